This is an optimization exercise on Yosys and OpenROAD, whose aim is small area, not a production implementation.
At most, simulation tests tie the RTL to the original design; equivalence was not proved.
The runs stand in the order in which they began. Some may have run side by side, so a run need not build on the results above it, and the first need not be the original design.
Some runs may be left out. An edit can pass the tests and still lose a function that they never use.
Only the layout flow was run in runs 4 to 6; the RTL was not checked for function there.
No activity file was given, so power comes from the tool's default toggle rates.

<file path="flow/design.v">
module edge_capture_fsm #(
    parameter integer TICKS_PER_US  = 1,
    parameter integer THRESHOLD_US  = 35,
    parameter integer CAPTURE_TICKS = 10000,
    parameter integer MAX_EDGES     = 83,
    parameter integer TS_W          = 32,
    parameter integer CW            = $clog2(MAX_EDGES + 1)
) (
    input  wire            clk,
    input  wire            rst,
    input  wire            start,
    input  wire            line_level,
    input  wire            line_err,
    input  wire [CW-1:0]   dbg_edge_idx,
    input  wire [CW-1:0]   dbg_bit_idx,
    output wire            busy,
    output wire [1:0]      phase,
    output wire [2:0]      status,
    output wire            have_reading,
    output wire            host_viol,
    output wire [7:0]      status_word,
    output wire [15:0]     humidity_x10,
    output wire [15:0]     temperature_x10,
    output wire            temp_sign,
    output wire [39:0]     frame,
    output wire [CW-1:0]   frame_offset,
    output wire [CW-1:0]   edge_count,
    output wire [CW-1:0]   bit_count,
    output wire [CW-1:0]   rejects,
    output wire [TS_W-1:0] elapsed,
    output wire            dbg_edge_valid,
    output wire [TS_W-1:0] dbg_edge_ts,
    output wire            dbg_edge_kind,
    output wire            dbg_bit_valid,
    output wire            dbg_bit
);
    localparam integer THRESH_TICKS = THRESHOLD_US * TICKS_PER_US;
    localparam integer BIT_CAP      = MAX_EDGES - 1;
    localparam integer FRAME_BITS   = 40;
    localparam [1:0] PH_IDLE     = 2'd0;
    localparam [1:0] PH_CAPTURE  = 2'd1;
    localparam [1:0] PH_CLASSIFY = 2'd2;
    localparam [1:0] PH_DECODE   = 2'd3;
    localparam [2:0] ST_NONE     = 3'd0;
    localparam [2:0] ST_BUSY     = 3'd1;
    localparam [2:0] ST_OK       = 3'd2;
    localparam [2:0] ST_LINE_IO  = 3'd3;
    localparam [2:0] ST_INSUF    = 3'd4;
    localparam [2:0] ST_NO_FRAME = 3'd5;
    reg [1:0]      phase_q;
    reg [2:0]      status_q;
    reg [TS_W-1:0] elapsed_q;
    reg            last_level_q;
    reg            have_last_q;
    reg [CW-1:0]   edge_cnt_q;
    reg [CW-1:0]   cls_idx_q;
    reg [CW-1:0]   bit_cnt_q;
    reg [CW-1:0]   win_off_q;
    reg [CW-1:0]   rejects_q;
    reg [15:0]     res_hum_q;
    reg [15:0]     res_temp_q;
    reg            res_tsign_q;
    reg [39:0]     res_frame_q;
    reg [CW-1:0]   res_off_q;
    reg            have_reading_q;
    reg            host_viol_q;
    reg [TS_W-1:0]      edge_ts   [0:MAX_EDGES-1];
    reg [MAX_EDGES-1:0] edge_kind;
    reg [BIT_CAP-1:0]   bits_q;
    wire changed   = (line_level != last_level_q);
    wire cap_edge  = have_last_q && changed;
    wire [CW:0] edge_cnt_next = edge_cnt_q + (cap_edge ? 1'b1 : 1'b0);
    wire cap_end   = (edge_cnt_next == MAX_EDGES) || (elapsed_q == CAPTURE_TICKS);
    wire [CW:0]     cls_next       = cls_idx_q + 1'b1;
    wire            pair_avail     = (cls_next < edge_cnt_q);
    wire            second_falling = pair_avail && !edge_kind[cls_next[CW-1:0]];
    wire [TS_W-1:0] pulse_len      = edge_ts[cls_next[CW-1:0]] - edge_ts[cls_idx_q];
    wire            pulse_bit      = (pulse_len > THRESH_TICKS);
    wire [BIT_CAP-1:0]    bits_shifted = bits_q >> win_off_q;
    reg  [FRAME_BITS-1:0] window;
    integer m;
    always @(*) begin
        for (m = 0; m < FRAME_BITS; m = m + 1)
            window[FRAME_BITS-1-m] = bits_shifted[m];
    end
    wire [7:0] b0 = window[39:32];
    wire [7:0] b1 = window[31:24];
    wire [7:0] b2 = window[23:16];
    wire [7:0] b3 = window[15:8];
    wire [7:0] b4 = window[7:0];
    wire [7:0] sum8  = b0 + b1 + b2 + b3;
    wire       ck_ok = (sum8 == b4);
    wire        short_seq = (bit_cnt_q < FRAME_BITS);
    wire        win_avail = ({1'b0, win_off_q} + FRAME_BITS) <= bit_cnt_q;
    wire [15:0] tmag      = {1'b0, b2[6:0], b3};
    wire [15:0] temp16    = b2[7] ? (16'd0 - tmag) : tmag;
    always @(posedge clk) begin
        if (rst) begin
            phase_q        <= PH_IDLE;
            status_q       <= ST_NONE;
            elapsed_q      <= {TS_W{1'b0}};
            last_level_q   <= 1'b0;
            have_last_q    <= 1'b0;
            edge_cnt_q     <= {CW{1'b0}};
            cls_idx_q      <= {CW{1'b0}};
            bit_cnt_q      <= {CW{1'b0}};
            win_off_q      <= {CW{1'b0}};
            rejects_q      <= {CW{1'b0}};
            res_hum_q      <= 16'd0;
            res_temp_q     <= 16'd0;
            res_tsign_q    <= 1'b0;
            res_frame_q    <= 40'd0;
            res_off_q      <= {CW{1'b0}};
            have_reading_q <= 1'b0;
            host_viol_q    <= 1'b0;
        end else begin
            if (start && phase_q != PH_IDLE)
                host_viol_q <= 1'b1;
            case (phase_q)
                PH_IDLE: begin
                    if (start) begin
                        phase_q      <= PH_CAPTURE;
                        status_q     <= ST_BUSY;
                        elapsed_q    <= {TS_W{1'b0}};
                        last_level_q <= 1'b0;
                        have_last_q  <= 1'b0;
                        edge_cnt_q   <= {CW{1'b0}};
                        cls_idx_q    <= {CW{1'b0}};
                        bit_cnt_q    <= {CW{1'b0}};
                        win_off_q    <= {CW{1'b0}};
                        rejects_q    <= {CW{1'b0}};
                    end
                end
                PH_CAPTURE: begin
                    if (line_err) begin
                        phase_q  <= PH_IDLE;
                        status_q <= ST_LINE_IO;
                    end else begin
                        elapsed_q <= elapsed_q + 1'b1;
                        if (!have_last_q) begin
                            last_level_q <= line_level;
                            have_last_q  <= 1'b1;
                        end else if (changed) begin
                            last_level_q <= line_level;
                            edge_cnt_q   <= edge_cnt_next[CW-1:0];
                        end
                        if (cap_end) begin
                            phase_q   <= PH_CLASSIFY;
                            cls_idx_q <= {CW{1'b0}};
                        end
                    end
                end
                PH_CLASSIFY: begin
                    if (pair_avail) begin
                        cls_idx_q <= cls_next[CW-1:0];
                        if (second_falling)
                            bit_cnt_q <= bit_cnt_q + 1'b1;
                    end else begin
                        phase_q   <= PH_DECODE;
                        win_off_q <= {CW{1'b0}};
                    end
                end
                PH_DECODE: begin
                    if (short_seq) begin
                        phase_q  <= PH_IDLE;
                        status_q <= ST_INSUF;
                    end else if (!win_avail) begin
                        phase_q  <= PH_IDLE;
                        status_q <= ST_NO_FRAME;
                    end else if (ck_ok) begin
                        phase_q        <= PH_IDLE;
                        status_q       <= ST_OK;
                        res_frame_q    <= window;
                        res_hum_q      <= {b0, b1};
                        res_tsign_q    <= b2[7];
                        res_temp_q     <= temp16;
                        res_off_q      <= win_off_q;
                        have_reading_q <= 1'b1;
                    end else begin
                        rejects_q <= rejects_q + 1'b1;
                        win_off_q <= win_off_q + 1'b1;
                    end
                end
            endcase
        end
    end
    always @(posedge clk) begin
        if (!rst && phase_q == PH_CAPTURE && !line_err && cap_edge) begin
            edge_ts[edge_cnt_q[CW-1:0]]   <= elapsed_q;
            edge_kind[edge_cnt_q[CW-1:0]] <= line_level;
        end
        if (!rst && phase_q == PH_CLASSIFY && second_falling)
            bits_q[bit_cnt_q] <= pulse_bit;
    end
    assign busy            = (phase_q != PH_IDLE);
    assign phase           = phase_q;
    assign status          = status_q;
    assign have_reading    = have_reading_q;
    assign host_viol       = host_viol_q;
    assign status_word     = {busy, host_viol_q, have_reading_q, status_q, phase_q};
    assign humidity_x10    = res_hum_q;
    assign temperature_x10 = res_temp_q;
    assign temp_sign       = res_tsign_q;
    assign frame           = res_frame_q;
    assign frame_offset    = res_off_q;
    assign edge_count      = edge_cnt_q;
    assign bit_count       = bit_cnt_q;
    assign rejects         = rejects_q;
    assign elapsed         = elapsed_q;
    assign dbg_edge_valid  = (dbg_edge_idx < edge_cnt_q);
    assign dbg_edge_ts     = edge_ts[dbg_edge_idx];
    assign dbg_edge_kind   = edge_kind[dbg_edge_idx];
    assign dbg_bit_valid   = (dbg_bit_idx < bit_cnt_q);
    assign dbg_bit         = bits_q[dbg_bit_idx];
endmodule
</file>
<file path="flow/constraint.sdc">
create_clock -name core_clock -period 10.0 [get_ports {clk}]
set_input_delay 2.0000 -clock core_clock [delete_from_list [all_inputs] [get_ports {clk}]]
set_output_delay 2.0000 -clock core_clock [all_outputs]
set_load 0.01 [all_outputs]
</file>
<file path="flow/config.mk">
export PLATFORM = sky130hd
export DESIGN_NAME = edge_capture_fsm
export DESIGN_NICKNAME = edge_capture_fsm
export VERILOG_FILES = /design/flow/design.v
export SDC_FILE = /design/flow/constraint.sdc
export NUM_CORES = 4
export LEC_CHECK = 0
export CAP_MARGIN = 30
export CORE_MARGIN = 2
export CORE_UTILIZATION = 35
export SLEW_MARGIN = 40
</file>
<file path="flow/run.sh">
#!/bin/bash
# synth_recipe.tcl (not shown) runs the flow's synth.tcl, then flattens the netlist and writes it again
# the make line also repeats each setting of config.mk as NAME=value (left out here)
make -C /OpenROAD-flow-scripts/flow DESIGN_CONFIG=/design/flow/config.mk WORK_HOME=/design/flow/orfs CLKGATE_MAP_FILE= SYNTH_SCRIPT=/design/flow/synth_recipe.tcl finish
</file>
==> flow_metrics.tcl, run 1 <==
set metrics [dict create \
    drt_iter0_markers 17412 \
    clock-sinks 2966 \
    status "complete, no violations" \
    nets 9504 \
    power_mw 26.9 \
    worst_slack_ps 1120 \
    netlist_instances 9294 \
    h-tree-depth 5 \
    finalCritPeriodShare 0.888 \
    wl_um 642000 \
    overflow 0 \
    first_pass_iters 6 \
    grt_first_pass_wirelength_um 886000 \
    slew_violations 0 \
    crit_arrival_ps 9580 \
    busiest_layer "met2" \
    dp_hpwl_um 389000 \
    multi_input_area_mm2 0.0781 \
    grt_max_degree 124 \
    drive_above_1_share 0.398 \
    cp_slowest_stage_delay_ps 720 \
    io_buffers 203 \
    ant_nets 0 \
    mostFrequentLayoutCells "2821 x edfxtp_1, 2685 x mux4_2, 441 x nor2_1" \
    max_freq_ghz 0.113 \
    worstMarginPinSlew_ps 987 \
    vias_per_cell 6.83 \
    clk_pin_slew_ps 70 \
    fp.coreArea_mm2 0.479 \
    synth_edf_count 2821 \
    setup_tns_ps 0 \
    clock_skew_ps 121 \
    ys_types 89 \
    use_met1 0.328 \
    synth-seq-area-share 0.520 \
    postCtsSetupBuffers 0 \
    place_area_mm2 0.181 \
    fin_hold_ws_ps 470 \
    ir_worst_vdd_v 0.000133 \
    io_pins 204 \
    grt_util_met3 0.0733 \
    drcViolationCount 0 \
    initial_core_util 0.352 \
    start_kind "flip-flop" \
    hold_violations 0 \
    min-delay-path-class "reg2reg" \
    grt_pass1_vias 107897 \
    synthFlopType "edfxtp_1" \
    cap_violations 0 \
    clockBufferDepth 4 \
    required_ps 10700 \
    clk_latency_ps 1000 \
    rows 254 \
    cts_root_buf "clkbuf_16" \
    setup_viol_count_final 0 \
    wire_per_inst_um 39.9 \
    leakage_nw 60.5 \
    place.gp.congestion 0.922 \
    syn_to_final_growth_pct 13.8 \
    synth_warnings 1 \
    cts_resized 0 \
    cts_tree "done" \
    synth_area_mm2 0.169 \
    slew_headroom 0.342 \
    fp.dieW_um 698 \
    syn_avg_cell_area_um2 18.1 \
    critPathMaxFanout 82 \
    nFillCells 42340 \
    path_class "reg2reg" \
    cts_buffers 332 \
    stdcell_area_mm2 0.192 \
    track_usage 0.258 \
    grt_antenna_before_repair 18 \
    power_density_mw_per_mm2 140 \
    crit_chain "buf_12 -> buf_16 -> buf_4 -> mux4_2 -> mux4_2 -> mux4_2 -> nand2_1 -> o21ai_0 -> ha_1 -> a21o_1 -> a2111oi_0 -> or3_1 -> and2_1 -> mux2i_1 -> a2111oi_0 -> and4_1 -> nand4_1 -> nor4_4 -> buf_12 -> a31oi_1" \
    gr-usage-met2 0.389 \
    regArea_mm2 0.0877 \
    place_ws_ps 1430 \
    end_kind "flip-flop" \
    synth.ff_latch_count 2966 \
    final_common_cell "edfxtp_1" \
    async_flop_share 0 \
    rsz0062_at_grt "no" \
    crit_top_cell "mux4_2" \
    cts_hold_buf 0 \
    fin_crit_ps 8880 \
    rrSetupSlack_ps 1120 \
    vias 109695 \
    die_area_mm2 0.487 \
    slowest_stage "dfxtp_4" \
    dieHeight_um 698 \
]
[flip-flops by register name (all words and copies together), names as in the netlist, 15 cells and up, named ones only]
register,count
edge_kind,83
res_frame_q,25
res_temp_q,15
bits_q,82
edge_ts,2656
res_hum_q,15
elapsed_q,32
[logic make-up after synthesis]
| group | after synthesis | synth area share |
|---|---|---|
| fa+ha+maj | 98 | 0.00794 |
| flops | 2966 | 0.520 |
| compound gates | 942 | 0.0329 |
| buf+inv | 915 | 0.0221 |
| mux | 3055 | 0.381 |
| simple gates | 1254 | 0.0325 |
| xor+xnor | 64 | 0.00345 |
[metal layers]
metal,share of wire,up-vias
li1,-,40687
met1,0.34,58267
met2,0.45,8953
met3,0.13,1778
met4,0.079,10
met5,0.000092,-
[cell usage after synthesis (27+ instances only)]
library cell,instances,area (µm²)
nand2_1,404,1520
edfxtp_1,2821,84700
mux2i_1,286,2860
mux4_2,2685,60500
mux2_2,84,946
a211oi_1,34,255
nand3_1,74,370
dfxtp_1,145,2900
buf_1,225,845
inv_1,66,248
nor3_1,58,290
ha_1,83,1040
o21ai_0,292,1460
nand4_1,30,188
a31oi_1,75,469
o22ai_1,27,169
a21o_1,39,293
clkbuf_1,522,1960
nor2_1,534,2000
buf_4,33,248
xnor2_1,47,412
a21oi_1,319,1600
buf_2,51,255
[path summary, 6_finish.rpt]
kind,start,end,cells after the start
worst min-delay path,have_last_q,have_last_q,2
worst max-delay path,cls_idx_q[0],bits_q[53],20
worst max register to register,cls_idx_q[0],bits_q[53],20
worst min register to register,have_last_q,have_last_q,2
[report_power, final]
group          switching [mW]  internal (mW)  leakage [nW]
clock                    5.33           7.16          5.27
combinational           0.584          0.377          24.2
sequential             0.0135           13.4          31.0
[per-stage QoR]
stage,std cells,utilization
4_1_cts,16043,0.400
3_5_place_dp,15442,0.377
3_3_place_gp,15407,0.375
2_1_floorplan,9294,-
5_1_grt,16056,0.400
6_report,16072,0.400
[final cells by class]
| cell class | instances | area share |
|---|---|---|
| Timing Repair Buffer | 603 | 0.0356 |
| Inverter | 71 | 0.00139 |
| Sequential cell | 2966 | 0.457 |
| Multi-Input combinational cell | 5413 | 0.407 |
| Clock inverter | 189 | 0.0104 |
| Clock buffer | 412 | 0.0462 |
| Antenna cell | 18 | 0.000235 |
| Tap cell | 6400 | 0.0418 |
[critical path, delay by kind of cell (launching register included)]
| kind | cells | cell delay [ps] |
|---|---|---|
| AO/OA/AOI/OAI | 5 | 1780 |
| adder cells (fa/ha/maj) | 1 | 420 |
| buffers and inverters | 4 | 1710 |
| flip-flops | 1 | 720 |
| multiplexers | 4 | 1700 |
| AND/OR/NAND/NOR | 6 | 1810 |
==> inputs of run 2 (changes only) <==
==> flow/design.v (replaced) <==
module edge_capture_fsm #(
    parameter integer TICKS_PER_US  = 1,
    parameter integer THRESHOLD_US  = 35,
    parameter integer CAPTURE_TICKS = 10000,
    parameter integer MAX_EDGES     = 83,
    parameter integer TS_W          = 32,
    parameter integer CW            = $clog2(MAX_EDGES + 1)
) (
    input  wire            clk,
    input  wire            rst,
    input  wire            start,
    input  wire            line_level,
    input  wire            line_err,
    input  wire [CW-1:0]   dbg_edge_idx,
    input  wire [CW-1:0]   dbg_bit_idx,
    output wire            busy,
    output wire [1:0]      phase,
    output wire [2:0]      status,
    output wire            have_reading,
    output wire            host_viol,
    output wire [7:0]      status_word,
    output wire [15:0]     humidity_x10,
    output wire [15:0]     temperature_x10,
    output wire            temp_sign,
    output wire [39:0]     frame,
    output wire [CW-1:0]   frame_offset,
    output wire [CW-1:0]   edge_count,
    output wire [CW-1:0]   bit_count,
    output wire [CW-1:0]   rejects,
    output wire [TS_W-1:0] elapsed,
    output wire            dbg_edge_valid,
    output wire [TS_W-1:0] dbg_edge_ts,
    output wire            dbg_edge_kind,
    output wire            dbg_bit_valid,
    output wire            dbg_bit
);
    localparam integer THRESH_TICKS = THRESHOLD_US * TICKS_PER_US;
    localparam integer FRAME_BITS   = 40;
    localparam integer NBITS        = (MAX_EDGES - 1 + 1) / 2;       
    localparam integer ES_W         = $clog2(CAPTURE_TICKS + 2);     
    localparam integer PC_W         = $clog2(THRESH_TICKS + 2);      
    localparam integer LO_W         = 9;
    localparam integer HI_W         = ES_W - LO_W;
    localparam integer NWRAP        = CAPTURE_TICKS >> LO_W;          
    localparam [1:0] PH_IDLE     = 2'd0;
    localparam [1:0] PH_CAPTURE  = 2'd1;
    localparam [1:0] PH_CLASSIFY = 2'd2;
    localparam [1:0] PH_DECODE   = 2'd3;
    localparam [2:0] ST_NONE     = 3'd0;
    localparam [2:0] ST_BUSY     = 3'd1;
    localparam [2:0] ST_OK       = 3'd2;
    localparam [2:0] ST_LINE_IO  = 3'd3;
    localparam [2:0] ST_INSUF    = 3'd4;
    localparam [2:0] ST_NO_FRAME = 3'd5;
    function lt_u;
        input [CW-1:0] a;
        input [CW-1:0] b;
        integer k;
        begin
            lt_u = 1'b0;
            for (k = 0; k < CW; k = k + 1)
                lt_u = (~a[k] & b[k]) | (~a[k] & lt_u) | (b[k] & lt_u);
        end
    endfunction
    reg [1:0]      phase_q;
    reg [2:0]      status_q;
    reg [ES_W-1:0] elapsed_q;
    reg            last_level_q;
    reg [CW-1:0]   edge_cnt_q;
    reg [CW-1:0]   cls_idx_q;
    reg [1:0]      rejects_q;       
    reg [PC_W-1:0] pulse_q;         
    reg [39:0]     res_frame_q;
    reg            res_off_q;
    reg            have_reading_q;
    reg            host_viol_q;
    reg [LO_W-1:0] edge_lo [0:MAX_EDGES-1];    
    reg [CW-1:0]   wrap_cnt [1:NWRAP];         
    reg [NBITS-1:0] bits_q;
    wire in_cap    = (phase_q == PH_CAPTURE);
    wire first_pol = (elapsed_q == {ES_W{1'b0}});
    wire cap_edge  = !first_pol && (line_level != last_level_q);
    wire cap_end   = (cap_edge && edge_cnt_q == MAX_EDGES - 1) ||
                     (elapsed_q == CAPTURE_TICKS);
    wire pulse_long = (pulse_q > THRESH_TICKS);
    wire [CW-2:0] bit_wr_idx = (edge_cnt_q - 1'b1) >> 1;
    wire kind0 = last_level_q ^ edge_cnt_q[0] ^ 1'b1;
    wire [CW:0]   cls_next   = cls_idx_q + 1'b1;
    wire          pair_avail = lt_u(cls_next[CW-1:0], edge_cnt_q) && !cls_next[CW];
    wire [CW:0]   bc_sum     = cls_idx_q + kind0;
    wire [CW-1:0] bit_cnt    = bc_sum[CW:1];
    reg  [FRAME_BITS-1:0] window;
    integer m;
    always @(*) begin
        for (m = 0; m < FRAME_BITS; m = m + 1)
            window[FRAME_BITS-1-m] = rejects_q[0] ? bits_q[m+1] : bits_q[m];
    end
    wire [7:0] b0 = window[39:32];
    wire [7:0] b1 = window[31:24];
    wire [7:0] b2 = window[23:16];
    wire [7:0] b3 = window[15:8];
    wire [7:0] b4 = window[7:0];
    wire [7:0] sum8  = b0 + b1 + b2 + b3;
    wire       ck_ok = (sum8 == b4);
    wire short_seq = (bit_cnt < FRAME_BITS);
    wire win_avail = (rejects_q == 2'd0) ||
                     (rejects_q == 2'd1 && bit_cnt == FRAME_BITS + 1);
    always @(posedge clk) begin
        if (rst) begin
            phase_q        <= PH_IDLE;
            status_q       <= ST_NONE;
            elapsed_q      <= {ES_W{1'b0}};
            last_level_q   <= 1'b0;
            edge_cnt_q     <= {CW{1'b0}};
            cls_idx_q      <= {CW{1'b0}};
            rejects_q      <= 2'd0;
            res_frame_q    <= 40'd0;
            res_off_q      <= 1'b0;
            have_reading_q <= 1'b0;
            host_viol_q    <= 1'b0;
        end else begin
            if (start && phase_q != PH_IDLE)
                host_viol_q <= 1'b1;
            case (phase_q)
                PH_IDLE: begin
                    if (start) begin
                        phase_q    <= PH_CAPTURE;
                        status_q   <= ST_BUSY;
                        elapsed_q  <= {ES_W{1'b0}};
                        edge_cnt_q <= {CW{1'b0}};
                        cls_idx_q  <= {CW{1'b0}};
                        rejects_q  <= 2'd0;
                    end
                end
                PH_CAPTURE: begin
                    if (line_err) begin
                        phase_q  <= PH_IDLE;
                        status_q <= ST_LINE_IO;
                    end else begin
                        elapsed_q    <= elapsed_q + 1'b1;
                        last_level_q <= line_level;
                        if (cap_edge)
                            edge_cnt_q <= edge_cnt_q + 1'b1;
                        if (cap_end)
                            phase_q <= PH_CLASSIFY;
                    end
                end
                PH_CLASSIFY: begin
                    if (pair_avail)
                        cls_idx_q <= cls_next[CW-1:0];
                    else
                        phase_q <= PH_DECODE;
                end
                PH_DECODE: begin
                    if (short_seq) begin
                        phase_q  <= PH_IDLE;
                        status_q <= ST_INSUF;
                    end else if (!win_avail) begin
                        phase_q  <= PH_IDLE;
                        status_q <= ST_NO_FRAME;
                    end else if (ck_ok) begin
                        phase_q        <= PH_IDLE;
                        status_q       <= ST_OK;
                        res_frame_q    <= window;
                        res_off_q      <= rejects_q[0];
                        have_reading_q <= 1'b1;
                    end else begin
                        rejects_q <= rejects_q + 1'b1;
                    end
                end
            endcase
        end
    end
    always @(posedge clk) begin
        if (in_cap && !line_err) begin
            if (cap_edge)
                pulse_q <= 1;
            else if (!pulse_long)
                pulse_q <= pulse_q + 1'b1;
        end
        if (!rst && in_cap && !line_err && cap_edge)
            edge_lo[edge_cnt_q] <= elapsed_q[LO_W-1:0];
        if (!rst && in_cap && !line_err && elapsed_q[LO_W-1:0] == {LO_W{1'b0}} &&
            !first_pol)
            wrap_cnt[elapsed_q[ES_W-1:LO_W]] <= edge_cnt_q;
        if (!rst && in_cap && !line_err && cap_edge && !line_level &&
            edge_cnt_q != {CW{1'b0}})
            bits_q[bit_wr_idx] <= pulse_long;
    end
    wire [14:0] tmag = res_frame_q[22:8];
    reg [LO_W-1:0]  dbg_lo;
    reg             dbg_bit_r;
    integer r;
    always @(*) begin
        dbg_lo = {LO_W{1'b0}};
        for (r = 0; r < MAX_EDGES; r = r + 1)
            if (dbg_edge_idx == r)
                dbg_lo = dbg_lo | edge_lo[r];
        dbg_bit_r = 1'b0;
        for (r = 0; r < NBITS; r = r + 1)
            if (dbg_bit_idx == r)
                dbg_bit_r = dbg_bit_r | bits_q[r];
    end
    reg [NWRAP+1:0] thermo;
    reg [HI_W-1:0]  dbg_hi;
    integer w;
    always @(*) begin
        thermo[0]       = 1'b1;
        thermo[NWRAP+1] = 1'b0;
        for (w = 1; w <= NWRAP; w = w + 1)
            thermo[w] = (elapsed_q > (w << LO_W)) && !lt_u(dbg_edge_idx, wrap_cnt[w]);
        dbg_hi = {HI_W{1'b0}};
        for (w = 1; w <= NWRAP; w = w + 1)
            if (thermo[w] && !thermo[w+1])
                dbg_hi = dbg_hi | w;
    end
    assign busy            = (phase_q != PH_IDLE);
    assign phase           = phase_q;
    assign status          = status_q;
    assign have_reading    = have_reading_q;
    assign host_viol       = host_viol_q;
    assign status_word     = {busy, host_viol_q, have_reading_q, status_q, phase_q};
    assign humidity_x10    = res_frame_q[39:24];
    assign temp_sign       = res_frame_q[23];
    assign temperature_x10 = res_frame_q[23] ? (16'd0 - {1'b0, tmag}) : {1'b0, tmag};
    assign frame           = res_frame_q;
    assign frame_offset    = {{(CW-1){1'b0}}, res_off_q};
    assign edge_count      = edge_cnt_q;
    assign bit_count       = bit_cnt;
    assign rejects         = {{(CW-2){1'b0}}, rejects_q};
    assign elapsed         = {{(TS_W-ES_W){1'b0}}, elapsed_q};
    assign dbg_edge_valid  = lt_u(dbg_edge_idx, edge_cnt_q);
    assign dbg_edge_ts     = {{(TS_W-ES_W){1'b0}}, dbg_hi, dbg_lo};
    assign dbg_edge_kind   = kind0 ^ dbg_edge_idx[0];
    assign dbg_bit_valid   = lt_u(dbg_bit_idx, bit_cnt);
    assign dbg_bit         = dbg_bit_r;
endmodule
==> run 2 against run 1 <==
- still clean on timing, DRC and antenna
- global-route usage down 1.7 points
- cell count shrank 69%
- non-clock buffer count decreased by 328
- worst setup slack worse by 70 ps
- hold slack better by 23 ps
- utilization is 1.2 points higher
- synthesized cell count is 67% lower
- critical path type is now in2out
==> flow_metrics.tcl, run 2 <==
set metrics [dict create \
    cts_buffers 103 \
    rsz0062_at_grt "no" \
    cts_root_buf "clkbuf_16" \
    worstMarginPinSlew_ps 970 \
    placedCellCount 4747 \
    p_switching_mw 2.03 \
    ir_worst_vdd_v 0.000135 \
    largest_reg_flops 747 \
    pwr-share-seq 0.517 \
    synthFlopType "edfxtp_1" \
    nets 3284 \
    place.gp.congestion 1.11 \
    clk_latency_ps 750 \
    min-delay-path-class "reg2reg" \
    vias 29881 \
    slew_violations 0 \
    cap_violations 0 \
    synth_area_leader_cell "edfxtp_1" \
    fin_crit_ps 8950 \
    syn_avg_cell_area_um2 14.1 \
    rows 128 \
    path_class "in2out" \
    switching_share 0.229 \
    synthDominantCellAreaShare 0.649 \
    drive_above_1_share 0.139 \
    track_usage 0.241 \
    wire_per_inst_um 31.3 \
    p_int_mw 6.82 \
    ys_types 91 \
    drcViolationCount 0 \
    clockBufferDepth 3 \
    dieHeight_um 354 \
    synth_warnings 1 \
    synth_area_mm2 0.0429 \
    postCtsSetupBuffers 0 \
    use_met1 0.317 \
    leakage_nw 16.3 \
    async_flop_share 0 \
    wl_um 154000 \
    required_ps 8000 \
    initial_core_util 0.352 \
    grt_antenna_before_repair 7 \
    mostFrequentLayoutCells "927 x edfxtp_1, 231 x nor2_1, 167 x a22oi_1" \
    io_buffers 156 \
    synthTopCellsByArea "edfxtp_1 65%, dfxtp_1 3.7%, a22oi_1 2.9%" \
    power_density_mw_per_mm2 176 \
    status "complete, no violations" \
    synth-seq-area-share 0.686 \
    fp.coreArea_mm2 0.122 \
    grt_max_degree 84 \
    die_area_mm2 0.125 \
    ys_top_cells_by_count "927 x edfxtp_1, 303 x nor2_1, 167 x a22oi_1" \
    cts_hold_buf 0 \
    slew_headroom 0.353 \
    io_pins 204 \
    finalCritPeriodShare 0.895 \
    p_clk_frac 0.430 \
    cts_resized 0 \
    gr-usage-met2 0.360 \
    dp_hpwl_um 102000 \
    h-tree-depth 3 \
    syn_to_final_growth_pct 17.1 \
    grt_first_pass_wirelength_um 216000 \
    clk_pin_slew_ps 60 \
    nFillCells 11131 \
    synth_edf_count 927 \
    start_kind "input port" \
    busiest_layer "met2" \
    clock-sinks 1006 \
    crit_arrival_ps 6950 \
    fin_util 0.412 \
    critPathMaxFanout 22 \
    end_kind "output pin" \
    fp.dieW_um 354 \
    netlist_instances 3046 \
    grt_util_met3 0.0724 \
    clock_skew_ps 73.8 \
    first_pass_iters 6 \
    overflow 0 \
    max_freq_ghz 0.112 \
    yosysMostFrequentCell "edfxtp_1" \
    instances_no_fill 4937 \
    grt_pass1_vias 28044 \
    vias_per_cell 6.05 \
    setup_tns_ps 0 \
    pwr-share-comb 0.053 \
    final_common_cell "edfxtp_1" \
    setup_viol_count_final 0 \
    hold_violations 0 \
    ant_nets 0 \
    synth.ff_latch_count 1006 \
    drt_iter0_markers 5037 \
    cts_tree "done" \
]
[run 2: final cells by class]
class / instances / area (µm²) / area share
flip-flops and latches: 1006 / 29500 / 0.587
multi-input cells: 1789 / 12700 / 0.253
clock buffers: 134 / 2780 / 0.0553
repair buffers: 275 / 2520 / 0.0502
well taps: 1625 / 2030 / 0.0405
clock inverters: 49 / 524 / 0.0104
inverters: 55 / 206 / 0.00411
diodes: 4 / 10.0 / 0.000199
[run 2: worst paths after layout]
check / from / endpoint / slack [ps] / cells after the start
setup / recovery: dbg_edge_idx[5] / dbg_edge_ts[4] / 1050 / 10
hold / removal: res_off_q / res_off_q / 490 / 2
setup reg to reg: rejects_q[0] / res_frame_q[10] / 4030 / 16
hold reg to reg: res_off_q / res_off_q / 490 / 2
[run 2: worst max-delay path, stage by stage]
cell and delay [ps]:
clkdlybuf4s50_1 590, buf_4 400, or3_1 770, nor2_1 460, a32oi_1 370, nand4_1 130
or4_1 640, a2111oi_0 630, o211ai_1 340, clkdlybuf4s50_1 570
[run 2: metrics by stage]
stage          area (µm²)  hold slack [ps]  total power [mW]  setup WS [ps]
4_1_cts             50100              498              8.85           1430
6_report            50200              493              8.85           1050
2_1_floorplan       43000              462              4.93           3920
3_3_place_gp        46500              476              5.12           1430
5_1_grt             50200              511              9.05           1240
3_5_place_dp        46800              489              5.13           1430
[run 2: logic make-up (layout without fill, tap and decap cells)]
group | count (synthesis) | count (layout) | share of synthesized area
flops | 1006 | 1006 | 0.686
simple gates | 758 | 758 | 0.0853
compound gates | 721 | 721 | 0.128
buf+inv | 297 | 513 | 0.0348
mux | 100 | 100 | 0.0250
fa+ha+maj | 85 | 85 | 0.0245
xor+xnor | 78 | 78 | 0.0163
other cells | 1 | 51 | 0.0000875
[run 2: metal layers]
layer,routed length [µm],part of all wire
met3,19600,0.13
met1,58700,0.38
met2,66700,0.43
met4,9370,0.061
met5,62,0.00040
[run 2: power by group through the flow]
stage                     Combinational (mW)  Clock (mW)  Sequential [mW]
after CTS                              0.460        3.81             4.58
after detailed placement               0.458           0             4.67
final                                  0.470        3.80             4.58
after floorplan                        0.265           0             4.67
after global placement                 0.451           0             4.67
after global routing                   0.497        3.98             4.58
==> inputs of run 3 (changes only) <==
--- a/flow/config.mk
+++ b/flow/config.mk
@@ -5,7 +5,8 @@
 export SDC_FILE = /design/flow/constraint.sdc
 export NUM_CORES = 4
 export LEC_CHECK = 0
-export CAP_MARGIN = 30
+export CAP_MARGIN = 20
 export CORE_MARGIN = 2
-export CORE_UTILIZATION = 35
-export SLEW_MARGIN = 40
+export CORE_UTILIZATION = 60
+export CTS_BUF_LIST = sky130_fd_sc_hd__clkbuf_4
+export SLEW_MARGIN = 20
==> run 3 against run 2 <==
- still clean
- design area down 2.7%
- die area down 41%
- critical path depth unchanged
- worst setup slack better by 54 ps
- critical path type unchanged
- highest routed layer unchanged
==> flow_metrics.tcl, run 3 <==
set metrics [dict create \
    busiest_layer "met2" \
    leakage_nw 16.5 \
    clk_pin_slew_ps 70 \
    reg2regPathDepth 15 \
    synth_edf_count 927 \
    grt_first_pass_wirelength_um 220000 \
    ir_worst_vdd_v 0.000120 \
    gr-usage-met2 0.606 \
    wire_per_inst_um 35.0 \
    synthAdderAreaFrac 0.0245 \
    synth_area_leader_cell "edfxtp_1" \
    cts_root_buf "clkbuf_4" \
    fin_crit_ps 8890 \
    cts_hold_buf 0 \
    required_ps 8000 \
    synth_compound_area_frac 0.128 \
    setup_viol_count_final 0 \
    rsz0062_at_grt "no" \
    crit_chain "clkdlybuf4s50_1 -> inv_1 -> nand3_1 -> nor2_1 -> a32oi_1 -> o21ai_0 -> nor4_1 -> nand4_1 -> or4_1 -> clkdlybuf4s50_1" \
    postCtsSetupBuffers 0 \
    max_freq_ghz 0.112 \
    synth_area_mm2 0.0429 \
    finalCritPeriodShare 0.889 \
    drcViolationCount 0 \
    synthDominantCellAreaShare 0.649 \
    fp.coreArea_mm2 0.0711 \
    drive_above_1_share 0.186 \
    clock-sinks 1006 \
    cts_buffers 237 \
    instances_no_fill 4506 \
    dp_hpwl_um 102000 \
    grt_max_degree 86 \
    clk_latency_ps 1150 \
    synthFlopType "edfxtp_1" \
    mostFrequentLayoutCells "927 x edfxtp_1, 345 x clkbuf_4, 248 x nor2_1" \
    crit_arrival_ps 6890 \
    overflow 0 \
    track_usage 0.425 \
    path_class "in2out" \
    first_pass_iters 7 \
    syn_avg_cell_area_um2 14.1 \
    power_density_mw_per_mm2 171 \
    dieHeight_um 271 \
    ys_top_cells_by_count "927 x edfxtp_1, 303 x nor2_1, 167 x a22oi_1" \
    min-delay-path-class "reg2reg" \
    vias_per_cell 7.08 \
    rows 98 \
    wl_um 158000 \
    cts_tree "done" \
    fp.dieW_um 271 \
    p_switching_mw 2.05 \
    switching_share 0.245 \
    synth-xor-area-share 0.0163 \
    status "complete, no violations" \
    synth_warnings 1 \
    async_flop_share 0 \
    p_int_mw 6.32 \
    place.gp.congestion 1.04 \
    use_met1 0.581 \
    p_clk_frac 0.398 \
    nFillCells 5001 \
    grt_pass1_vias 30082 \
    cts_resized 0 \
    largest_reg_flops 747 \
    yosys-mux-area-fraction 0.0250 \
    h-tree-depth 4 \
    r2r_start "rejects_q[0]" \
    pwr-share-comb 0.056 \
    yosysMostFrequentCell "edfxtp_1" \
    slew_violations 0 \
    clock_skew_ps 90.3 \
    yosys.area_share.simple 0.0853 \
    worstMarginPinSlew_ps 1270 \
    setup_tns_ps 0 \
    initial_core_util 0.603 \
    final_common_cell "edfxtp_1" \
    hp-start "status_q[0]" \
    end_kind "output pin" \
    synth.ff_latch_count 1006 \
    synthTopCellsByArea "edfxtp_1 65%, dfxtp_1 3.7%, a22oi_1 2.9%" \
    synth-seq-area-share 0.686 \
    cp_slowest_stage_delay_ps 890 \
    drt_iter0_markers 6052 \
    cap_violations 0 \
    clockBufferDepth 3 \
    nets 3427 \
    hold-path-endpoint "status_q[0]" \
    pwr-share-seq 0.546 \
    grt_antenna_before_repair 12 \
    synth_comb_area_leader "compound AO/OA/AOI/OAI gates" \
    io_pins 204 \
    critPathMaxFanout 9 \
    regToRegEndpoint "res_frame_q[33]" \
    crit_top_cell "clkdlybuf4s50_1" \
    io_buffers 156 \
    placedCellCount 4083 \
    ys_types 91 \
    slowest_stage "clkdlybuf4s50_1" \
    syn_to_final_growth_pct 13.9 \
    ant_nets 0 \
    vias 31919 \
    rrSetupSlack_ps 4060 \
    slew_headroom 0.154 \
    die_area_mm2 0.0736 \
    hold_violations 0 \
    grt_util_met3 0.163 \
    holdPathStages 2 \
    start_kind "input port" \
    netlist_instances 3046 \
]
[run 3: cell counts after synthesis]
No cell type changed its count.
[run 3: critical path: cells and delay by family]
kind	cells	cell delay, ps
buffers and inverters	3	1640
AOI/OAI and AO/OA	2	810
and+or+nand+nor	5	2420
[run 3: worst max-delay path by stage]
stage	to	start	cells after the start
2_1_floorplan	dbg_edge_ts[12]	dbg_edge_idx[2]	9
3_3_place_gp	dbg_edge_ts[3]	dbg_edge_idx[5]	10
3_5_place_dp	dbg_edge_ts[3]	dbg_edge_idx[5]	10
4_1_cts	dbg_edge_ts[3]	dbg_edge_idx[5]	10
5_1_grt	dbg_edge_ts[3]	dbg_edge_idx[5]	10
6_report	dbg_edge_ts[3]	dbg_edge_idx[6]	10
[run 3: stage by stage]
| stage | setup WS, ps | power [mW] | hold slack, ps | utilization | cell area (µm²) |
|---|---|---|---|---|---|
| 2_1_floorplan | 3920 | 4.93 | 462 | - | 43000 |
| 3_3_place_gp | 1570 | 5.10 | 471 | 0.642 | 45700 |
| 3_5_place_dp | 1670 | 5.11 | 483 | 0.643 | 45800 |
| 4_1_cts | 1660 | 8.35 | 500 | 0.686 | 48800 |
| 5_1_grt | 1250 | 8.59 | 539 | 0.687 | 48800 |
| 6_report | 1110 | 8.37 | 494 | 0.687 | 48800 |
[run 3: routing by layer]
layer  vias to the layer above  wire length, µm
met2                      3010            66900
li1                      12748                -
met4                        12             8640
met5                         -              115
met3                       569            26000
met1                     15580            56100
[run 3: final cells by class]
type	instances	area (µm²)	share of cell area
sequential	1006	29500	0.603
tap	950	1190	0.0243
antenna	5	12.5	0.000256
inverter	55	206	0.00423
clock inverter	73	450	0.00922
timing repair buffer	284	2540	0.0520
multi-input combinational	1789	12400	0.254
clock buffer	344	2580	0.0529
[run 3: cell families (layout without fill, tap and decap cells)]
logic type / Yosys count / in the layout
muxes: 100 / 100
and+or+nand+nor: 758 / 758
other: 1 / 52
adders and majority gates: 85 / 85
DFF: 1006 / 1006
xor gates and xnor gates: 78 / 78
buffers and inverters: 297 / 756
AOI/OAI and AO/OA: 721 / 721
[run 3: power by group through the flow]
stage / registers [mW] / logic [mW] / clock network (mW)
after detailed placement: 4.66 / 0.446 / 0
after CTS: 4.57 / 0.448 / 3.33
after global routing: 4.57 / 0.485 / 3.53
final: 4.57 / 0.469 / 3.33
after floorplan: 4.67 / 0.265 / 0
after global placement: 4.66 / 0.436 / 0
==> inputs of run 4 (changes only) <==
--- a/flow/design.v
+++ b/flow/design.v
@@ -39,7 +39,7 @@
     localparam integer NBITS        = (MAX_EDGES - 1 + 1) / 2;       
     localparam integer ES_W         = $clog2(CAPTURE_TICKS + 2);     
     localparam integer PC_W         = $clog2(THRESH_TICKS + 2);      
-    localparam integer LO_W         = 9;
+    localparam integer LO_W         = 10;
     localparam integer HI_W         = ES_W - LO_W;
     localparam integer NWRAP        = CAPTURE_TICKS >> LO_W;          
     localparam [1:0] PH_IDLE     = 2'd0;
@@ -67,9 +67,8 @@
     reg [ES_W-1:0] elapsed_q;
     reg            last_level_q;
     reg [CW-1:0]   edge_cnt_q;
-    reg [CW-1:0]   cls_idx_q;
+    reg [CW-1:0]   cnt_q;           
     reg [1:0]      rejects_q;       
-    reg [PC_W-1:0] pulse_q;         
     reg [39:0]     res_frame_q;
     reg            res_off_q;
     reg            have_reading_q;
@@ -82,13 +81,14 @@
     wire cap_edge  = !first_pol && (line_level != last_level_q);
     wire cap_end   = (cap_edge && edge_cnt_q == MAX_EDGES - 1) ||
                      (elapsed_q == CAPTURE_TICKS);
-    wire pulse_long = (pulse_q > THRESH_TICKS);
+    wire pulse_long = (cnt_q > THRESH_TICKS);
     wire [CW-2:0] bit_wr_idx = (edge_cnt_q - 1'b1) >> 1;
+    wire [CW-1:0] edge_cnt_nx = edge_cnt_q + (in_cap && !line_err && cap_edge);
     wire kind0 = last_level_q ^ edge_cnt_q[0] ^ 1'b1;
-    wire [CW:0]   cls_next   = cls_idx_q + 1'b1;
+    wire [CW:0]   cls_next   = cnt_q + 1'b1;
     wire          pair_avail = lt_u(cls_next[CW-1:0], edge_cnt_q) && !cls_next[CW];
-    wire [CW:0]   bc_sum     = cls_idx_q + kind0;
-    wire [CW-1:0] bit_cnt    = bc_sum[CW:1];
+    wire [CW:0]   bc_sum     = cnt_q + kind0;
+    wire [CW-1:0] bit_cnt    = in_cap ? {CW{1'b0}} : bc_sum[CW:1];
     reg  [FRAME_BITS-1:0] window;
     integer m;
     always @(*) begin
@@ -110,9 +110,8 @@
             phase_q        <= PH_IDLE;
             status_q       <= ST_NONE;
             elapsed_q      <= {ES_W{1'b0}};
-            last_level_q   <= 1'b0;
             edge_cnt_q     <= {CW{1'b0}};
-            cls_idx_q      <= {CW{1'b0}};
+            cnt_q          <= {CW{1'b0}};
             rejects_q      <= 2'd0;
             res_frame_q    <= 40'd0;
             res_off_q      <= 1'b0;
@@ -128,7 +127,6 @@
                         status_q   <= ST_BUSY;
                         elapsed_q  <= {ES_W{1'b0}};
                         edge_cnt_q <= {CW{1'b0}};
-                        cls_idx_q  <= {CW{1'b0}};
                         rejects_q  <= 2'd0;
                     end
                 end
@@ -136,18 +134,23 @@
                     if (line_err) begin
                         phase_q  <= PH_IDLE;
                         status_q <= ST_LINE_IO;
+                        cnt_q    <= {CW{1'b0}};
                     end else begin
                         elapsed_q    <= elapsed_q + 1'b1;
                         last_level_q <= line_level;
-                        if (cap_edge)
-                            edge_cnt_q <= edge_cnt_q + 1'b1;
-                        if (cap_end)
+                        edge_cnt_q   <= edge_cnt_nx;
+                        if (cap_end) begin
                             phase_q <= PH_CLASSIFY;
+                            cnt_q   <= {CW{1'b0}};
+                        end else if (cap_edge)
+                            cnt_q <= 1;
+                        else if (!pulse_long)
+                            cnt_q <= cnt_q + 1'b1;
                     end
                 end
                 PH_CLASSIFY: begin
                     if (pair_avail)
-                        cls_idx_q <= cls_next[CW-1:0];
+                        cnt_q <= cls_next[CW-1:0];
                     else
                         phase_q <= PH_DECODE;
                 end
@@ -172,19 +175,9 @@
         end
     end
     always @(posedge clk) begin
-        if (in_cap && !line_err) begin
-            if (cap_edge)
-                pulse_q <= 1;
-            else if (!pulse_long)
-                pulse_q <= pulse_q + 1'b1;
-        end
-        if (!rst && in_cap && !line_err && cap_edge)
-            edge_lo[edge_cnt_q] <= elapsed_q[LO_W-1:0];
-        if (!rst && in_cap && !line_err && elapsed_q[LO_W-1:0] == {LO_W{1'b0}} &&
-            !first_pol)
-            wrap_cnt[elapsed_q[ES_W-1:LO_W]] <= edge_cnt_q;
-        if (!rst && in_cap && !line_err && cap_edge && !line_level &&
-            edge_cnt_q != {CW{1'b0}})
+        edge_lo[edge_cnt_q] <= elapsed_q[LO_W-1:0];
+        wrap_cnt[elapsed_q[ES_W-1:LO_W] + 1'b1] <= edge_cnt_nx;
+        if (last_level_q)
             bits_q[bit_wr_idx] <= pulse_long;
     end
     wire [14:0] tmag = res_frame_q[22:8];
@@ -208,7 +201,7 @@
         thermo[0]       = 1'b1;
         thermo[NWRAP+1] = 1'b0;
         for (w = 1; w <= NWRAP; w = w + 1)
-            thermo[w] = (elapsed_q > (w << LO_W)) && !lt_u(dbg_edge_idx, wrap_cnt[w]);
+            thermo[w] = (elapsed_q[ES_W-1:LO_W] >= w) && !lt_u(dbg_edge_idx, wrap_cnt[w]);
         dbg_hi = {HI_W{1'b0}};
         for (w = 1; w <= NWRAP; w = w + 1)
             if (thermo[w] && !thermo[w+1])
==> flow/flow/run.sh (new file) <==
#!/bin/bash
# The standard layout (standard.sh) with these changes:
#  - synthesis runs flow/synth.tcl: the standard synthesis script, with abc
#    using the area-oriented script flow/area.abc;
#  - ports are buffered with buf_1 cells;
#  - clock tree synthesis uses clkbuf_16 cells, sink clusters of up to 25
#    flip-flops, and no dummy loads.
# make's full output (every tool's log is also kept by ORFS under orfs/logs)
# goes to flow_make.log in the work folder.
set -euo pipefail
W=$(pwd)
export AREA_ABC_SCRIPT="$W/flow/area.abc"
export BUFFER_PORTS_ARGS="-buffer_cell sky130_fd_sc_hd__buf_1"
export CTS_ARGS="-sink_clustering_enable -repair_clock_nets -dont_use_dummy_load -buf_list sky130_fd_sc_hd__clkbuf_16 -sink_clustering_size 25 -sink_clustering_max_diameter 80"
sed "s#SYNTH_SCRIPT=[^ ]*#SYNTH_SCRIPT=$W/flow/synth.tcl#" standard.sh > own_standard.sh
grep -q "SYNTH_SCRIPT=$W/flow/synth.tcl" own_standard.sh
bash own_standard.sh finish > flow_make.log 2>&1
==> flow/flow/area.abc (new file) <==
&get -n
&st
&syn2
&dch
&nf -R 1000 -p
&st
&dch
&nf -R 1000 -p
&put
==> flow/flow/synth.tcl (new file) <==
# The standard synthesis script (synth_recipe.tcl), with one change: abc maps
# the logic with flow/area.abc, an area-oriented script, in place of the
# flow's abc script. Registers are mapped before abc, so they are the
# standard synthesis's.
proc synth {args} { yosys synth -nofsm -noshare {*}$args }
proc abc {args} {
  set i [lsearch -exact $args -script]
  if {$i >= 0} { lset args [expr {$i+1}] $::env(AREA_ABC_SCRIPT) }
  yosys abc {*}$args
}
source $::env(SCRIPTS_DIR)/synth.tcl
# left out here: clear keep_hierarchy, flatten, clean up, hide names made inside functions, write 1_2_yosys.v
==> flow/standard.sh (new file) <==
#!/bin/bash
# synth_recipe.tcl (not shown) runs the flow's synth.tcl, then flattens the netlist and writes it again
# the make line also repeats each setting of config.mk as NAME=value (left out here)
make -C /OpenROAD-flow-scripts/flow DESIGN_CONFIG=/design/flow/config.mk WORK_HOME=/design/flow/orfs CLKGATE_MAP_FILE= SYNTH_SCRIPT=/design/flow/synth_recipe.tcl "${@:-finish}"
--- a/flow/config.mk
+++ b/flow/config.mk
@@ -7,6 +7,5 @@
 export LEC_CHECK = 0
 export CAP_MARGIN = 20
 export CORE_MARGIN = 2
-export CORE_UTILIZATION = 60
-export CTS_BUF_LIST = sky130_fd_sc_hd__clkbuf_4
+export CORE_UTILIZATION = 50
 export SLEW_MARGIN = 20
removed: flow/run.sh
==> run 4 against run 3 <==
- still clean
- combinational power down 31%
- design area down 9.4%
- via count down 9.6%
- hold slack better by 2.3 ps
- clock skew down 41 ps
- sequential power about the same
- critical path depth unchanged
- clock power down 34%
- cell count down 11%
- largest power group unchanged
- highest routed layer unchanged
==> flow_metrics.tcl, run 4 <==
set metrics [dict create \
    vias 28848 \
    initial_core_util 0.506 \
    synth-seq-area-share 0.740 \
    critPathMaxFanout 21 \
    path_class "in2out" \
    rrSetupSlack_ps 3450 \
    io_pins 204 \
    p_switching_mw 1.55 \
    grt_first_pass_wirelength_um 217000 \
    setup_viol_count_final 0 \
    grt_pass1_vias 27009 \
    cts_tree "done" \
    finalCritPeriodShare 0.876 \
    min-delay-path-class "reg2reg" \
    rsz0062_at_grt "no" \
    ys_types 57 \
    drcViolationCount 0 \
    synth.ff_latch_count 1013 \
    grt_antenna_before_repair 10 \
    yosysMostFrequentCell "edfxtp_1" \
    die_area_mm2 0.0824 \
    end_kind "output pin" \
    ant_nets 0 \
    leakage_nw 12.8 \
    clk_pin_slew_ps 60 \
    slew_violations 0 \
    grt_max_degree 93 \
    async_flop_share 0 \
    vias_per_cell 7.18 \
    max_freq_ghz 0.114 \
    dieHeight_um 287 \
    p_int_mw 5.58 \
    fin_crit_ps 8760 \
    synth_area_mm2 0.0401 \
    wire_per_inst_um 39.7 \
    crit_arrival_ps 6760 \
    final_common_cell "edfxtp_1" \
    drive_above_1_share 0.0980 \
    io_buffers 156 \
    switching_share 0.218 \
    worstMarginPinSlew_ps 1280 \
    h-tree-depth 2 \
    synthFlopType "edfxtp_1" \
    cap_violations 0 \
    nets 3013 \
    wl_um 159000 \
    mostFrequentLayoutCells "935 x edfxtp_1, 186 x nor2_1, 155 x buf_1" \
    synthTopCellsByArea "edfxtp_1 70%, dfxtp_1 3.9%, a222oi_1 3.4%" \
    power_density_mw_per_mm2 161 \
    syn_avg_cell_area_um2 15.1 \
    place_ws_ps 1730 \
    dp_hpwl_um 105000 \
    p_clk_frac 0.310 \
    clockBufferDepth 3 \
    track_usage 0.383 \
    overflow 0 \
    worst_slack_ps 1240 \
    pwr-share-comb 0.046 \
    slew_headroom 0.146 \
    ir_worst_vdd_v 0.000136 \
    syn_to_final_growth_pct 10.5 \
    fp.dieW_um 287 \
    drt_iter0_markers 5806 \
    synth_warnings 1 \
    cts_root_buf "clkbuf_16" \
    cts_buffers 51 \
    synth_area_leader_cell "edfxtp_1" \
    first_pass_iters 9 \
    fp.coreArea_mm2 0.0791 \
    synthDominantCellAreaShare 0.701 \
    cts_hold_buf 0 \
    postCtsSetupBuffers 0 \
    required_ps 8000 \
    place.gp.congestion 1.04 \
    pwr-share-seq 0.644 \
    setup_tns_ps 0 \
    clk_latency_ps 650 \
    clock_skew_ps 49.1 \
    synth_edf_count 935 \
    clock-sinks 1013 \
    ys_top_cells_by_count "935 x edfxtp_1, 280 x nor2_1, 142 x nand2_1" \
    largest_reg_flops 830 \
    rows 103 \
    netlist_instances 2650 \
    start_kind "input port" \
    cts_resized 0 \
    hold_violations 0 \
    nFillCells 6443 \
    status "complete, no violations" \
]
[run 4: cell types whose count changed after synthesis, sizes merged, moves of 39 or more]
cell | previous run | this run
o21ai | 79 | 124
a32oi | 51 | 4
clkinv | 2 | 54
maj3 | 50 | 2
nand2 | 96 | 142
clkbuf | 116 | 0
a22oi | 167 | 128
a222oi | 27 | 135
inv | 53 | 0
mux2 | 47 | 1
buf | 126 | 74
[run 4: power groups by stage]
stage	registers [mW]	clock network [mW]	logic [mW]
global route	4.60	2.33	0.343
floorplan	4.70	0	0.188
CTS	4.59	2.20	0.313
global placement	4.69	0	0.307
detailed placement	4.69	0	0.311
finish	4.59	2.21	0.325
[run 4: layout make-up]
cell class | count | area [µm²] | area share
timing repair buffer | 286 | 1630 | 0.0368
multi-input combinational | 1555 | 10100 | 0.229
tap | 1050 | 1310 | 0.0297
inverter | 54 | 203 | 0.00458
clock buffer | 51 | 1280 | 0.0288
antenna | 7 | 17.5 | 0.000396
sequential | 1013 | 29700 | 0.671
[run 4: logic make-up (layout without fill, tap and decap cells)]
kind of cell | Yosys count | count (layout) | synth area share
other cells | 1 | 54 | 0.0000936
compound gates | 698 | 698 | 0.130
buf+inv | 128 | 391 | 0.0189
mux | 37 | 37 | 0.00928
simple gates | 691 | 691 | 0.0777
fa+ha+maj | 35 | 35 | 0.0134
flops | 1013 | 1013 | 0.740
xor+xnor | 47 | 47 | 0.0103
[run 4: critical path: stages]
cell and delay (ps):
buf_1 440, clkinv_1 760, nor2_1 530, nand2_1 440, nor2_1 1070, a221oi_1 450
nand3_1 320, nor3_1 140, nand3_1 380, buf_1 200
[run 4: path summary, 6_finish.rpt]
check,startpoint,endpoint,cells past startpoint
max,dbg_edge_idx[1],dbg_edge_ts[3],10
min,host_viol_q,host_viol_q,2
max reg2reg,rejects_q[0],status_q[0],18
min reg2reg,host_viol_q,host_viol_q,2
[run 4: layer usage]
layer	up-vias	global-route usage	share of wire
li1	11326	-	-
met3	512	0.123	0.14
met5	-	0	0.00031
met2	2652	0.574	0.44
met4	4	0.224	0.071
met1	14354	0.492	0.35
[run 4: metrics by stage]
| stage | power [mW] | hold slack, ps | area (µm²) | util | instances |
|---|---|---|---|---|---|
| floorplan | 4.88 | 470 | 40200 | - | 2696 |
| global placement | 5.00 | 473 | 42700 | 0.540 | 3946 |
| detailed placement | 5.00 | 479 | 42900 | 0.542 | 3955 |
| CTS | 7.11 | 503 | 44200 | 0.558 | 4006 |
| global route | 7.27 | 537 | 44200 | 0.559 | 4009 |
| finish | 7.13 | 497 | 44300 | 0.559 | 4016 |
==> inputs of run 5 (changes only) <==
==> flow/flow/run.sh (replaced) <==
#!/bin/bash
# The standard layout (standard.sh) with these changes:
#  - synthesis runs flow/synth.tcl: the standard synthesis script, with abc
#    using the area-oriented script flow/area.abc;
#  - ports are buffered with buf_1 cells;
#  - clock tree synthesis uses clkbuf_8 cells, sink clusters of up to 12
#    flip-flops, and no dummy loads.
# make's full output (every tool's log is also kept by ORFS under orfs/logs)
# goes to flow_make.log in the work folder.
set -euo pipefail
W=$(pwd)
export AREA_ABC_SCRIPT="$W/flow/area.abc"
export BUFFER_PORTS_ARGS="-buffer_cell sky130_fd_sc_hd__buf_1"
export CTS_ARGS="-sink_clustering_enable -repair_clock_nets -dont_use_dummy_load -buf_list sky130_fd_sc_hd__clkbuf_8 -sink_clustering_size 12 -sink_clustering_max_diameter 60"
sed "s#SYNTH_SCRIPT=[^ ]*#SYNTH_SCRIPT=$W/flow/synth.tcl#" standard.sh > own_standard.sh
grep -q "SYNTH_SCRIPT=$W/flow/synth.tcl" own_standard.sh
bash own_standard.sh finish > flow_make.log 2>&1
==> run 5 against run 4 <==
- utilization up 0.087 points
- worst setup slack better by 110 ps
- fmax up 1.3%
- routed wire length up 0.48%
==> flow_metrics.tcl, run 5 <==
set metrics [dict create \
    ant_nets 0 \
    p_clk_frac 0.313 \
    worstMarginPinSlew_ps 1320 \
    cts_root_buf "clkbuf_8" \
    synthFlopType "edfxtp_1" \
    grt_antenna_before_repair 6 \
    fin_crit_ps 8650 \
    path_class "in2out" \
    largest_reg_flops 830 \
    regToRegEndpoint "res_frame_q[19]" \
    fin_hold_ws_ps 498 \
    nets 3059 \
    min-delay-path-class "reg2reg" \
    worst_slack_ps 1350 \
    async_flop_share 0 \
    rrSetupSlack_ps 3490 \
    rows 103 \
    wl_um 160000 \
    place.gp.congestion 1.04 \
    io_pins 204 \
    setup_tns_ps 0 \
    end_kind "output pin" \
    synthDominantCellAreaShare 0.701 \
    mostFrequentLayoutCells "935 x edfxtp_1, 185 x nor2_1, 155 x buf_1" \
    cts_buffers 98 \
    leakage_nw 12.9 \
    clockBufferDepth 3 \
    cts_tree "done" \
    place_ws_ps 1730 \
    finalCritPeriodShare 0.865 \
    wire_per_inst_um 39.4 \
    yosys-mux-area-fraction 0.00928 \
    overflow 0 \
    initial_core_util 0.506 \
    clock-sinks 1013 \
    dieHeight_um 287 \
    cts_hold_buf 0 \
    clk_latency_ps 790 \
    critPathMaxFanout 21 \
    slew_headroom 0.114 \
    slew_violations 0 \
    rsz0062_at_grt "no" \
    netlist_instances 2650 \
    io_buffers 156 \
    synthTopCellsByArea "edfxtp_1 70%, dfxtp_1 3.9%, a222oi_1 3.4%" \
    synth.ff_latch_count 1013 \
    dp_hpwl_um 105000 \
    final_common_cell "edfxtp_1" \
    grt_pass1_vias 27353 \
    hp-start "host_viol_q" \
    max_freq_ghz 0.116 \
    r2r_start "rejects_q[0]" \
    grt_util_met3 0.128 \
    cap_violations 0 \
    drt_iter0_markers 5647 \
    synth_warnings 1 \
    syn_to_final_growth_pct 10.6 \
    synthAdderAreaFrac 0.0134 \
    cp-startpoint "dbg_edge_idx[1]" \
    first_pass_iters 7 \
    h-tree-depth 3 \
    grt_first_pass_wirelength_um 219000 \
    track_usage 0.386 \
    grt_max_degree 93 \
    drive_above_1_share 0.112 \
    ys_top_cells_by_count "935 x edfxtp_1, 280 x nor2_1, 142 x nand2_1" \
    setup_viol_count_final 0 \
    p_int_mw 5.54 \
    fp.coreArea_mm2 0.0791 \
    cp-endpoint "dbg_edge_ts[3]" \
    drcViolationCount 0 \
    ys_types 57 \
    crit_arrival_ps 6650 \
    yosys.area_share.simple 0.0777 \
    vias_per_cell 7.12 \
    required_ps 8000 \
    synth_edf_count 935 \
    switching_share 0.226 \
    synth_area_mm2 0.0401 \
    power_density_mw_per_mm2 161 \
    clk_pin_slew_ps 70 \
    postCtsSetupBuffers 0 \
    ir_worst_vdd_v 0.000106 \
    start_kind "input port" \
    synth_comb_area_leader "compound AO/OA/AOI/OAI gates" \
    fp.dieW_um 287 \
    use_met1 0.496 \
    synth_compound_area_frac 0.130 \
    busiest_layer "met2" \
    vias 28916 \
    synth-xor-area-share 0.0103 \
    p_switching_mw 1.62 \
    synth_area_leader_cell "edfxtp_1" \
    pwr-share-comb 0.045 \
    pwr-share-seq 0.642 \
    cts_resized 0 \
    hold_violations 0 \
    die_area_mm2 0.0824 \
    gr-usage-met2 0.576 \
    power_mw 7.16 \
    synth-seq-area-share 0.740 \
    reg2regPathDepth 18 \
    status "complete, no violations" \
    clock_skew_ps 68.8 \
    yosysMostFrequentCell "edfxtp_1" \
    syn_avg_cell_area_um2 15.1 \
]
## run 5: cell counts after synthesis
Identical to the previous run, type by type.
## run 5: how the worst min path moves through the flow
| stage | endpoint | slack (ps) | depth (start not counted) |
|---|---|---|---|
| floorplan | cnt_q[4] | 470 | 2 |
| global placement | host_viol_q | 470 | 2 |
| detailed placement | host_viol_q | 480 | 2 |
| CTS | host_viol_q | 500 | 2 |
| global route | host_viol_q | 540 | 2 |
| finish | host_viol_q | 500 | 2 |
## run 5: cell families after synthesis
group | count (synthesis)
flops | 1013
compound gates | 698
simple gates | 691
buf+inv | 128
xor+xnor | 47
mux | 37
fa+ha+maj | 35
other cells | 1
## run 5: area by class of cell
type	instances	area (µm²)
clock buffers	98	1350
fillers	6458	34800
diodes	9	22.5
well taps	1050	1310
flip-flops and latches	1013	29700
repair buffers	285	1620
multi-input cells	1555	10100
inverters	54	203
## run 5: power groups by stage
| stage | sequential [mW] | combinational [mW] | clock [mW] |
|---|---|---|---|
| 3_3_place_gp | 4.69 | 0.307 | 0 |
| 3_5_place_dp | 4.69 | 0.311 | 0 |
| 2_1_floorplan | 4.70 | 0.188 | 0 |
| 4_1_cts | 4.59 | 0.313 | 2.23 |
| 6_report | 4.59 | 0.323 | 2.24 |
| 5_1_grt | 4.59 | 0.343 | 2.37 |
## run 5: metrics by stage
step / instance area [µm²] / utilization / instances
finish: 44300 / 0.560 / 4064
CTS: 44200 / 0.559 / 4053
global placement: 42700 / 0.540 / 3946
global route: 44300 / 0.560 / 4056
floorplan: 40200 / - / 2696
detailed placement: 42900 / 0.542 / 3955
## run 5: worst max-delay path, cell delays in order
cell and delay [ps]:
buf_1 420, clkinv_1 750, nor2_1 530, nand2_1 420, nor2_1 1140, a221oi_1 420
nand3_1 290, nor3_1 140, nand3_1 320, buf_1 200
## run 5: routing by layer
| metal | vias up | part of all wire |
|---|---|---|
| met5 | - | 0.00012 |
| met4 | 4 | 0.072 |
| met3 | 568 | 0.14 |
| met2 | 2534 | 0.44 |
| met1 | 14411 | 0.35 |
| li1 | 11399 | - |
==> inputs of run 6 (changes only) <==
--- a/flow/design.v
+++ b/flow/design.v
@@ -37,6 +37,7 @@
     localparam integer THRESH_TICKS = THRESHOLD_US * TICKS_PER_US;
     localparam integer FRAME_BITS   = 40;
     localparam integer NBITS        = (MAX_EDGES - 1 + 1) / 2;       
+    localparam integer SR_N         = NBITS + 2;                      
     localparam integer ES_W         = $clog2(CAPTURE_TICKS + 2);     
     localparam integer PC_W         = $clog2(THRESH_TICKS + 2);      
     localparam integer LO_W         = 10;
@@ -73,28 +74,24 @@
     reg            res_off_q;
     reg            have_reading_q;
     reg            host_viol_q;
-    reg [LO_W-1:0] edge_lo [0:MAX_EDGES-1];    
+    reg [LO_W-1:0] edge_lo [0:MAX_EDGES-1];
+    integer sh;
     reg [CW-1:0]   wrap_cnt [1:NWRAP];         
-    reg [NBITS-1:0] bits_q;
+    reg [SR_N-1:0] bits_q;
+    reg [5:0]      wp_q;
     wire in_cap    = (phase_q == PH_CAPTURE);
     wire first_pol = (elapsed_q == {ES_W{1'b0}});
     wire cap_edge  = !first_pol && (line_level != last_level_q);
     wire cap_end   = (cap_edge && edge_cnt_q == MAX_EDGES - 1) ||
                      (elapsed_q == CAPTURE_TICKS);
     wire pulse_long = (cnt_q > THRESH_TICKS);
-    wire [CW-2:0] bit_wr_idx = (edge_cnt_q - 1'b1) >> 1;
     wire [CW-1:0] edge_cnt_nx = edge_cnt_q + (in_cap && !line_err && cap_edge);
     wire kind0 = last_level_q ^ edge_cnt_q[0] ^ 1'b1;
     wire [CW:0]   cls_next   = cnt_q + 1'b1;
     wire          pair_avail = lt_u(cls_next[CW-1:0], edge_cnt_q) && !cls_next[CW];
     wire [CW:0]   bc_sum     = cnt_q + kind0;
     wire [CW-1:0] bit_cnt    = in_cap ? {CW{1'b0}} : bc_sum[CW:1];
-    reg  [FRAME_BITS-1:0] window;
-    integer m;
-    always @(*) begin
-        for (m = 0; m < FRAME_BITS; m = m + 1)
-            window[FRAME_BITS-1-m] = rejects_q[0] ? bits_q[m+1] : bits_q[m];
-    end
+    wire [FRAME_BITS-1:0] window = bits_q[SR_N-2:SR_N-1-FRAME_BITS];
     wire [7:0] b0 = window[39:32];
     wire [7:0] b1 = window[31:24];
     wire [7:0] b2 = window[23:16];
@@ -174,24 +171,40 @@
             endcase
         end
     end
+    wire bit_shift =
+        (in_cap && !line_err && cap_edge && !line_level && edge_cnt_q != {CW{1'b0}}) ||
+        (phase_q == PH_CLASSIFY && wp_q != SR_N - 1) ||
+        (phase_q == PH_DECODE && !short_seq && win_avail && !ck_ok && rejects_q == 2'd0);
     always @(posedge clk) begin
-        edge_lo[edge_cnt_q] <= elapsed_q[LO_W-1:0];
+        if (rst || (phase_q == PH_IDLE && start))
+            wp_q <= 6'd0;
+        else if (bit_shift)
+            wp_q <= wp_q + 1'b1;
+    end
+    always @(posedge clk) begin
+        if (in_cap && !line_err && cap_edge) begin
+            edge_lo[0] <= elapsed_q[LO_W-1:0];
+            for (sh = 1; sh < MAX_EDGES; sh = sh + 1)
+                edge_lo[sh] <= edge_lo[sh-1];
+        end
         wrap_cnt[elapsed_q[ES_W-1:LO_W] + 1'b1] <= edge_cnt_nx;
-        if (last_level_q)
-            bits_q[bit_wr_idx] <= pulse_long;
+        if (bit_shift)
+            bits_q <= {bits_q[SR_N-2:0], pulse_long};
     end
     wire [14:0] tmag = res_frame_q[22:8];
+    wire [CW-1:0]   dbg_bit_pos  = {1'b0, wp_q} - 1'b1 - dbg_bit_idx;
+    wire [CW-1:0]   dbg_edge_pos = edge_cnt_q - 1'b1 - dbg_edge_idx;
     reg [LO_W-1:0]  dbg_lo;
     reg             dbg_bit_r;
     integer r;
     always @(*) begin
         dbg_lo = {LO_W{1'b0}};
         for (r = 0; r < MAX_EDGES; r = r + 1)
-            if (dbg_edge_idx == r)
+            if (dbg_edge_pos == r)
                 dbg_lo = dbg_lo | edge_lo[r];
         dbg_bit_r = 1'b0;
-        for (r = 0; r < NBITS; r = r + 1)
-            if (dbg_bit_idx == r)
+        for (r = 0; r < SR_N; r = r + 1)
+            if (dbg_bit_pos == r)
                 dbg_bit_r = dbg_bit_r | bits_q[r];
     end
     reg [NWRAP+1:0] thermo;
==> flow/flow/run.sh (replaced) <==
#!/bin/bash
# The standard layout (standard.sh) with these changes:
#  - synthesis runs flow/synth.tcl: the standard synthesis script, with abc
#    using the area-oriented script flow/area.abc (registers are mapped
#    before abc, so they are the standard synthesis's);
#  - ports are buffered with buf_1 cells;
#  - clock tree synthesis uses clkbuf_8 cells, sink clusters of up to 16
#    flip-flops within 60 um, and no dummy loads.
# make's full output goes to flow_make.log in the work folder; ORFS keeps
# each step's own log under orfs/logs.
set -euo pipefail
W=$(pwd)
export AREA_ABC_SCRIPT="$W/flow/area.abc"
export BUFFER_PORTS_ARGS="-buffer_cell sky130_fd_sc_hd__buf_1"
export CTS_ARGS="-sink_clustering_enable -repair_clock_nets -dont_use_dummy_load -buf_list sky130_fd_sc_hd__clkbuf_8 -sink_clustering_size 16 -sink_clustering_max_diameter 60"
sed "s#SYNTH_SCRIPT=[^ ]*#SYNTH_SCRIPT=$W/flow/synth.tcl#" standard.sh > own_standard.sh
grep -q "SYNTH_SCRIPT=$W/flow/synth.tcl" own_standard.sh
bash own_standard.sh finish > flow_make.log 2>&1
==> run 6 against run 5 <==
- clock-buffer cell count shrank 16
- sequential power is 4% higher
- total power grew 3.8%
- critical path type unchanged
- largest power group unchanged
==> flow_metrics.tcl, run 6 <==
set metrics [dict create \
    status "complete, no violations" \
    drt_iter0_markers 5007 \
    synthFlopType "edfxtp_1" \
    final_common_cell "edfxtp_1" \
    start_kind "input port" \
    synth_area_leader_cell "edfxtp_1" \
    synth_area_mm2 0.0394 \
    power_density_mw_per_mm2 172 \
    cap_violations 0 \
    h-tree-depth 3 \
    io_buffers 156 \
    cts_buffers 82 \
    multi_input_area_mm2 0.00919 \
    min-delay-path-class "reg2reg" \
    syn_avg_cell_area_um2 15.8 \
    largest_reg_flops 830 \
    wl_um 133000 \
    ys_top_cells_by_count "937 x edfxtp_1, 295 x a22oi_1, 251 x nor2_1" \
    drcViolationCount 0 \
    ant_nets 0 \
    track_usage 0.322 \
    synth-seq-area-share 0.756 \
    slowest_stage "ha_1" \
    critPathMaxFanout 19 \
    synth_warnings 2 \
    setup_tns_ps 0 \
    grt_antenna_before_repair 4 \
    cts_tree "done" \
    cts_hold_buf 0 \
    fp.dieW_um 285 \
    rsz0062_at_grt "no" \
    fp.coreArea_mm2 0.0777 \
    instances_no_fill 3880 \
    io_pins 204 \
    grt_max_degree 169 \
    cts_resized 0 \
    hold_violations 0 \
    dieHeight_um 285 \
    grt_first_pass_wirelength_um 185000 \
    postCtsSetupBuffers 0 \
    yosysMostFrequentCell "edfxtp_1" \
    place_ws_ps 1130 \
    nFillCells 6274 \
    fin_hold_ws_ps 398 \
    worstMarginPinSlew_ps 1380 \
    worst_slack_ps 990 \
    clk_latency_ps 740 \
    required_ps 8000 \
    ir_worst_vdd_v 0.000128 \
    async_flop_share 0 \
    fin_crit_ps 9010 \
    wire_per_inst_um 34.4 \
    synthTopCellsByArea "edfxtp_1 71%, a22oi_1 5.6%, dfxtp_1 4.3%" \
    die_area_mm2 0.0811 \
    slew_headroom 0.0737 \
    syn_to_final_growth_pct 9.77 \
    synthDominantCellAreaShare 0.714 \
    grt_pass1_vias 24711 \
    cts_root_buf "clkbuf_8" \
    netlist_instances 2488 \
    rows 102 \
    setup_viol_count_final 0 \
    initial_core_util 0.507 \
    slew_violations 0 \
    first_pass_iters 9 \
    nets 2911 \
    finalCritPeriodShare 0.901 \
    crit_arrival_ps 7010 \
    ys_types 58 \
    leakage_nw 12.6 \
    overflow 0 \
    synth.ff_latch_count 1021 \
    clockBufferDepth 3 \
    placedCellCount 3796 \
    drive_above_1_share 0.0849 \
    dp_hpwl_um 89700 \
    synth_edf_count 937 \
    mostFrequentLayoutCells "937 x edfxtp_1, 295 x a22oi_1, 244 x nor2_1" \
    crit_chain "buf_1 -> clkinv_1 -> ha_1 -> a21oi_1 -> o21ai_0 -> a21o_1 -> a21oi_1 -> xor2_1 -> nor2_1 -> nand2_1 -> nor2_1 -> buf_4 -> a22o_1 -> a221oi_1 -> nand4_1 -> nor4_1 -> nand4_1 -> buf_1" \
    vias_per_cell 6.80 \
    cp_slowest_stage_delay_ps 560 \
    clk_pin_slew_ps 100 \
    vias 26365 \
    place.gp.congestion 0.978 \
    clock_skew_ps 70.8 \
    max_freq_ghz 0.111 \
    path_class "in2out" \
    end_kind "output pin" \
    power_mw 7.42 \
    clock-sinks 1021 \
    regArea_mm2 0.0298 \
]
-- run 6: cell types whose count changed after synthesis, sizes merged, moves of 17 or more --
cell    change
a22oi     +167
o21ai      -96
a222oi     -77
nand2      -63
nand3      -49
nor3       +39
mux2i      -36
nand4      +35
nor2       -29
a211oi     -24
a221oi     -18
ha         +17
-- run 6: kinds of logic after synthesis --
group | after synthesis | synth area share
flip-flops | 1021 | 0.756
AND/OR/NAND/NOR | 617 | 0.0735
AO/OA/AOI/OAI | 610 | 0.116
buffers and inverters | 120 | 0.0185
adder cells (fa/ha/maj) | 59 | 0.0213
XOR/XNOR | 58 | 0.0129
multiplexers | 2 | 0.00114
other | 1 | 0.0000951
-- run 6: layout make-up --
class                   count  area share
diodes                      2    0.000116
clock buffers              82      0.0261
inverters                  46     0.00399
multi-input cells        1393       0.212
flip-flops and latches   1021       0.689
well taps                1040      0.0301
repair buffers            296      0.0384
-- run 6: power by group --
part / internal [mW] / switching [mW] / total, mW
Combinational: 0.213 / 0.400 / 0.613
Clock: 0.735 / 1.31 / 2.04
Sequential: 4.69 / 0.0744 / 4.77
-- run 6: worst max-delay path, delay by kind of cell --
kind | cells | cell delay, ps
buffers and inverters | 4 | 1130
and+or+nand+nor | 6 | 1770
adders and majority gates | 1 | 560
xor gates and xnor gates | 1 | 300
AOI/OAI and AO/OA | 6 | 1240
-- run 6: routing by layer --
metal,part of all wire,GRT usage,up-vias
met4,0.044,0.117,2
met2,0.44,0.475,2050
met5,0.000098,0,-
met1,0.38,0.458,13302
met3,0.14,0.0936,327
li1,-,-,10684
-- run 6: metrics by stage --
step                      utilization  area, µm²
after floorplan                     -      39700
after global placement          0.542      42100
after detailed placement        0.542      42100
after CTS                       0.557      43300
after global routing            0.557      43300
final                           0.557      43300
-- run 6: worst paths after layout --
check,startpoint,to,slack [ps],depth (start not counted)
setup / recovery,dbg_edge_idx[2],dbg_edge_ts[4],990,18
hold / removal,edge_lo[64][2],edge_lo[65][2],400,0
hold reg to reg,edge_lo[64][2],edge_lo[65][2],400,0
setup reg to reg,elapsed_q[13],edge_lo[15][6],5030,9
==> inputs of run 7 (changes only) <==
--- a/flow/design.v
+++ b/flow/design.v
@@ -102,11 +102,27 @@
     wire short_seq = (bit_cnt < FRAME_BITS);
     wire win_avail = (rejects_q == 2'd0) ||
                      (rejects_q == 2'd1 && bit_cnt == FRAME_BITS + 1);
+    reg [1:0] phase_nx;
+    always @(*) begin
+        phase_nx = phase_q;
+        case (phase_q)
+            PH_IDLE:     if (start) phase_nx = PH_CAPTURE;
+            PH_CAPTURE:  if (line_err) phase_nx = PH_IDLE;
+                         else if (cap_end) phase_nx = PH_CLASSIFY;
+            PH_CLASSIFY: if (!pair_avail) phase_nx = PH_DECODE;
+            PH_DECODE:   if (short_seq || !win_avail || ck_ok) phase_nx = PH_IDLE;
+        endcase
+    end
+    always @(posedge clk)
+        if (rst)
+            phase_q <= PH_IDLE;
+        else if (phase_nx != phase_q)
+            phase_q <= phase_nx;
     always @(posedge clk) begin
         if (rst) begin
-            phase_q        <= PH_IDLE;
             status_q       <= ST_NONE;
             elapsed_q      <= {ES_W{1'b0}};
+            last_level_q   <= 1'b0;
             edge_cnt_q     <= {CW{1'b0}};
             cnt_q          <= {CW{1'b0}};
             rejects_q      <= 2'd0;
@@ -120,7 +136,6 @@
             case (phase_q)
                 PH_IDLE: begin
                     if (start) begin
-                        phase_q    <= PH_CAPTURE;
                         status_q   <= ST_BUSY;
                         elapsed_q  <= {ES_W{1'b0}};
                         edge_cnt_q <= {CW{1'b0}};
@@ -129,7 +144,6 @@
                 end
                 PH_CAPTURE: begin
                     if (line_err) begin
-                        phase_q  <= PH_IDLE;
                         status_q <= ST_LINE_IO;
                         cnt_q    <= {CW{1'b0}};
                     end else begin
@@ -137,7 +151,6 @@
                         last_level_q <= line_level;
                         edge_cnt_q   <= edge_cnt_nx;
                         if (cap_end) begin
-                            phase_q <= PH_CLASSIFY;
                             cnt_q   <= {CW{1'b0}};
                         end else if (cap_edge)
                             cnt_q <= 1;
@@ -148,18 +161,13 @@
                 PH_CLASSIFY: begin
                     if (pair_avail)
                         cnt_q <= cls_next[CW-1:0];
-                    else
-                        phase_q <= PH_DECODE;
                 end
                 PH_DECODE: begin
                     if (short_seq) begin
-                        phase_q  <= PH_IDLE;
                         status_q <= ST_INSUF;
                     end else if (!win_avail) begin
-                        phase_q  <= PH_IDLE;
                         status_q <= ST_NO_FRAME;
                     end else if (ck_ok) begin
-                        phase_q        <= PH_IDLE;
                         status_q       <= ST_OK;
                         res_frame_q    <= window;
                         res_off_q      <= rejects_q[0];
==> run 7 against run 6 <==
- sequential cell count stayed put
- largest cell class unchanged
- first-iteration DRC count rose by 2.4%
- register-to-register slack lost 140 ps
- clock-buffer cell count rose by 1
- clock power hardly changed
- combinational power fell by about 50%
- synthesized cell count shrank 0.20%
- routed wire length up 3.2%
- design area decreased by 0.25%
==> flow_metrics.tcl, run 7 <==
set metrics [dict create \
    cap_violations 0 \
    grt_util_met3 0.100 \
    grt_first_pass_wirelength_um 191000 \
    syn_to_final_growth_pct 9.65 \
    place_ws_ps 1180 \
    synthAdderAreaFrac 0.0200 \
    fin_util 0.555 \
    grt_antenna_before_repair 7 \
    synth_area_mm2 0.0394 \
    first_pass_iters 14 \
    finalCritPeriodShare 0.890 \
    max_freq_ghz 0.112 \
    pwr-share-comb 0.043 \
    power_density_mw_per_mm2 164 \
    yosys-mux-area-fraction 0.00114 \
    io_buffers 156 \
    slew_headroom 0.151 \
    fin_hold_ws_ps 398 \
    h-tree-depth 3 \
    status "complete, no violations" \
    use_met1 0.448 \
    regArea_mm2 0.0298 \
    multi_input_area_mm2 0.00904 \
    grt_pass1_vias 25372 \
    grt_max_degree 206 \
    clockBufferDepth 3 \
    rsz0062_at_grt "no" \
    rows 102 \
    mostFrequentLayoutCells "936 x edfxtp_1, 274 x a22oi_1, 235 x nor2_1" \
    crit_top_cell "clkinv_1" \
    place.gp.congestion 0.986 \
    nFillCells 6183 \
    end_kind "output pin" \
    required_ps 8000 \
    drt_iter0_markers 5129 \
    ant_nets 0 \
    synthFlopType "edfxtp_1" \
    netlist_instances 2483 \
    cp_slowest_stage_delay_ps 780 \
    ys_types 54 \
    synth_warnings 2 \
    slew_violations 0 \
    fin_crit_ps 8900 \
    synth.ff_latch_count 1021 \
    p_clk_frac 0.293 \
    drive_above_1_share 0.0829 \
    pwr-share-seq 0.664 \
    clk_latency_ps 760 \
    p_switching_mw 1.58 \
    leakage_nw 13.7 \
    critPathMaxFanout 16 \
    clk_pin_slew_ps 80 \
    syn_avg_cell_area_um2 15.9 \
    switching_share 0.224 \
    cp-startpoint "dbg_edge_idx[0]" \
    cts_resized 0 \
    die_area_mm2 0.0810 \
    final_common_cell "edfxtp_1" \
    min-delay-path-class "reg2reg" \
    yosysMostFrequentCell "edfxtp_1" \
    r2r_start "bits_q[27]" \
    gr-usage-met2 0.498 \
    cts_buffers 83 \
    wire_per_inst_um 35.5 \
    ir_worst_vdd_v 0.000104 \
    synthDominantCellAreaShare 0.714 \
    worstMarginPinSlew_ps 1270 \
    clock_skew_ps 95.1 \
    start_kind "input port" \
    track_usage 0.333 \
    async_flop_share 0 \
    cts_tree "done" \
    worst_slack_ps 1100 \
    largest_reg_flops 830 \
    crit_chain "buf_1 -> clkinv_1 -> buf_4 -> ha_1 -> clkinv_1 -> fa_1 -> clkinv_1 -> a21oi_1 -> o21ai_0 -> a21o_1 -> a21oi_1 -> xor2_1 -> nand3_1 -> nor2_1 -> buf_4 -> a22o_1 -> a221oi_1 -> nand4_1 -> nor4_1 -> nand4_1 -> buf_1" \
    dieHeight_um 285 \
    clock-sinks 1021 \
    initial_core_util 0.507 \
    synth_area_leader_cell "edfxtp_1" \
    slowest_stage "nand3_1" \
    hp-start "edge_lo[80][8]" \
    wl_um 138000 \
    crit_arrival_ps 6900 \
    cts_root_buf "clkbuf_8" \
    vias 26621 \
    ys_top_cells_by_count "936 x edfxtp_1, 274 x a22oi_1, 239 x nor2_1" \
    nets 2902 \
    io_pins 204 \
    fp.coreArea_mm2 0.0777 \
    synth-xor-area-share 0.0133 \
    setup_viol_count_final 0 \
    p_int_mw 5.48 \
    hold_violations 0 \
    postCtsSetupBuffers 0 \
    synth_comb_area_leader "compound AO/OA/AOI/OAI gates" \
    setup_tns_ps 0 \
    synth-seq-area-share 0.757 \
    synth_compound_area_frac 0.118 \
    path_class "in2out" \
    yosys.area_share.simple 0.0721 \
    vias_per_cell 6.87 \
    drcViolationCount 0 \
    fp.dieW_um 285 \
    cts_hold_buf 0 \
    overflow 0 \
    synth_edf_count 936 \
    dp_hpwl_um 93200 \
    busiest_layer "met2" \
    synthTopCellsByArea "edfxtp_1 71%, a22oi_1 5.2%, dfxtp_1 4.3%" \
]
[run 7: changes by cell type after synthesis, moves of 3 or more]
cell / change
a22oi_1: -21
a21oi_1: +12
a22o_1: +12
nor2_1: -12
a221oi_1: +10
nand2_1: +6
a21o_1: +5
ha_1: -5
nor3_1: -4
a211oi_1: -3
nor2b_1: +3
o2bb2ai_1: -3
[run 7: per-layer routing]
metal | up-vias | part of all wire
met5 | - | 0.00050
met4 | 8 | 0.059
met3 | 497 | 0.14
met2 | 2153 | 0.44
met1 | 13295 | 0.36
li1 | 10668 | -
[run 7: final cells by class]
type	instances	area share
Clock buffer	83	0.0265
Tap cell	1040	0.0301
Timing Repair Buffer	296	0.0392
Sequential cell	1021	0.690
Multi-Input combinational cell	1387	0.210
Inverter	47	0.00409
Antenna cell	3	0.000174
[run 7: critical path: cells and delay by family]
family / cells / cell delay [ps]
AND/OR/NAND/NOR: 5 / 1770
AO/OA/AOI/OAI: 6 / 1300
buffers and inverters: 7 / 940
adder cells (fa/ha/maj): 2 / 670
XOR/XNOR: 1 / 180
[run 7: kinds of logic after synthesis]
kind of cell	Yosys count
flops	1021
buf+inv	121
compound gates	617
xor+xnor	60
mux	2
other cells	1
simple gates	606
fa+ha+maj	55
[run 7: through the flow]
stage / power [mW] / instances / area, µm²
2_1_floorplan: 4.96 / 2529 / 39600
3_3_place_gp: 5.08 / 3790 / 42000
3_5_place_dp: 5.08 / 3791 / 42000
4_1_cts: 7.08 / 3874 / 43100
5_1_grt: 7.25 / 3875 / 43200
6_report: 7.06 / 3877 / 43200
[run 7: worst paths after layout]
kind                         end  slack, ps  cells after the start
setup / recovery  dbg_edge_ts[4]       1100                     21
hold reg to reg   edge_lo[81][8]        400                      0
hold / removal    edge_lo[81][8]        400                      0
setup reg to reg         wp_q[5]       4890                     18
[run 7: power groups by stage]
stage	combinational (mW)	clock (mW)	sequential, mW
finish	0.305	2.07	4.69
global route	0.321	2.24	4.69
CTS	0.297	2.10	4.69
detailed placement	0.296	0	4.78
global placement	0.296	0	4.78
floorplan	0.179	0	4.78
==> inputs of run 8 (changes only) <==
--- a/flow/config.mk
+++ b/flow/config.mk
@@ -7,5 +7,6 @@
 export LEC_CHECK = 0
 export CAP_MARGIN = 20
 export CORE_MARGIN = 2
-export CORE_UTILIZATION = 50
+export CORE_UTILIZATION = 65
+export PLACE_DENSITY = 0.75
 export SLEW_MARGIN = 20
==> run 8 against run 7 <==
- sequential share of layout area is 0.81 points higher
- first-iteration DRC count fell by 0.66%
- clock-buffer cell count down 8
- design area down 1.2%
- fmax is 1.1% higher
- combinational power fell by 3%
- synthesized cell count did not move
- clock skew is 1.2 ps higher
- sequential power is essentially flat
- non-clock buffer count fell by 14
- total power fell by 2.1%
- critical endpoint is now dbg_edge_ts[5]
- largest cell class unchanged
==> flow_metrics.tcl, run 8 <==
set metrics [dict create \
    synth_edf_count 936 \
    power_density_mw_per_mm2 162 \
    leakage_nw 13.6 \
    synth_area_leader_cell "edfxtp_1" \
    clockBufferDepth 3 \
    io_buffers 156 \
    synth-seq-area-share 0.757 \
    min-delay-path-class "reg2reg" \
    cts_root_buf "clkbuf_8" \
    cts_buffers 75 \
    mostFrequentLayoutCells "936 x edfxtp_1, 274 x a22oi_1, 226 x nor2_1" \
    finalCritPeriodShare 0.881 \
    overflow 0 \
    track_usage 0.404 \
    synth_area_mm2 0.0394 \
    worst_slack_ps 1190 \
    setup_viol_count_final 0 \
    synthFlopType "edfxtp_1" \
    initial_core_util 0.655 \
    fin_crit_ps 8810 \
    rows 90 \
    grt_pass1_vias 24844 \
    grt_max_degree 206 \
    cts_resized 0 \
    synth.ff_latch_count 1021 \
    slew_headroom 0.0879 \
    postCtsSetupBuffers 0 \
    rrSetupSlack_ps 5010 \
    cts_hold_buf 0 \
    io_pins 204 \
    clk_pin_slew_ps 100 \
    yosysMostFrequentCell "edfxtp_1" \
    async_flop_share 0 \
    slew_violations 0 \
    ant_nets 0 \
    drcViolationCount 0 \
    grt_antenna_before_repair 5 \
    grt_first_pass_wirelength_um 178000 \
    syn_avg_cell_area_um2 15.9 \
    setup_tns_ps 0 \
    synthDominantCellAreaShare 0.714 \
    cap_violations 0 \
    max_freq_ghz 0.114 \
    drt_iter0_markers 5095 \
    place.gp.congestion 1.00 \
    ys_top_cells_by_count "936 x edfxtp_1, 274 x a22oi_1, 239 x nor2_1" \
    final_common_cell "edfxtp_1" \
    ys_types 54 \
    vias_per_cell 7.38 \
    fp.dieW_um 250 \
    clock_skew_ps 96.4 \
    stdcell_area_mm2 0.0427 \
    worstMarginPinSlew_ps 1370 \
    dp_hpwl_um 85500 \
    h-tree-depth 3 \
    nFillCells 3920 \
    wl_um 127000 \
    crit_arrival_ps 6810 \
    synth_warnings 2 \
    clk_latency_ps 740 \
    synthTopCellsByArea "edfxtp_1 71%, a22oi_1 5.2%, dfxtp_1 4.3%" \
    path_class "in2out" \
    cts_tree "done" \
    multi_input_area_mm2 0.00908 \
    dieHeight_um 250 \
    die_area_mm2 0.0626 \
    required_ps 8000 \
    clock-sinks 1021 \
    fp.coreArea_mm2 0.0601 \
    nets 2880 \
    start_kind "input port" \
    syn_to_final_growth_pct 8.38 \
    rsz0062_at_grt "no" \
    critPathMaxFanout 16 \
    regArea_mm2 0.0298 \
    netlist_instances 2483 \
    hold_violations 0 \
    ir_worst_vdd_v 0.000123 \
    wire_per_inst_um 35.2 \
    place_ws_ps 1400 \
    status "complete, no violations" \
    place_area_mm2 0.0416 \
    drive_above_1_share 0.0793 \
    largest_reg_flops 830 \
    end_kind "output pin" \
    first_pass_iters 6 \
    vias 26592 \
]
-- run 8: cell counts after synthesis --
Identical to the previous run, type by type.
-- run 8: worst max-delay path: stages --
cell and delay, ps:
buf_1 70, clkinv_1 40, buf_4 190, ha_1 200, clkinv_1 80, fa_1 450, clkinv_1 70, a21oi_1 50
o21ai_0 380, a21o_1 180, a21oi_1 70, xor2_1 260, nor2b_1 210, nand2_1 390, nor2_1 960, buf_4 450
a22oi_1 180, nand4_1 180, nor2_1 90, nand3_1 120, buf_1 170
-- run 8: kinds of logic after synthesis --
kind of cell	Yosys count	synth area share
simple gates	606	0.0721
xor+xnor	60	0.0133
mux	2	0.00114
flops	1021	0.757
fa+ha+maj	55	0.0200
buf+inv	121	0.0186
compound gates	617	0.118
other cells	1	0.0000952
-- run 8: area by class of cell --
class | count | share of cell area
Timing Repair Buffer | 282 | 0.0369
Antenna cell | 8 | 0.000469
Sequential cell | 1021 | 0.699
Multi-Input combinational cell | 1387 | 0.213
Tap cell | 782 | 0.0229
Clock buffer | 75 | 0.0242
Inverter | 47 | 0.00413
-- run 8: path summary, 6_finish.rpt --
check | from | end | cells after the start
max reg2reg | bits_q[27] | wp_q[5] | 18
min reg2reg | edge_lo[38][9] | edge_lo[39][9] | 0
min | edge_lo[38][9] | edge_lo[39][9] | 0
max | dbg_edge_idx[0] | dbg_edge_ts[5] | 21
-- run 8: per-layer routing --
layer | wire length, µm | GRT usage | vias up
li1 | - | - | 10626
met4 | 8280 | 0.202 | 2
met1 | 43000 | 0.544 | 13001
met2 | 53900 | 0.580 | 2465
met3 | 21600 | 0.158 | 498
met5 | 12 | 0 | -
-- run 8: power breakdown --
| group | leakage (nW) | switching (mW) | internal, mW |
|---|---|---|---|
| combinational | 3.83 | 0.214 | 0.0807 |
| sequential | 9.20 | 0.0335 | 4.65 |
| clock | 0.539 | 1.26 | 0.675 |
| total | 13.6 | 1.51 | 5.41 |
-- run 8: per-stage QoR --
step,utilization,instances,hold slack (ps),power (mW)
3_5_place_dp,0.692,3519,434,5.06
6_report,0.710,3602,397,6.91
3_3_place_gp,0.691,3519,429,5.06
5_1_grt,0.709,3595,410,7.06
2_1_floorplan,-,2529,425,4.96
4_1_cts,0.709,3594,402,6.91
==> inputs of run 9 (changes only) <==
==> flow/flow/run.sh (replaced) <==
#!/bin/bash
# The standard layout (standard.sh) with these changes:
#  - synthesis runs flow/synth.tcl: the standard synthesis script, with abc
#    using the area-oriented script flow/area.abc (registers are mapped
#    before abc, so they are the standard synthesis's);
#  - ports are buffered with buf_1 cells;
#  - clock tree synthesis uses clkbuf_8 cells, sink clusters of up to 18
#    flip-flops within 60 um, and no dummy loads.
# make's full output goes to flow_make.log in the work folder; ORFS keeps
# each step's own log under orfs/logs.
set -euo pipefail
W=$(pwd)
export AREA_ABC_SCRIPT="$W/flow/area.abc"
export BUFFER_PORTS_ARGS="-buffer_cell sky130_fd_sc_hd__buf_1"
export CTS_ARGS="-sink_clustering_enable -repair_clock_nets -dont_use_dummy_load -buf_list sky130_fd_sc_hd__clkbuf_8 -sink_clustering_size 18 -sink_clustering_max_diameter 60"
sed "s#SYNTH_SCRIPT=[^ ]*#SYNTH_SCRIPT=$W/flow/synth.tcl#" standard.sh > own_standard.sh
grep -q "SYNTH_SCRIPT=$W/flow/synth.tcl" own_standard.sh
bash own_standard.sh finish > flow_make.log 2>&1
--- a/flow/config.mk
+++ b/flow/config.mk
@@ -9,4 +9,4 @@
 export CORE_MARGIN = 2
 export CORE_UTILIZATION = 65
 export PLACE_DENSITY = 0.75
-export SLEW_MARGIN = 20
+export SLEW_MARGIN = 10
==> run 9 against run 8 <==
- clock power decreased by 4%
- largest cell class unchanged
- still clean on timing, DRC and antenna
- fmax decreased by 0.14%
- non-clock buffer count increased by 8
- sequential share of layout area about the same
- synthesized cell count unchanged
- global-route usage decreased by 0.071 points
- die area unchanged
- first-iteration DRC count decreased by 10%
==> flow_metrics.tcl, run 9 <==
set metrics [dict create \
    status "complete, no violations" \
    placedCellCount 3523 \
    syn_avg_cell_area_um2 15.9 \
    path_class "in2out" \
    drt_iter0_markers 4573 \
    die_area_mm2 0.0626 \
    synthDominantCellAreaShare 0.714 \
    worst_slack_ps 1180 \
    track_usage 0.403 \
    power_mw 6.85 \
    critPathMaxFanout 16 \
    cp-startpoint "dbg_edge_idx[0]" \
    pwr-share-seq 0.684 \
    yosysMostFrequentCell "edfxtp_1" \
    clk_latency_ps 730 \
    final_common_cell "edfxtp_1" \
    synth-seq-area-share 0.757 \
    wl_um 127000 \
    p_switching_mw 1.50 \
    vias_per_cell 7.35 \
    clockBufferDepth 3 \
    wire_per_inst_um 35.3 \
    rows 90 \
    pwr-share-comb 0.043 \
    instances_no_fill 3603 \
    cts_buffers 68 \
    grt_first_pass_wirelength_um 177000 \
    p_int_mw 5.35 \
    clock_skew_ps 80.8 \
    syn_to_final_growth_pct 8.38 \
    nets 2881 \
    worstMarginPinSlew_ps 1390 \
    initial_core_util 0.655 \
    netlist_instances 2483 \
    grt_pass1_vias 24560 \
    slew_violations 0 \
    async_flop_share 0 \
    cts_hold_buf 0 \
    fin_crit_ps 8820 \
    dp_hpwl_um 86100 \
    cp-endpoint "dbg_edge_ts[5]" \
    crit_arrival_ps 6820 \
    grt_antenna_before_repair 4 \
    nFillCells 3954 \
    ir_worst_vdd_v 0.000141 \
    fp.dieW_um 250 \
    end_kind "output pin" \
    finalCritPeriodShare 0.882 \
    ys_types 54 \
    clk_pin_slew_ps 120 \
    min-delay-path-class "reg2reg" \
    dieHeight_um 250 \
    fp.coreArea_mm2 0.0601 \
    place.gp.congestion 1.00 \
    largest_reg_flops 830 \
    power_density_mw_per_mm2 160 \
    setup_viol_count_final 0 \
    postCtsSetupBuffers 0 \
    reg2regPathDepth 18 \
    start_kind "input port" \
    drive_above_1_share 0.0782 \
    ys_top_cells_by_count "936 x edfxtp_1, 274 x a22oi_1, 239 x nor2_1" \
    synth_area_leader_cell "edfxtp_1" \
    synth_edf_count 936 \
    synthFlopType "edfxtp_1" \
    stdcell_area_mm2 0.0427 \
    drcViolationCount 0 \
    io_buffers 156 \
    h-tree-depth 3 \
    p_clk_frac 0.272 \
    first_pass_iters 7 \
    clock-sinks 1021 \
    cap_violations 0 \
    rsz0062_at_grt "no" \
    slew_headroom 0.0715 \
    mostFrequentLayoutCells "936 x edfxtp_1, 274 x a22oi_1, 228 x nor2_1" \
    grt_max_degree 206 \
    regToRegEndpoint "wp_q[5]" \
    overflow 0 \
    leakage_nw 13.6 \
    hold_violations 0 \
    vias 26487 \
    cts_resized 0 \
    io_pins 204 \
    synth_warnings 2 \
    synth_area_mm2 0.0394 \
    synth.ff_latch_count 1021 \
    cts_root_buf "clkbuf_8" \
    r2r_start "bits_q[27]" \
    required_ps 8000 \
    fin_hold_ws_ps 404 \
    place_area_mm2 0.0416 \
    synthTopCellsByArea "edfxtp_1 71%, a22oi_1 5.2%, dfxtp_1 4.3%" \
    max_freq_ghz 0.113 \
    setup_tns_ps 0 \
    ant_nets 0 \
    rrSetupSlack_ps 5060 \
    switching_share 0.218 \
    fin_util 0.710 \
    place_ws_ps 1410 \
    cts_tree "done" \
]
run 9: cell types whose count changed in the layout (fill, tap and decap cells not counted), sizes merged:
cell	change
clkbuf	-7
buf	+8
run 9: worst min path at each step:
stage                     end           start  slack, ps  depth (start not counted)
3_5_place_dp   edge_lo[47][9]  edge_lo[46][9]        430                          0
4_1_cts        edge_lo[14][0]  edge_lo[13][0]        400                          0
2_1_floorplan  edge_lo[11][4]  edge_lo[10][4]        430                          0
3_3_place_gp    edge_lo[9][3]   edge_lo[8][3]        430                          0
5_1_grt        edge_lo[14][0]  edge_lo[13][0]        430                          0
6_report       edge_lo[12][8]  edge_lo[11][8]        400                          0
run 9: cell type report:
cell class	instances	area, µm²	area share
Inverter	47	176	0.00413
Tap cell	782	978	0.0229
Clock buffer	68	936	0.0219
Timing Repair Buffer	290	1710	0.0400
Sequential cell	1021	29800	0.699
Multi-Input combinational cell	1387	9040	0.212
Antenna cell	8	20.0	0.000469
run 9: cells by family after synthesis:
group	count (synthesis)	share of synthesized area
xor gates and xnor gates	60	0.0133
other	1	0.0000952
buffers and inverters	121	0.0186
and+or+nand+nor	606	0.0721
adders and majority gates	55	0.0200
DFF	1021	0.757
AOI/OAI and AO/OA	617	0.118
muxes	2	0.00114
run 9: worst max-delay path: stages:
cell	delay [ps]
buf_1	80
clkinv_1	40
buf_4	190
ha_1	190
clkinv_1	80
fa_1	450
clkinv_1	70
a21oi_1	60
o21ai_0	400
a21o_1	180
a21oi_1	70
xor2_1	270
nor2b_1	220
nand2_1	390
nor2_1	920
buf_4	450
a22oi_1	170
nand4_1	200
nor2_1	90
nand3_1	110
buf_1	160
run 9: layer usage:
layer	GRT usage	vias up	routed length (µm)
met1	0.539	12857	43500
li1	-	10636	-
met3	0.161	505	21000
met2	0.585	2487	54400
met4	0.190	2	8280
met5	0	-	35
run 9: power groups by stage:
stage	clock network, mW	registers (mW)	logic, mW
after floorplan	0	4.78	0.179
after global placement	0	4.78	0.280
after detailed placement	0	4.78	0.283
after CTS	1.85	4.68	0.285
after global routing	1.99	4.69	0.312
final	1.86	4.69	0.296
==> inputs of run 10 (changes only) <==
==> flow/flow/run.sh (replaced) <==
#!/bin/bash
# The standard layout (standard.sh) with these changes:
#  - synthesis runs flow/synth.tcl: the standard synthesis script, with abc
#    using the area-oriented script flow/area.abc (registers are mapped
#    before abc, so they are the standard synthesis's);
#  - ports are buffered with buf_1 cells;
#  - clock tree synthesis uses clkbuf_8 cells, sink clusters of up to 16
#    flip-flops within 60 um, and no dummy loads.
# make's full output goes to flow_make.log in the work folder; ORFS keeps
# each step's own log under orfs/logs.
set -euo pipefail
W=$(pwd)
export AREA_ABC_SCRIPT="$W/flow/area.abc"
export BUFFER_PORTS_ARGS="-buffer_cell sky130_fd_sc_hd__buf_1"
export CTS_ARGS="-sink_clustering_enable -repair_clock_nets -dont_use_dummy_load -buf_list sky130_fd_sc_hd__clkbuf_8 -sink_clustering_size 16 -sink_clustering_max_diameter 60"
sed "s#SYNTH_SCRIPT=[^ ]*#SYNTH_SCRIPT=$W/flow/synth.tcl#" standard.sh > own_standard.sh
grep -q "SYNTH_SCRIPT=$W/flow/synth.tcl" own_standard.sh
bash own_standard.sh finish > flow_make.log 2>&1
==> flow/flow/area.abc (replaced) <==
&get -n
&st
&syn2
&dch
&nf -R 1000 -p
&put
mfs2 -W 4 -M 500
&get -n
&st
&dch
&nf -R 1000 -p
&put
--- a/flow/config.mk
+++ b/flow/config.mk
@@ -9,4 +9,4 @@
 export CORE_MARGIN = 2
 export CORE_UTILIZATION = 65
 export PLACE_DENSITY = 0.75
-export SLEW_MARGIN = 10
+export SLEW_MARGIN = 20
==> run 10 against run 9 <==
- largest cell class unchanged
- via count fell by 7.5%
- highest routed layer unchanged
- routed wire length fell by 14%
- total power rose by 5.9%
- sequential power rose by 1%
- critical path depth fell by 2
- first-iteration DRC count rose by 7.6%
- critical endpoint is now dbg_edge_ts[7]
- still clean on timing, DRC and antenna
- die area fell by 0.56%
- fmax fell by 9.5%
- non-clock buffer count fell by 74
==> flow_metrics.tcl, run 10 <==
set metrics [dict create \
    path_class "in2out" \
    slew_violations 0 \
    syn_to_final_growth_pct 7.15 \
    p_switching_mw 1.71 \
    dr_wl_met2_um 48300 \
    worstMarginPinSlew_ps 1260 \
    syn_avg_cell_area_um2 16.1 \
    cts_hold_buf 0 \
    place_ws_ps 330 \
    fp.coreArea_mm2 0.0592 \
    postCtsSetupBuffers 0 \
    setup_tns_ps 0 \
    p_int_mw 5.54 \
    ir_worst_vdd_v 0.000117 \
    drcViolationCount 0 \
    fin_crit_ps 9740 \
    grt_antenna_before_repair 4 \
    io_pins 204 \
    grt_pass1_vias 22858 \
    synth_area_leader_cell "edfxtp_1" \
    grt_first_pass_wirelength_um 156000 \
    h-tree-depth 3 \
    synthDominantCellAreaShare 0.718 \
    clock_skew_ps 67.9 \
    cts_root_buf "clkbuf_8" \
    synth-seq-area-share 0.761 \
    synthFlopType "edfxtp_1" \
    start_kind "input port" \
    largest_reg_flops 830 \
    fin_util 0.708 \
    fp.dieW_um 249 \
    hp-start "edge_lo[12][4]" \
    leakage_nw 12.3 \
    drive_above_1_share 0.0562 \
    status "complete, no violations" \
    synth.ff_latch_count 1021 \
    netlist_instances 2426 \
    clock-sinks 1021 \
    cts_resized 0 \
    setup_viol_count_final 0 \
    ys_types 52 \
    synth_edf_count 936 \
    max_freq_ghz 0.103 \
    reg2regPathDepth 17 \
    critPathMaxFanout 16 \
    clk_latency_ps 700 \
    dieHeight_um 249 \
    rows 89 \
    regToRegEndpoint "wp_q[4]" \
    io_buffers 156 \
    power_density_mw_per_mm2 173 \
    wire_per_inst_um 31.4 \
    cap_violations 0 \
    ys_top_cells_by_count "936 x edfxtp_1, 244 x nor2_1, 166 x a222oi_1" \
    r2r_start "bits_q[27]" \
    nets 2757 \
    wl_um 109000 \
    crit_arrival_ps 7740 \
    first_pass_iters 10 \
    pwr-share-seq 0.653 \
    overflow 0 \
    clk_pin_slew_ps 100 \
    wl_met1_um 41500 \
    power_mw 7.25 \
    track_usage 0.347 \
    cts_tree "done" \
    rrSetupSlack_ps 4900 \
    die_area_mm2 0.0622 \
    place.gp.congestion 1.04 \
    rsz0062_at_grt "no" \
    pwr-share-comb 0.083 \
    synthTopCellsByArea "edfxtp_1 72%, dfxtp_1 4.3%, a222oi_1 4.2%" \
    hold_violations 0 \
    drt_iter0_markers 4919 \
    fin_hold_ws_ps 423 \
    met3_length_um 13300 \
    vias_per_cell 7.07 \
    final_common_cell "edfxtp_1" \
    worst_slack_ps 259 \
    mostFrequentLayoutCells "936 x edfxtp_1, 237 x nor2_1, 166 x a222oi_1" \
    dp_hpwl_um 75600 \
    ant_nets 0 \
    initial_core_util 0.661 \
    holdPathStages 0 \
    end_kind "output pin" \
    finalCritPeriodShare 0.974 \
    switching_share 0.236 \
    synth_warnings 2 \
    slew_headroom 0.159 \
    highest_layer "met5" \
    synth_area_mm2 0.0391 \
    clockBufferDepth 3 \
    vias 24500 \
    yosysMostFrequentCell "edfxtp_1" \
    grt_max_degree 199 \
    async_flop_share 0 \
    p_clk_frac 0.264 \
    cts_buffers 75 \
    hold-path-endpoint "edge_lo[13][4]" \
    required_ps 8000 \
    min-delay-path-class "reg2reg" \
]
## run 10: changes by cell type in the layout (fill, tap and decap cells not counted), moves of 9 or more
| cell | before | now |
|---|---|---|
| o22ai_1 | 22 | 6 |
| a22o_1 | 43 | 21 |
| o211ai_1 | 10 | 1 |
| nand2_1 | 85 | 117 |
| maj3_1 | 8 | 53 |
| a222oi_1 | 56 | 166 |
| nand4_1 | 79 | 61 |
| nor2b_1 | 11 | 25 |
| a221oi_1 | 49 | 24 |
| buf_4 | 124 | 55 |
| a22oi_1 | 274 | 112 |
| clkinv_1 | 47 | 38 |
| nor2_1 | 228 | 237 |
## run 10: per-stage QoR
stage,cells,area (µm²)
final,3464,41900
after global routing,3463,41900
after CTS,3461,41900
after detailed placement,3386,40900
after global placement,3386,40900
after floorplan,2472,39400
## run 10: per-layer routing
layer	global-route usage	up-vias
met4	0.150	6
met5	0	-
met2	0.512	1859
li1	-	10265
met1	0.501	12114
met3	0.0831	256
## run 10: cells by family (layout without fill, tap and decap cells)
family | count (synthesis) | in the layout | share of synthesized area
adder cells (fa/ha/maj) | 100 | 100 | 0.0316
flip-flops | 1021 | 1021 | 0.761
buffers and inverters | 112 | 329 | 0.0178
AO/OA/AOI/OAI | 483 | 483 | 0.0986
XOR/XNOR | 60 | 60 | 0.0134
AND/OR/NAND/NOR | 649 | 649 | 0.0769
other | 1 | 49 | 0.0000958
## run 10: worst max-delay path by stage
stage | startpoint | end | slack (ps) | cells after the start
after detailed placement | dbg_edge_idx[0] | dbg_edge_ts[7] | 330 | 19
after floorplan | line_level | edge_cnt_q[6] | -6590 | 10
final | dbg_edge_idx[0] | dbg_edge_ts[7] | 260 | 19
after CTS | dbg_edge_idx[0] | dbg_edge_ts[7] | 320 | 19
after global routing | dbg_edge_idx[0] | dbg_edge_ts[7] | 80 | 19
after global placement | dbg_edge_idx[0] | dbg_edge_ts[7] | 410 | 19
## run 10: layout make-up
class                      count  area (µm²)
timing repair buffer         216        1110
inverter                      38         143
multi-input combinational   1339        8880
antenna                        2        5.00
clock buffer                  75        1030
sequential                  1021       29800
fill                        3887       17300
tap                          773         967
## run 10: critical path, cell delays in order
cell,delay (ps)
buf_1,210
clkinv_1,150
ha_1,180
clkinv_1,90
fa_1,450
o21ai_0,450
a21o_1,190
a21oi_1,70
xnor2_1,350
nor2b_1,110
nand2_1,520
nor2_1,410
a222oi_1,410
nand3_1,120
a221oi_1,820
nand3_1,150
nor4_1,730
nand2_1,160
buf_1,170
## run 10: power groups by stage
stage                     Clock, mW  Sequential, mW  Combinational (mW)
after global routing           2.08            4.74               0.635
after detailed placement          0            4.83               0.581
after CTS                      1.93            4.73               0.583
after floorplan                   0            4.84               0.367
after global placement            0            4.83               0.574
final                          1.91            4.74               0.599
==> inputs of run 11 (changes only) <==
--- a/flow/config.mk
+++ b/flow/config.mk
@@ -7,6 +7,6 @@
 export LEC_CHECK = 0
 export CAP_MARGIN = 20
 export CORE_MARGIN = 2
-export CORE_UTILIZATION = 65
-export PLACE_DENSITY = 0.75
+export CORE_UTILIZATION = 70
+export PLACE_DENSITY = 0.8
 export SLEW_MARGIN = 20
==> run 11 against run 10 <==
- still clean on timing, DRC and antenna
- fmax up 1.5%
- die area fell by 7.0%
- sequential share of layout area is essentially flat
- largest cell class unchanged
- total power is 0.23% higher
- worst setup slack improved by 150 ps
- critical path type unchanged
- largest power group unchanged
- synthesized cell count unchanged
- utilization is 5.2 points higher
- critical endpoint is now dbg_edge_ts[6]
- sequential power about the same
- critical path depth rose by 2
- clock skew fell by 6.9 ps
- area after synthesis is the same
- cell count down 0.61%
==> flow_metrics.tcl, run 11 <==
set metrics [dict create \
    leakage_nw 12.3 \
    mostFrequentLayoutCells "936 x edfxtp_1, 235 x nor2_1, 166 x a222oi_1" \
    hold_violations 0 \
    wire_per_inst_um 31.4 \
    drcViolationCount 0 \
    synthTopCellsByArea "edfxtp_1 72%, dfxtp_1 4.3%, a222oi_1 4.2%" \
    async_flop_share 0 \
    grt_antenna_before_repair 3 \
    slew_violations 0 \
    syn_avg_cell_area_um2 16.1 \
    h-tree-depth 3 \
    drive_above_1_share 0.0590 \
    initial_core_util 0.709 \
    start_kind "input port" \
    postCtsSetupBuffers 0 \
    clock-sinks 1021 \
    nets 2761 \
    synthFlopType "edfxtp_1" \
    synth_compound_area_frac 0.0986 \
    clk_latency_ps 710 \
    synth_area_mm2 0.0391 \
    final_common_cell "edfxtp_1" \
    status "complete, no violations" \
    setup_viol_count_final 0 \
    synthAdderAreaFrac 0.0316 \
    path_class "in2out" \
    cts_root_buf "clkbuf_8" \
    synth_area_leader_cell "edfxtp_1" \
    first_pass_iters 12 \
    fp.dieW_um 240 \
    fin_util 0.760 \
    synth-xor-area-share 0.0134 \
    largest_reg_flops 830 \
    die_area_mm2 0.0578 \
    cap_violations 0 \
    placedCellCount 3365 \
    yosysMostFrequentCell "edfxtp_1" \
    synth_warnings 2 \
    rows 86 \
    finalCritPeriodShare 0.959 \
    syn_to_final_growth_pct 7.14 \
    yosys.area_share.simple 0.0769 \
    critPathMaxFanout 16 \
    ir_worst_vdd_v 0.000161 \
    ys_types 52 \
    clockBufferDepth 3 \
    ys_top_cells_by_count "936 x edfxtp_1, 244 x nor2_1, 166 x a222oi_1" \
    yosys-mux-area-fraction 0 \
    vias 24856 \
    grt_pass1_vias 22884 \
    crit_arrival_ps 7590 \
    synth_comb_area_leader "compound AO/OA/AOI/OAI gates" \
    dieHeight_um 240 \
    nFillCells 3208 \
    dp_hpwl_um 75600 \
    synth.ff_latch_count 1021 \
    overflow 0 \
    fin_crit_ps 9590 \
    place_area_mm2 0.0409 \
    drt_iter0_markers 5142 \
    io_pins 204 \
    clock_skew_ps 60.9 \
    io_buffers 156 \
    wl_um 108000 \
    power_density_mw_per_mm2 173 \
    worstMarginPinSlew_ps 1130 \
    fp.coreArea_mm2 0.0552 \
    synthDominantCellAreaShare 0.718 \
    grt_max_degree 216 \
    instances_no_fill 3443 \
    ant_nets 0 \
    max_freq_ghz 0.104 \
    required_ps 8000 \
    netlist_instances 2426 \
    slew_headroom 0.246 \
    vias_per_cell 7.22 \
    track_usage 0.374 \
    rsz0062_at_grt "no" \
    synth_edf_count 936 \
    grt_first_pass_wirelength_um 154000 \
    place.gp.congestion 1.03 \
    stdcell_area_mm2 0.0419 \
    synth-seq-area-share 0.761 \
    min-delay-path-class "reg2reg" \
    cts_tree "done" \
    cts_buffers 75 \
    end_kind "output pin" \
    clk_pin_slew_ps 100 \
]
run 11: cell counts after synthesis:
No cell type changed its count.
run 11: worst paths after layout:
path | slack (ps) | startpoint | cells past startpoint | end
worst min-delay path | 420 | edge_lo[14][4] | 0 | edge_lo[15][4]
worst min register to register | 420 | edge_lo[14][4] | 0 | edge_lo[15][4]
worst max register to register | 4810 | bits_q[28] | 16 | wp_q[4]
worst max-delay path | 410 | dbg_edge_idx[0] | 21 | dbg_edge_ts[6]
run 11: report_power, final:
part	internal (mW)	switching [mW]	total [mW]
registers	4.68	0.0552	4.74
logic	0.180	0.422	0.603
clock network	0.676	1.25	1.93
total	5.54	1.73	7.26
run 11: logic make-up (layout without fill, tap and decap cells):
family | after synthesis | after routing
AOI/OAI and AO/OA | 483 | 483
xor gates and xnor gates | 60 | 60
adders and majority gates | 100 | 100
buffers and inverters | 112 | 333
DFF | 1021 | 1021
other | 1 | 49
and+or+nand+nor | 649 | 649
run 11: routing by layer:
| metal | track usage | share of wire | vias to the layer above | wire length [µm] |
|---|---|---|---|---|
| met5 | 0 | 0.00010 | - | 11 |
| met1 | 0.544 | 0.37 | 12204 | 39800 |
| met4 | 0.173 | 0.052 | 2 | 5670 |
| met2 | 0.543 | 0.44 | 2115 | 47800 |
| li1 | - | - | 10293 | - |
| met3 | 0.0904 | 0.14 | 242 | 14800 |
run 11: per-stage QoR:
stage                     power, mW  worst slack [ps]  hold WS (ps)  TNS [ps]
after global routing           7.44               190           429         0
final                          7.26               406           416         0
after detailed placement       5.42               346           431         0
after global placement         5.40               282           428         0
after CTS                      7.25               276           425         0
after floorplan                5.21             -6590           421  -4623410
run 11: layout make-up:
class,count,area (µm²),share of cell area
well taps,748,936,0.0223
multi-input cells,1339,8900,0.212
flip-flops and latches,1021,29800,0.711
clock buffers,75,1030,0.0246
inverters,38,143,0.00340
diodes,2,5.00,0.000119
repair buffers,220,1120,0.0267
run 11: critical path, cell delays in order:
cell and delay, ps:
buf_1 200, clkinv_1 150, ha_1 180, clkinv_1 80, fa_1 450, o21ai_0 520, a21o_1 210, a21oi_1 80
xnor2_1 310, nor2b_1 100, nand2_1 90, buf_4 270, nor2_1 110, buf_4 240, a222oi_1 560, nand3_1 220
a221oi_1 540, nand4_1 210, nor4_2 670, nand2_1 200, buf_1 170
run 11: repair_timing:
item	4_1_cts	5_1_grt
endpoints found under the setup margin	0	1
gates resized for setup	0	1
hold buffers	0	0
==> inputs of run 12 (changes only) <==
==> flow/flow/run.sh (replaced) <==
#!/bin/bash
# The standard layout (standard.sh) with these changes:
#  - synthesis runs flow/synth.tcl: the standard synthesis script, with abc
#    using the area-oriented script flow/area.abc (registers are mapped
#    before abc, so they are the standard synthesis's);
#  - ports are buffered with buf_1 cells;
#  - clock tree synthesis uses clkbuf_8 cells, sink clusters of up to 18
#    flip-flops within 60 um, and no dummy loads.
# make's full output goes to flow_make.log in the work folder; ORFS keeps
# each step's own log under orfs/logs.
set -euo pipefail
W=$(pwd)
export AREA_ABC_SCRIPT="$W/flow/area.abc"
export BUFFER_PORTS_ARGS="-buffer_cell sky130_fd_sc_hd__buf_1"
export CTS_ARGS="-sink_clustering_enable -repair_clock_nets -dont_use_dummy_load -buf_list sky130_fd_sc_hd__clkbuf_8 -sink_clustering_size 18 -sink_clustering_max_diameter 60"
sed "s#SYNTH_SCRIPT=[^ ]*#SYNTH_SCRIPT=$W/flow/synth.tcl#" standard.sh > own_standard.sh
grep -q "SYNTH_SCRIPT=$W/flow/synth.tcl" own_standard.sh
bash own_standard.sh finish > flow_make.log 2>&1
--- a/flow/config.mk
+++ b/flow/config.mk
@@ -7,6 +7,6 @@
 export LEC_CHECK = 0
 export CAP_MARGIN = 20
 export CORE_MARGIN = 2
-export CORE_UTILIZATION = 70
-export PLACE_DENSITY = 0.8
+export CORE_UTILIZATION = 65
+export PLACE_DENSITY = 0.75
 export SLEW_MARGIN = 20
==> run 12 against run 11 <==
- still clean on timing, DRC and antenna
- fmax decreased by 0.55%
- via count decreased by 1.6%
- non-clock buffer count decreased by 4
- critical path depth decreased by 2
- first-iteration DRC count decreased by 7.3%
- hold slack improved by 19 ps
- largest power group unchanged
- highest routed layer unchanged
==> flow_metrics.tcl, run 12 <==
set metrics [dict create \
    gr-usage-met2 0.514 \
    synth_area_mm2 0.0391 \
    crit_arrival_ps 7650 \
    synth-seq-area-share 0.761 \
    fp.dieW_um 249 \
    hold_violations 0 \
    first_pass_iters 10 \
    start_kind "input port" \
    mostFrequentLayoutCells "936 x edfxtp_1, 237 x nor2_1, 166 x a222oi_1" \
    cap_violations 0 \
    dieHeight_um 249 \
    syn_to_final_growth_pct 6.94 \
    io_pins 204 \
    largest_reg_flops 830 \
    cts_root_buf "clkbuf_8" \
    required_ps 8000 \
    status "complete, no violations" \
    postCtsSetupBuffers 0 \
    worst_slack_ps 353 \
    cts_hold_buf 0 \
    synth_warnings 2 \
    h-tree-depth 3 \
    grt_max_degree 199 \
    finalCritPeriodShare 0.965 \
    busiest_layer "met2" \
    setup_tns_ps 0 \
    power_density_mw_per_mm2 172 \
    min-delay-path-class "reg2reg" \
    overflow 0 \
    grt_pass1_vias 22766 \
    clock_skew_ps 63.5 \
    use_met1 0.502 \
    grt_antenna_before_repair 4 \
    synth_area_leader_cell "edfxtp_1" \
    worstMarginPinSlew_ps 1190 \
    wire_per_inst_um 31.4 \
    clock-sinks 1021 \
    vias 24463 \
    dp_hpwl_um 75600 \
    cts_resized 0 \
    clockBufferDepth 3 \
    ir_worst_vdd_v 0.000121 \
    slowest_stage "a221oi_1" \
    clk_pin_slew_ps 100 \
    synthTopCellsByArea "edfxtp_1 72%, dfxtp_1 4.3%, a222oi_1 4.2%" \
    path_class "in2out" \
    max_freq_ghz 0.104 \
    syn_avg_cell_area_um2 16.1 \
    drcViolationCount 0 \
    async_flop_share 0 \
    end_kind "output pin" \
    track_usage 0.345 \
    ys_top_cells_by_count "936 x edfxtp_1, 244 x nor2_1, 166 x a222oi_1" \
    setup_viol_count_final 0 \
    slew_violations 0 \
    fin_util 0.707 \
    path_buf_inv 4 \
    slew_headroom 0.202 \
    place.gp.congestion 1.04 \
    multi_input_area_mm2 0.00888 \
    power_mw 7.19 \
    place_ws_ps 330 \
    vias_per_cell 7.07 \
    hp-start "edge_lo[63][4]" \
    ant_nets 0 \
    cp_slowest_stage_delay_ps 730 \
    final_common_cell "edfxtp_1" \
    critPathMaxFanout 16 \
    regArea_mm2 0.0298 \
    io_buffers 156 \
    ys_types 52 \
    synthFlopType "edfxtp_1" \
    nFillCells 3878 \
    nets 2751 \
    fin_crit_ps 9650 \
    netlist_instances 2426 \
    drive_above_1_share 0.0540 \
    synthDominantCellAreaShare 0.718 \
    wl_um 108000 \
    synth_edf_count 936 \
    drt_iter0_markers 4766 \
    grt_util_met3 0.0800 \
    cts_buffers 69 \
    synth.ff_latch_count 1021 \
    crit_chain "buf_1 -> clkinv_1 -> ha_1 -> clkinv_1 -> fa_1 -> o21ai_0 -> a21o_1 -> a21oi_1 -> xnor2_1 -> nor2b_1 -> nand2_1 -> nor2_1 -> a222oi_1 -> nand3_1 -> a221oi_1 -> nand3_1 -> nor4_1 -> nand2_1 -> buf_1" \
    die_area_mm2 0.0622 \
    rsz0062_at_grt "no" \
    grt_first_pass_wirelength_um 156000 \
    initial_core_util 0.661 \
    r2r_start "bits_q[27]" \
    leakage_nw 12.3 \
    clk_latency_ps 700 \
    yosysMostFrequentCell "edfxtp_1" \
    cts_tree "done" \
    cpLargestDelayFamily "simple AND/OR/NAND/NOR gates" \
    fp.coreArea_mm2 0.0592 \
    cp-startpoint "dbg_edge_idx[0]" \
    rows 89 \
]
-- run 12: cell families (layout without fill, tap and decap cells) --
| family | count (synthesis) | in the layout | share of synthesized area |
|---|---|---|---|
| other | 1 | 49 | 0.0000958 |
| XOR/XNOR | 60 | 60 | 0.0134 |
| adder cells (fa/ha/maj) | 100 | 100 | 0.0316 |
| AND/OR/NAND/NOR | 649 | 649 | 0.0769 |
| buffers and inverters | 112 | 323 | 0.0178 |
| flip-flops | 1021 | 1021 | 0.761 |
| AO/OA/AOI/OAI | 483 | 483 | 0.0986 |
-- run 12: layout make-up --
type                    count  share of cell area
multi-input cells        1339               0.212
flip-flops and latches   1021               0.712
diodes                      2            0.000120
clock buffers              69              0.0227
inverters                  38             0.00341
well taps                 773              0.0231
repair buffers            216              0.0265
-- run 12: stage by stage --
step           std cells  cell area [µm²]  hold WS (ps)
2_1_floorplan       2472            39400           421
3_3_place_gp        3386            40900           429
3_5_place_dp        3386            40900           433
4_1_cts             3455            41800           434
5_1_grt             3457            41900           449
6_report            3458            41900           435
-- run 12: worst reg2reg max path: stages (launching register included) --
cell      delay (ps)
edfxtp_1         520
fa_1             530
fa_1             510
ha_1             170
clkinv_1          80
fa_1             420
xor2_1           190
xnor2_1          120
nor4_1           170
o21ai_0          120
a211o_1          270
nor3_1           300
nor2b_1          200
a21oi_1          280
nand2_4          380
and3_1           400
and3_1           180
nor3_1           160
-- run 12: path summary, 6_finish.rpt --
kind / to / slack (ps) / depth (start not counted)
min reg2reg: edge_lo[64][4] / 430 / 0
min: edge_lo[64][4] / 430 / 0
max: dbg_edge_ts[7] / 350 / 19
max reg2reg: wp_q[4] / 4940 / 17
-- run 12: per-layer routing --
layer	wire, µm	part of all wire	up-vias
li1	-	-	10265
met1	41100	0.38	12127
met2	48800	0.45	1839
met3	13600	0.13	226
met4	4980	0.046	6
met5	34	0.00031	-
-- run 12: power by group --
group | total (mW) | leakage, nW | switching, mW | internal [mW]
Sequential | 4.74 | 8.08 | 0.0553 | 4.68
Combinational | 0.597 | 3.69 | 0.419 | 0.178
Clock | 1.85 | 0.496 | 1.23 | 0.625

## port drivers added, routing unchanged
The flow's constraints put no driver on any port. The routed layouts listed below were extracted and timed again, unchanged, in two steps.
Step 1 assumes that a clkbuf_16 drives the clock port and a buf_2 every other input.
Step 2 adds t to the input delays and takes it off the output delays; t is the mean of the earliest and latest rising clock arrival at the registers after step 1. Input paths then give back, and output paths get back, about the clock's delay inside the block.
a / b / c = ideal / step 1 / step 2; a / b = the first two.
run | t (ns) | setup slack, ns | hold slack, ns | slew at the worst register clock pin (ns) | worst data-port slew with drivers (ns)
run 1 | 1.069 | 1.122 / 1.122 / 1.122 | 0.470 / 0.470 / 0.470 | 0.07 / 0.07 | 0.09
run 2 | 0.777 | 1.052 / 1.025 / 1.025 | 0.493 / 0.493 / 0.493 | 0.07 / 0.07 | 0.11
run 3 | 1.172 | 1.106 / 1.056 / 1.056 | 0.494 / 0.494 / 0.494 | 0.08 / 0.08 | 0.12
run 4 | 0.713 | 1.240 / 1.214 / 1.214 | 0.497 / 0.497 / 0.497 | 0.11 / 0.11 | 0.04
run 5 | 0.805 | 1.354 / 1.329 / 1.329 | 0.498 / 0.498 / 0.498 | 0.10 / 0.10 | 0.04
run 6 | 0.760 | 0.990 / 0.961 / 0.961 | 0.398 / 0.398 / 0.398 | 0.11 / 0.11 | 0.05
run 7 | 0.772 | 1.101 / 1.076 / 1.076 | 0.398 / 0.398 / 0.398 | 0.11 / 0.11 | 0.05
run 8 | 0.754 | 1.195 / 1.175 / 1.175 | 0.397 / 0.397 / 0.397 | 0.11 / 0.11 | 0.05
run 9 | 0.750 | 1.182 / 1.162 / 1.162 | 0.404 / 0.404 / 0.404 | 0.12 / 0.12 | 0.05
run 10 | 0.730 | 0.259 / 0.219 / 0.219 | 0.423 / 0.423 / 0.423 | 0.10 / 0.10 | 0.05
run 11 | 0.744 | 0.406 / 0.365 / 0.365 | 0.416 / 0.416 / 0.416 | 0.11 / 0.11 | 0.06
run 12 | 0.724 | 0.353 / 0.313 / 0.313 | 0.435 / 0.435 / 0.435 | 0.11 / 0.11 | 0.05
After both steps setup and hold are still met in every run listed. The setup slack of run 3, which loses most, moves by -0.050 ns with the drivers and by -0.050 ns with both steps.
